Context: an optimization exercise on an open-source flow, tuned for small area, a short achievable clock period and few clock cycles per item. The choices shown serve that exercise and are no tape-out recipe. Only simulation tests tie the RTL to the original design; equivalence was not proved. Order is by start time. A run may have started before the one above it ended, and the first run may already hold edits. The series may have gaps, and a smaller design here may also do less where the tests do not look. The clock port is modelled as an ideal driver; clocking choices that lean on that would not hold on a real chip.

==> constraint.sdc <==
create_clock -name core_clock -period 10.0 [get_ports {clk}]
set_input_delay 2.0000 -clock core_clock [delete_from_list [all_inputs] [get_ports {clk}]]
set_output_delay 2.0000 -clock core_clock [all_outputs]
set_load 0.01 [all_outputs]
==> run.sh <==
#!/bin/bash
# synth_recipe.tcl (not shown) runs the flow's synth.tcl, then flattens the netlist and writes it again
# the make line also repeats each setting of config.mk as NAME=value (left out here)
make -C /OpenROAD-flow-scripts/flow DESIGN_CONFIG=/design/flow/config.mk WORK_HOME=/design/flow/orfs CLKGATE_MAP_FILE= SYNTH_SCRIPT=/design/flow/synth_recipe.tcl finish
==> config.mk <==
export PLATFORM = sky130hd
export DESIGN_NAME = rbs_rx
export DESIGN_NICKNAME = rbs_rx
export VERILOG_FILES = /design/flow/design.v
export SDC_FILE = /design/flow/constraint.sdc
export NUM_CORES = 4
export LEC_CHECK = 0
export CAP_MARGIN = 20
export CORE_MARGIN = 2
export CORE_UTILIZATION = 40
export PLACE_DENSITY = 0.6
export SLEW_MARGIN = 20
export SYNTH_MEMORY_MAX_BITS = 8192
==> design.v <==
module rbs_rx (
    input  wire       clk,
    input  wire       rst,         
    input  wire [7:0] my_addr,     
    input  wire       rx_valid,
    input  wire [7:0] rx_data,
    output wire       rx_ready,
    output wire       rd_valid,
    output wire [7:0] rd_data,
    input  wire       rd_ready,
    output reg        evt_valid,
    output reg  [2:0] evt_kind,
    output reg  [7:0] evt_src,
    output reg  [7:0] evt_seq,
    output reg  [7:0] evt_len
);
    localparam [7:0] TYPE_DATA = 8'h01;
    localparam [7:0] TYPE_ACK  = 8'h02;
    localparam [7:0] CRC_POLY  = 8'h8C;    
    localparam [7:0] CRC_INIT  = 8'h00;
    localparam [2:0] S_IDLE = 3'd0, S_LEN = 3'd1, S_DST = 3'd2, S_SRC = 3'd3,
                     S_SEQ  = 3'd4, S_PAY = 3'd5, S_CHK = 3'd6, S_COPY = 3'd7;
    localparam [2:0] EV_DATA = 3'd0, EV_DUP = 3'd1, EV_ACK = 3'd2,
                     EV_CRC  = 3'd3, EV_IGN = 3'd4;
    function [7:0] crc8_upd(input [7:0] c, input [7:0] b);
        integer i;
        reg [7:0] x;
        begin
            x = c ^ b;
            for (i = 0; i < 8; i = i + 1)
                x = x[0] ? ((x >> 1) ^ CRC_POLY) : (x >> 1);
            crc8_upd = x;
        end
    endfunction
    reg [2:0] st;
    reg       esc_skip;      
    reg [7:0] crc;
    reg [7:0] f_type, f_len, f_dst, f_src, f_seq;
    reg [7:0] idx;
    reg [7:0] pay [0:127];
    reg [7:0] ls_seq [0:255];
    reg [255:0] ls_vld;
    reg [7:0] rb [0:255];
    reg [7:0] head, tail;
    reg [7:0] cp_idx;        
    reg [7:0] cp_cnt;        
    assign rx_ready = (st != S_COPY);
    wire   rx_take  = rx_valid && rx_ready;
    wire   is_fill  = (rx_data == 8'h00) || (rx_data == 8'hFF);
    wire   lbyte    = rx_take && !esc_skip;    
    wire [7:0] b    = rx_data;
    wire [7:0] crc_next = crc8_upd(crc, b);
    assign rd_valid = (head != tail);
    assign rd_data  = rb[tail];
    wire   rd_take  = rd_valid && rd_ready;
    wire [7:0] used   = head - tail;
    wire [7:0] room   = 8'd255 - used;
    wire       dup    = ls_vld[f_src] && (ls_seq[f_src] == f_seq);
    wire [7:0] n_copy = (f_len < room) ? f_len : room;
    always @(posedge clk) begin
        if (rst) begin
            st        <= S_IDLE;
            esc_skip  <= 1'b0;
            ls_vld    <= 256'd0;
            head      <= 8'd0;
            tail      <= 8'd0;
            evt_valid <= 1'b0;
        end else begin
            evt_valid <= 1'b0;
            if (rd_take)
                tail <= tail + 8'd1;
            if (rx_take)
                esc_skip <= esc_skip ? 1'b0 : is_fill;
            if (lbyte) begin
                case (st)
                    S_IDLE: begin
                        f_type <= b;
                        crc    <= crc8_upd(CRC_INIT, b);
                        st     <= S_LEN;
                    end
                    S_LEN: begin
                        f_len <= (b > 8'd128) ? 8'd128 : b;
                        crc   <= crc_next;
                        st    <= S_DST;
                    end
                    S_DST: begin
                        f_dst <= b;
                        crc   <= crc_next;
                        st    <= S_SRC;
                    end
                    S_SRC: begin
                        f_src <= b;
                        crc   <= crc_next;
                        st    <= S_SEQ;
                    end
                    S_SEQ: begin
                        f_seq <= b;
                        crc   <= crc_next;
                        idx   <= 8'd0;
                        st    <= (f_len == 8'd0) ? S_CHK : S_PAY;
                    end
                    S_PAY: begin
                        pay[idx[6:0]] <= b;
                        crc <= crc_next;
                        idx <= idx + 8'd1;
                        if (idx + 8'd1 == f_len)
                            st <= S_CHK;
                    end
                    S_CHK: begin
                        st        <= S_IDLE;
                        evt_valid <= 1'b1;
                        evt_src   <= f_src;
                        evt_seq   <= f_seq;
                        evt_len   <= 8'd0;
                        if (b != crc) begin
                            evt_kind <= EV_CRC;
                        end else if (f_dst != my_addr) begin
                            evt_kind <= EV_IGN;
                        end else if (f_type == TYPE_DATA) begin
                            if (dup) begin
                                evt_kind <= EV_DUP;
                            end else begin
                                evt_kind        <= EV_DATA;
                                evt_len         <= n_copy;
                                ls_vld[f_src]   <= 1'b1;
                                ls_seq[f_src]   <= f_seq;
                                cp_idx          <= 8'd0;
                                cp_cnt          <= n_copy;
                                if (n_copy != 8'd0)
                                    st <= S_COPY;
                            end
                        end else if (f_type == TYPE_ACK) begin
                            evt_kind <= EV_ACK;
                        end else begin
                            evt_kind <= EV_IGN;
                        end
                    end
                    default: ;
                endcase
            end
            if (st == S_COPY) begin
                rb[head] <= pay[cp_idx[6:0]];
                head     <= head + 8'd1;
                cp_idx   <= cp_idx + 8'd1;
                if (cp_idx + 8'd1 == cp_cnt)
                    st <= S_IDLE;
            end
        end
    end
endmodule
==> results.tsv, run 1 <==
stage	metric	value	unit
synth	Post-Syn Instances	10300	
synth	synth top area cells	edfxtp_1, mux4_2, dfxtp_1	
global_route	initial antenna violation count	16	
synth	top cells by count, synth	edfxtp_1, mux4_2, nor2_1	
critical_path	Worst Setup End Kind	primary output	
global_route	first-pass GRT wire length	801	mm
floorplanning	Core Rows	269	
placed_design	post-DP HPWL	332	mm
timing	f_max	130	MHz
floorplanning	Ports	58	
clock_tree	H-tree lvl count	6	
drt	Via density	5.84	
worst_hold_path	hold wc startpoint	ls_vld[6]$_SDFFE_PP0P_	
synth	Mapped Avg Cell Area	20.9	um^2
placed_design	Routability Congestion	0.848	
floorplanning	die width	739	um
clock_tree	postcts setup bufs	0	
critical_path	CP Max Fanout	45	
timing	unrepaired setup endpoints after global routing	no	
clock_tree	post-cts sizing count	0	
synth	Primary FF master, synth	edfxtp_1	
synth	Synth cell types	76	
global_route	Congestion Overflow GR	0	
clock_tree	clock buffer depth	4	
drt	Final ANT Viol Nets	0	
finish	area delta synth->final	13.3	%
timing	setup violators final	0	
synth	Yosys top cell by area	edfxtp_1	
synth	mapped cell area	216000	um^2
placed_design	I/O Buffers	57	
global_route	largest net degree at the start of global routing	189	
timing	min cycle time layout	7710	ps
run_status	status	complete, no violations	
global_route	vias in the first global route	108000	
drt	Residual DRC	0	
floorplanning	die area	546000	um^2
synth	EDFF count, synth	5219	
drt	final wirelength	556	mm
critical_path	Worst Path Arrival	5710	ps
synth	Yosys reg bits	5519	
drt	Vias	106000	
synth	most common cell in the netlist	edfxtp_1	
clock_tree	TritonCTS buffer count	577	
timing	Final Hold Vio Count	0	
worst_hold_path	worst hold path class	flip-flop to flip-flop	
floorplanning	placeable core area	538000	um^2
job	max_cap viols	0	
clock_tree	Root Driver	clkbuf_16	
finish	ratio of cells with drive above 1 in the final layout	0.267	
clock_tree	Reg clk slew, reported paths	60	ps
timing	skew final	97.8	ps
synth	Ys Warns	1	
floorplanning	Starting Density	0.402	
synth	fraction of registers with async set/reset	0	
critical_path	Worst Setup Start Kind	flip-flop	
drt	DRT Pass-1 Iters	6	
synth	syn nets	10400	
synth	post-synthesis sequential area ratio	0.753	
clock_tree	CTS tree	done	
drt	Routed wire per std cell	30.5	um
drt	drt initial violations	13400	
timing	setup TNS	0	ps
timing	worst-margin pin slew	1210	ps
timing	fin crit share	0.771	
synth	top cell type's share of synthesized area	0.725	
timing	pins over their slew limit	0	
critical_path	kind of critical path	flip-flop to primary output	
floorplanning	die height	739	um
timing	max-slew headroom at the worst pin	0.194	
critical_path	reg2reg setup slack	2580	ps
clock_tree	hold buffers post-CTS	0	
clock_tree	clk sinks	5519	
critical_path	CP required	8000	ps
global_route	GRT Overall Usage	0.199	
clock_tree	Worst-Skew Late Latency	1060	ps
finish	nets	10600	
==> layer usage <==
layer  vias to the layer above  track usage  routed length [um]
met5                         -            0                  13
met4                         2       0.0537               15500
met3                       849       0.0341               44500
met2                      4859        0.321              268000
met1                     57200        0.282              227000
li1                      43300            -                   -
==> sequential cells by signal (all words and copies together), names as in the netlist, named ones only <==
name and cells:
ls_seq 2048, rb 2048, pay 1024, ls_vld 256, cp_cnt 8, cp_idx 8, crc 8, evt_len 8
evt_seq 8, evt_src 8, f_dst 8, f_len 8, f_seq 8, f_src 8, f_type 8, head 8
idx 8, tail 8, evt_kind 3, st 3, esc_skip 1, evt_valid 1
==> metrics by stage <==
stage	utilization	instance area (um^2)	worst slack [ps]	std cells	hold slack, ps
global placement	0.419	225000	2790	17100	437
detailed placement	0.419	225000	2740	17100	448
floorplan	-	216000	4330	10300	422
CTS	0.454	244000	2090	18200	458
finish	0.455	245000	2290	18200	460
global route	0.455	245000	2060	18200	473
==> worst max-delay path: stages, from the launching register on <==
cell and delay [ps]:
dfxtp_4 880, buf_4 810, mux4_2 650, mux4_2 550
mux4_2 620, mux4_2 600, clkdlybuf4s50_1 520
==> final timing paths <==
check | end | depth (start not counted)
hold / removal | ls_vld[6]$_SDFFE_PP0P_ | 2
setup / recovery | rd_data[4] | 6
setup reg to reg | ls_seq[147][2]$_DFFE_PP_ | 15
hold reg to reg | ls_vld[6]$_SDFFE_PP0P_ | 2
==> placed cells by master, fill, tap and decap left out, types with 15 or more instances in the layout <==
cell type / n
edfxtp_1: 5219
mux4_2: 1577
clkbuf_16: 590
nor2_1: 493
dfxtp_1: 284
inv_1: 238
nand2_1: 235
nor3_2: 199
buf_4: 197
o22ai_1: 196
clkbuf_1: 142
mux2i_1: 132
clkinv_1: 114
nor3_1: 94
a22oi_1: 85
nand2b_1: 78
clkinv_2: 70
xnor2_1: 65
nand3_1: 65
a21oi_1: 58
xor2_1: 55
o32ai_1: 53
o21ai_0: 51
nor2b_1: 49
clkdlybuf4s50_1: 48
bufinv_16: 46
mux2_2: 41
buf_12: 35
o31ai_1: 31
or2_2: 30
and2_1: 26
ha_1: 26
a211oi_1: 25
nand4_1: 24
nor4_1: 19
clkinv_8: 19
a31oi_1: 15
==> kinds of logic (layout without fill, tap and decap cells) <==
logic type                 Yosys count  after routing  synth area share
xor gates and xnor gates           120            120           0.00486
DFF                               5519           5519             0.753
AOI/OAI and AO/OA                  612            612            0.0195
other                                0              5                 0
buffers and inverters              891           1575            0.0178
muxes                             1758           1758             0.173
adders and majority gates           27             27           0.00160
and+or+nand+nor                   1402           1402            0.0303
==> final cells by class <==
type / count / area [um^2]
fill: 44300 / 293000
sequential: 5519 / 163000
tap: 7181 / 8980
inverter: 243 / 912
antenna: 5 / 12.5
multi-input combinational: 3919 / 50800
clock buffer: 741 / 15400
timing repair buffer: 292 / 2790
clock inverter: 299 / 3140
Testbench counts, summed over its fixed seeds: cycles 111,686, frames 960.
Power of run 1 is not shown: the default activity estimate is doubtful for this run.
==> run 2, diff against run 1 <==
==> design.v (replaced) <==
module rbs_rx (
    input  wire       clk,
    input  wire       rst,         
    input  wire [7:0] my_addr,     
    input  wire       rx_valid,
    input  wire [7:0] rx_data,
    output wire       rx_ready,
    output wire       rd_valid,
    output wire [7:0] rd_data,
    input  wire       rd_ready,
    output reg        evt_valid,
    output reg  [2:0] evt_kind,
    output reg  [7:0] evt_src,
    output reg  [7:0] evt_seq,
    output reg  [7:0] evt_len
);
    localparam [7:0] CRC_POLY  = 8'h8C;    
    localparam [2:0] S_IDLE = 3'd0, S_LEN = 3'd1, S_DST = 3'd2, S_SRC = 3'd3,
                     S_SEQ  = 3'd4, S_PAY = 3'd5, S_CHK = 3'd6;
    localparam [2:0] EV_DATA = 3'd0, EV_DUP = 3'd1, EV_ACK = 3'd2,
                     EV_CRC  = 3'd3, EV_IGN = 3'd4;
    localparam RB_LOOPS = 48;              
    localparam LS_LOOPS = 64;              
    function [7:0] crc8_upd(input [7:0] c, input [7:0] b);
        integer i;
        reg [7:0] x;
        begin
            x = c ^ b;
            for (i = 0; i < 8; i = i + 1)
                x = x[0] ? ((x >> 1) ^ CRC_POLY) : (x >> 1);
            crc8_upd = x;
        end
    endfunction
    function [8:0] pinc(input [8:0] p);
        pinc = (p == 9'd383) ? 9'd0 : p + 9'd1;
    endfunction
    integer l, k;
    reg [2:0] ph;
    reg [1:0] clr_cnt;
    wire      clearing = rst || (clr_cnt != 2'd0);
    always @(posedge clk) begin
        if (rst) begin
            ph      <= 3'd0;
            clr_cnt <= 2'd3;
        end else begin
            ph      <= ph + 3'd1;
            if (clr_cnt != 2'd0)
                clr_cnt <= clr_cnt - 2'd1;
        end
    end
    reg       rx_rdy;
    reg       in_v;
    reg [7:0] in_b;
    reg [7:0] my_addr_r;
    assign rx_ready = rx_rdy;
    always @(posedge clk) begin
        in_v      <= rx_valid && rx_rdy && !rst;
        in_b      <= rx_data;
        my_addr_r <= my_addr;
    end
    reg [8*8*RB_LOOPS-1:0] rb;             
    reg [9*4*LS_LOOPS-1:0] ls;             
    reg       rb_we;
    reg [5:0] rb_wl;
    reg [7:0] rb_wd;
    reg       ls_we;
    reg [5:0] ls_wl;
    reg [8:0] ls_wd;
    always @(posedge clk) begin
        for (l = 0; l < RB_LOOPS; l = l + 1) begin
            for (k = 0; k < 7; k = k + 1)
                rb[(l*8+k)*8 +: 8] <= rb[(l*8+k+1)*8 +: 8];
            rb[(l*8+7)*8 +: 8] <= (rb_we && rb_wl == l) ? rb_wd : rb[(l*8)*8 +: 8];
        end
        for (l = 0; l < LS_LOOPS; l = l + 1) begin
            for (k = 0; k < 3; k = k + 1)
                ls[(l*4+k)*9 +: 9] <= ls[(l*4+k+1)*9 +: 9];
            if (ls_we && ls_wl == l)
                ls[(l*4+3)*9 +: 9] <= ls_wd;
            else
                ls[(l*4+3)*9 +: 9] <= {ls[(l*4)*9+8] && !clearing, ls[(l*4)*9 +: 8]};
        end
    end
    reg [2:0] st;
    reg       esc_skip;
    reg [7:0] crc;
    reg       t_data, t_ack, dst_ok;
    reg [7:0] f_len, f_src, f_seq;
    reg [7:0] rem;
    reg [7:0] used;          
    reg       dec_pend;
    reg       c_crc_ok, c_dst_ok, c_data, c_ack;
    reg [7:0] c_n;
    reg [8:0] head_c;        
    reg [8:0] head_v;        
    reg [8:0] wp;            
    reg [8:0] tail;          
    reg       out_v;
    reg [7:0] out_d;
    reg [9:0] fq [0:15];
    reg [3:0] fq_rd, fq_wr;
    reg [4:0] fq_cnt;
    assign rd_valid = out_v;
    assign rd_data  = out_d;
    wire   rd_take  = out_v && rd_ready;
    wire       is_fill  = (in_b == 8'h00) || (in_b == 8'hFF);
    wire       lbyte    = in_v && !esc_skip;
    wire [7:0] b        = in_b;
    wire [7:0] crc_next = crc8_upd(crc, b);
    wire [8:0] sum_u   = {1'b0, used} + {1'b0, f_len};
    reg  [7:0] n_pre;
    always @(posedge clk)
        n_pre <= sum_u[8] ? 8'd255 - used : f_len;
    wire [7:0] n_copy  = n_pre;
    wire [8:0] pr1 = ls[(f_src[7:2]*4+1)*9 +: 9];
    reg        dup;
    always @(posedge clk)
        dup <= pr1[8] && (pr1[7:0] == f_seq);
    wire       dec      = dec_pend && (ph[1:0] == f_src[1:0]);
    wire       accept   = c_crc_ok && c_dst_ok && c_data && !dup;
    reg  [8:0] c_head;       
    wire [9:0] hsum     = {1'b0, head_c} + {2'd0, n_copy};
    wire [8:0] head_n   = accept ? c_head : head_c;
    wire       chk      = lbyte && (st == S_CHK);
    wire       pay      = lbyte && (st == S_PAY);
    wire [9:0] fq_h     = fq[fq_rd];
    wire       fq_ne    = (fq_cnt != 5'd0);
    wire       w_mark   = fq_ne && fq_h[9];
    wire [2:0] ph_n     = ph + 3'd1;
    wire       w_byte   = fq_ne && !fq_h[9] && (ph_n == wp[2:0]);
    wire       fq_pop   = w_mark || w_byte;
    wire       fq_push  = pay || dec;
    wire       ld_out   = (!out_v || rd_take) && (tail != head_v) && (ph == tail[2:0]);
    wire [7:0] rb_tap   = rb[(tail[8:3]*8)*8 +: 8];
    always @(posedge clk) begin
        rb_we <= w_byte && !rst;
        rb_wl <= wp[8:3];
        rb_wd <= fq_h[7:0];
    end
    always @(*) begin
        ls_we = dec && accept;
        ls_wl = f_src[7:2];
        ls_wd = {1'b1, f_seq};
    end
    always @(posedge clk) begin
        if (fq_push)
            fq[fq_wr] <= pay ? {2'b00, b} : {1'b1, head_n};
    end
    always @(posedge clk) begin
        if (rst) begin
            st        <= S_IDLE;
            esc_skip  <= 1'b0;
            used      <= 8'd0;
            dec_pend  <= 1'b0;
            head_c    <= 9'd0;
            head_v    <= 9'd0;
            wp        <= 9'd0;
            tail      <= 9'd0;
            out_v     <= 1'b0;
            fq_rd     <= 4'd0;
            fq_wr     <= 4'd0;
            fq_cnt    <= 5'd0;
            rx_rdy    <= 1'b1;
            evt_valid <= 1'b0;
        end else begin
            evt_valid <= 1'b0;
            rx_rdy    <= (fq_cnt <= 5'd10);
            if (in_v)
                esc_skip <= esc_skip ? 1'b0 : is_fill;
            if (lbyte) begin
                case (st)
                    S_IDLE: begin
                        t_data <= (b == 8'h01);
                        t_ack  <= (b == 8'h02);
                        crc    <= crc8_upd(8'h00, b);
                        st     <= S_LEN;
                    end
                    S_LEN: begin
                        f_len <= (b > 8'd128) ? 8'd128 : b;
                        crc   <= crc_next;
                        st    <= S_DST;
                    end
                    S_DST: begin
                        dst_ok <= (b == my_addr_r);
                        crc    <= crc_next;
                        st     <= S_SRC;
                    end
                    S_SRC: begin
                        f_src <= b;
                        crc   <= crc_next;
                        st    <= S_SEQ;
                    end
                    S_SEQ: begin
                        f_seq <= b;
                        crc   <= crc_next;
                        rem   <= f_len;
                        st    <= (f_len == 8'd0) ? S_CHK : S_PAY;
                    end
                    S_PAY: begin
                        crc <= crc_next;
                        rem <= rem - 8'd1;
                        if (rem == 8'd1)
                            st <= S_CHK;
                    end
                    default: begin
                        st       <= S_IDLE;
                        dec_pend <= 1'b1;
                        c_crc_ok <= (b == crc);
                        c_dst_ok <= dst_ok;
                        c_data   <= t_data;
                        c_ack    <= t_ack;
                        c_n      <= n_copy;
                        c_head   <= (hsum >= 10'd384) ? hsum - 10'd384 : hsum[8:0];
                    end
                endcase
            end
            if (dec) begin
                dec_pend  <= 1'b0;
                evt_valid <= 1'b1;
                evt_src   <= f_src;
                evt_seq   <= f_seq;
                evt_len   <= accept ? c_n : 8'd0;
                if (!c_crc_ok)
                    evt_kind <= EV_CRC;
                else if (!c_dst_ok)
                    evt_kind <= EV_IGN;
                else if (c_data)
                    evt_kind <= dup ? EV_DUP : EV_DATA;
                else if (c_ack)
                    evt_kind <= EV_ACK;
                else
                    evt_kind <= EV_IGN;
                head_c <= head_n;
            end
            if (fq_push)
                fq_wr <= fq_wr + 4'd1;
            if (fq_pop)
                fq_rd <= fq_rd + 4'd1;
            fq_cnt <= fq_cnt + {4'd0, fq_push} - {4'd0, fq_pop};
            if (w_mark) begin
                wp     <= fq_h[8:0];
                head_v <= fq_h[8:0];
            end else if (w_byte)
                wp <= pinc(wp);
            if (ld_out) begin
                out_d <= rb_tap;
                tail  <= pinc(tail);
                out_v <= 1'b1;
            end else if (rd_take)
                out_v <= 1'b0;
            used <= used + ((dec && accept) ? c_n : 8'd0) - {7'd0, rd_take};
        end
    end
endmodule
==> flow/run.sh (new file) <==
#!/bin/bash
# Own flow: the standard layout, with the timing repair aimed at a
# shorter period than the 10 ns clock and no dummy loads in the clock tree.
set -euo pipefail
MARGIN=$(cat flow/margin.txt)
bash standard.sh \
  SETUP_SLACK_MARGIN="$MARGIN" \
  "CTS_ARGS=-sink_clustering_enable -repair_clock_nets -dont_use_dummy_load" \
  finish > orfs_flow.log 2>&1
==> flow/margin.txt (new file) <==
6.4
==> standard.sh (new file) <==
#!/bin/bash
# synth_recipe.tcl (not shown) runs the flow's synth.tcl, then flattens the netlist and writes it again
# the make line also repeats each setting of config.mk as NAME=value (left out here)
make -C /OpenROAD-flow-scripts/flow DESIGN_CONFIG=/design/flow/config.mk WORK_HOME=/design/flow/orfs CLKGATE_MAP_FILE= SYNTH_SCRIPT=/design/flow/synth_recipe.tcl "${@:-finish}"
--- a/config.mk
+++ b/config.mk
@@ -5,6 +5,7 @@
 export SDC_FILE = /design/flow/constraint.sdc
 export NUM_CORES = 4
 export LEC_CHECK = 0
+export ABC_CLOCK_PERIOD_IN_PS = 3500
 export CAP_MARGIN = 20
 export CORE_MARGIN = 2
 export CORE_UTILIZATION = 40
removed: run.sh
==> results.tsv, run 2 <==
stage	metric	value	unit
critical_path	kind of critical path	flip-flop to flip-flop	
timing	setup TNS	0	ps
synth	mapped cell area	143000	um^2
finish	Core Util, Final	0.455	
global_route	largest net degree at the start of global routing	69	
clock_tree	clock buffer depth	4	
clock_tree	TritonCTS buffer count	484	
worst_hold_path	hold wc startpoint	rb[2594]$_DFF_P_	
finish	Reg area	118000	um^2
critical_path	worst path cell trace	clkbuf_16, buf_12, mux4_2, a22o_1, a221oi_1, o22ai_1, nor3_2, xor2_1, nand2_1, nor4b_2	
critical_path	Critical Path Max Stage Delay	570	ps
critical_path	Worst Setup Start Kind	flip-flop	
floorplanning	Core Rows	219	
critical_path	CP required	10790	ps
timing	unrepaired setup endpoints after global routing	yes	
floorplanning	Ports	58	
finish	area delta synth->final	13.2	%
timing	fin crit share	0.368	
synth	most common cell in the netlist	dfxtp_1	
job	max_cap viols	0	
finish	most common cell after layout, fill and taps aside	dfxtp_1	
synth	top cells by count, synth	dfxtp_1, mux2_2, mux4_2	
synth	fraction of registers with async set/reset	0	
finish	ratio of cells with drive above 1 in the final layout	0.222	
timing	f_max	272	MHz
drt	final wirelength	260	mm
global_route	Congestion Overflow GR	0	
synth	EDFF count, synth	259	
floorplanning	die width	601	um
synth	syn nets	8423	
worst_hold_path	worst hold path class	flip-flop to flip-flop	
drt	Vias	60000	
timing	skew final	87.1	ps
clock_tree	Worst-Skew Late Latency	940	ps
finish	most frequent cells in the layout	dfxtp_1, mux2_2, clkbuf_16	
synth	Ys Warns	1	
finish	multi-input logic area	24200	um^2
critical_path	Slowest cell on crit path	mux4_2	
critical_path	Worst Path Arrival	4460	ps
drt	Residual DRC	0	
timing	worst-margin pin slew	1220	ps
drt	drt initial violations	3067	
run_status	status	complete, no violations	
clock_tree	H-tree lvl count	5	
synth	top cell type's share of synthesized area	0.770	
synth	synth top area cells	dfxtp_1, mux2_2, edfxtp_1	
placed_design	I/O Buffers	57	
drt	Via density	4.45	
synth	Synth cell types	68	
drt	Routed wire per std cell	19.2	um
placed_design	post-DP HPWL	154	mm
global_route	initial antenna violation count	7	
critical_path	CP Max Fanout	27	
placed_design	Routability Congestion	0.761	
finish	nets	8810	
clock_tree	Root Driver	clkbuf_16	
critical_path	Setup crit start	f_src[2]$_DFFE_PP_	
clock_tree	CTS tree	done	
timing	pins over their slew limit	0	
critical_path	Worst Setup End Kind	flip-flop	
synth	post-synthesis sequential area ratio	0.825	
global_route	vias in the first global route	63400	
timing	Final Hold Vio Count	0	
finish	Largest register FFs	3072	
finish	Top reg by flops	rb	
synth	Post-Syn Instances	8351	
drt	DRT Pass-1 Iters	7	
floorplanning	die height	601	um
floorplanning	placeable core area	355000	um^2
timing	min cycle time layout	3680	ps
floorplanning	Starting Density	0.402	
clock_tree	hold buffers post-CTS	0	
synth	Yosys top cell by area	dfxtp_1	
synth	Primary FF master, synth	dfxtp_1	
global_route	GRT Overall Usage	0.141	
synth	Mapped Avg Cell Area	17.1	um^2
clock_tree	Reg clk slew, reported paths	60	ps
timing	max-slew headroom at the worst pin	0.184	
drt	Final ANT Viol Nets	0	
clock_tree	clk sinks	5750	
critical_path	reg2reg start	f_src[2]$_DFFE_PP_	
finish	fill count	30300	
global_route	first-pass GRT wire length	394	mm
timing	setup violators final	0	
synth	Yosys reg bits	5750	
floorplanning	die area	362000	um^2
## run 2: changes by cell type in the layout (fill, tap and decap cells not counted), sizes merged, moves of 59 or more
cell    delta
mux2     +855
edfxtp  -4960
clkinv   -217
nor3     -266
dfxtp   +5191
inv      -216
mux4    -1282
nor2     -346
buf      -136
clkbuf   -255
o22ai    -189
nand2b    -59
a22oi     -65
## run 2: metal layers
| metal | GRT usage | vias up | part of all wire |
|---|---|---|---|
| met1 | 0.197 | 30100 | 0.48 |
| met4 | 0.0450 | 0 | 0.028 |
| met5 | 0 | - | 0 |
| li1 | - | 28500 | - |
| met2 | 0.226 | 924 | 0.46 |
| met3 | 0.0208 | 482 | 0.034 |
## run 2: cell type report
type                       instances  share of cell area
multi-input combinational       2298               0.150
antenna                            5           0.0000774
sequential                      5750               0.728
clock buffer                     484              0.0749
tap                             4751              0.0368
timing repair buffer             152             0.00880
inverter                          52             0.00123
## run 2: kinds of logic after synthesis
kind of cell,Yosys count,synth area share
AOI/OAI and AO/OA,237,0.0109
xor gates and xnor gates,116,0.00712
adders and majority gates,52,0.00472
buffers and inverters,303,0.00878
DFF,5750,0.825
muxes,1284,0.124
and+or+nand+nor,609,0.0199
## run 2: timing repair
action,CTS,global route
pin swaps,2,3
cloned,3,2
gates resized for setup,176,34
setup buffers,2,5
setup endpoints to repair,589,162
## run 2: final timing paths
kind | slack (ps) | cells past startpoint | end
hold / removal | 270 | 0 | rb[2586]$_DFF_P_
hold reg to reg | 270 | 0 | rb[2586]$_DFF_P_
setup reg to reg | 6320 | 10 | dup$_DFF_P_
setup / recovery | 6320 | 10 | dup$_DFF_P_
## run 2: worst max-delay path: cells and delay by family (launching register included)
family | cells | cell delay, ps
XOR/XNOR | 1 | 170
flip-flops | 1 | 560
AND/OR/NAND/NOR | 3 | 620
multiplexers | 1 | 570
buffers and inverters | 2 | 650
AO/OA/AOI/OAI | 3 | 930
## run 2: metrics by stage
step	setup slack, ps	instance area [um^2]	std cells	hold WS (ps)
finish	6320	162000	13500	270
global route	6210	162000	13500	271
CTS	6120	161000	13500	274
detailed placement	5250	149000	13000	312
global placement	4990	149000	13000	310
floorplan	6270	143000	8351	310
Testbench counts for the RTL of run 2, summed over its fixed seeds: cycles 68,034, frames 960.
Power of run 2 is not shown: the default activity estimate is doubtful for this run.
==> run 3, diff against run 2 <==
--- a/config.mk
+++ b/config.mk
@@ -8,7 +8,7 @@
 export ABC_CLOCK_PERIOD_IN_PS = 3500
 export CAP_MARGIN = 20
 export CORE_MARGIN = 2
-export CORE_UTILIZATION = 40
-export PLACE_DENSITY = 0.6
+export CORE_UTILIZATION = 55
+export PLACE_DENSITY = 0.7
 export SLEW_MARGIN = 20
 export SYNTH_MEMORY_MAX_BITS = 8192
==> results.tsv, run 3 <==
stage	metric	value	unit
finish	nets	8848	
finish	ratio of cells with drive above 1 in the final layout	0.223	
timing	f_max	278	MHz
timing	pins over their slew limit	0	
synth	synth top area cells	dfxtp_1, mux2_2, edfxtp_1	
critical_path	kind of critical path	flip-flop to primary output	
global_route	largest net degree at the start of global routing	76	
synth	mapped cell area	143000	um^2
clock_tree	TritonCTS buffer count	526	
worst_hold_path	hold wc startpoint	rb[1207]$_DFF_P_	
synth	fraction of registers with async set/reset	0	
timing	setup TNS	0	ps
floorplanning	placeable core area	259000	um^2
finish	Top reg by flops	rb	
synth	post-synthesis sequential area ratio	0.825	
floorplanning	die width	513	um
floorplanning	die area	264000	um^2
floorplanning	Core Rows	187	
synth	top cell type's share of synthesized area	0.770	
placed_design	I/O Buffers	57	
clock_tree	CTS tree	done	
critical_path	FF-to-FF End	fq_cnt[4]$_SDFF_PP0_	
synth	Mapped Avg Cell Area	17.1	um^2
finish	Reg area	118000	um^2
synth	Primary FF master, synth	dfxtp_1	
drt	final wirelength	255	mm
drt	Via density	5.00	
critical_path	Worst Path Arrival	1590	ps
synth	Yosys top cell by area	dfxtp_1	
clock_tree	clock buffer depth	4	
timing	unrepaired setup endpoints after global routing	yes	
finish	multi-input logic area	24100	um^2
finish	most frequent cells in the layout	dfxtp_1, mux2_2, clkbuf_16	
synth	syn nets	8423	
synth	most common cell in the netlist	dfxtp_1	
critical_path	CP Max Fanout	1	
drt	Residual DRC	0	
synth	Post-Syn Instances	8351	
critical_path	Slowest cell on crit path	edfxtp_1	
finish	Largest register FFs	3072	
timing	max-slew headroom at the worst pin	0.200	
synth	Synth cell types	68	
timing	Final Hold Vio Count	0	
clock_tree	Reg clk slew, reported paths	70	ps
critical_path	delay-heaviest family, CP	flip-flops	
placed_design	Post-Place Cells	11600	
timing	min cycle time layout	3590	ps
critical_path	reg2reg setup slack	6460	ps
clock_tree	clk sinks	5750	
floorplanning	Starting Density	0.552	
timing	skew final	70.2	ps
placed_design	Routability Congestion	0.789	
floorplanning	die height	513	um
drt	drt initial violations	3366	
finish	area delta synth->final	12.8	%
critical_path	CP required	8000	ps
finish	fill count	18000	
critical_path	Critical Path Max Stage Delay	510	ps
placed_design	post-DP HPWL	145	mm
clock_tree	H-tree lvl count	6	
finish	most common cell after layout, fill and taps aside	dfxtp_1	
synth	top cells by count, synth	dfxtp_1, mux2_2, mux4_2	
finish	Non-Filler Instances	12200	
critical_path	Worst Setup End Kind	primary output	
global_route	Congestion Overflow GR	0	
critical_path	Worst Setup Start Kind	flip-flop	
critical_path	worst path cell trace	buf_2	
drt	Routed wire per std cell	20.9	um
timing	fin crit share	0.359	
drt	Final ANT Viol Nets	0	
clock_tree	hold buffers post-CTS	0	
global_route	GRT Overall Usage	0.193	
worst_hold_path	worst hold path class	flip-flop to flip-flop	
global_route	first-pass GRT wire length	392	mm
synth	Yosys reg bits	5750	
clock_tree	Root Driver	clkbuf_16	
global_route	vias in the first global route	65200	
worst_hold_path	Hold Crit Endpoint	rb[1199]$_DFF_P_	
run_status	status	complete, no violations	
clock_tree	Worst-Skew Late Latency	890	ps
timing	setup violators final	0	
drt	DRT Pass-1 Iters	5	
drt	Vias	60900	
job	max_cap viols	0	
floorplanning	Ports	58	
global_route	initial antenna violation count	10	
worst_hold_path	hold path cells	0	
critical_path	r2r worst-path depth	18	
critical_path	Worst Path Buf+Inv	1	
synth	EDFF count, synth	259	
synth	Ys Warns	1	
timing	worst-margin pin slew	1200	ps
run 3: cell counts after synthesis:
Identical to the previous run, type by type.
run 3: final cells by class:
cell class,count,area share
sequential,5750,0.732
multi-input combinational,2298,0.150
clock buffer,526,0.0818
tap,3402,0.0265
timing repair buffer,148,0.00885
inverter,52,0.00124
antenna,6,0.0000933
run 3: worst max-delay path by stage:
stage | from | endpoint | depth (start not counted)
after CTS | flip-flop | fq_cnt[4]$_SDFF_PP0_ | 18
after global routing | flip-flop | fq_cnt[4]$_SDFF_PP0_ | 18
after detailed placement | rd_ready | out_d[5]$_DFFE_PP_ | 4
after floorplan | rd_ready | used[6]$_SDFF_PP0_ | 12
after global placement | rd_ready | out_d[0]$_DFFE_PP_ | 4
final | evt_src[0]$_DFFE_PP_ | evt_src[0] | 1
run 3: per-stage QoR:
step	setup slack (ps)	hold WS, ps	cell area, um^2	util
after floorplan	6270	310	143000	-
after global placement	5260	310	147000	0.569
after detailed placement	5220	312	147000	0.569
after CTS	6180	281	161000	0.621
after global routing	6270	282	161000	0.622
final	6410	279	161000	0.622
run 3: kinds of logic after synthesis:
kind of cell / count (synthesis) / share of synthesized area
flops: 5750 / 0.825
mux: 1284 / 0.124
simple gates: 609 / 0.0199
buf+inv: 303 / 0.00878
compound gates: 237 / 0.0109
xor+xnor: 116 / 0.00712
fa+ha+maj: 52 / 0.00472
run 3: what timing repair did:
| item | in CTS | in global routing |
|---|---|---|
| endpoints found under the setup margin | 781 | 107 |
| gates cloned | 4 | 3 |
| pin swaps | 2 | 2 |
| resized for setup | 173 | 24 |
| setup buffers | 3 | 9 |
run 3: layer usage:
layer | part of all wire | global-route usage | routed length, um | vias up
li1 | - | - | - | 28600
met1 | 0.47 | 0.269 | 119000 | 30600
met2 | 0.46 | 0.311 | 118000 | 1205
met3 | 0.041 | 0.0303 | 10600 | 483
met4 | 0.030 | 0.0638 | 7600 | 0
met5 | 0 | 0 | 0 | -
Power of run 3 is not shown: the default activity estimate is doubtful for this run.
==> run 4, diff against run 3 <==
--- a/design.v
+++ b/design.v
@@ -91,6 +91,7 @@
     reg       dec_pend;
     reg       c_crc_ok, c_dst_ok, c_data, c_ack;
     reg [7:0] c_n;
+    reg [7:0] c_src;         
     reg [8:0] head_c;        
     reg [8:0] head_v;        
     reg [8:0] wp;            
@@ -112,15 +113,21 @@
     always @(posedge clk)
         n_pre <= sum_u[8] ? 8'd255 - used : f_len;
     wire [7:0] n_copy  = n_pre;
-    wire [8:0] pr1 = ls[(f_src[7:2]*4+1)*9 +: 9];
-    reg        dup;
-    always @(posedge clk)
-        dup <= pr1[8] && (pr1[7:0] == f_seq);
-    wire       dec      = dec_pend && (ph[1:0] == f_src[1:0]);
-    wire       accept   = c_crc_ok && c_dst_ok && c_data && !dup;
+    reg  [8:0] pr;
+    reg        dup, acc, dec;
+    wire [1:0] ph_n2    = ph[1:0] + 2'd1;
+    wire       dup_n    = pr[8] && (pr[7:0] == f_seq);
+    always @(posedge clk) begin
+        pr  <= ls[(f_src[7:2]*4+2)*9 +: 9];
+        dup <= dup_n;
+        acc <= c_crc_ok && c_dst_ok && c_data && !dup_n;
+        dec <= dec_pend && !dec && !rst && (ph_n2 == f_src[1:0]);
+    end
+    wire       accept   = acc;
     reg  [8:0] c_head;       
     wire [9:0] hsum     = {1'b0, head_c} + {2'd0, n_copy};
     wire [8:0] head_n   = accept ? c_head : head_c;
+    wire [7:0] used_a   = (dec && accept) ? used + c_n : used;
     wire       chk      = lbyte && (st == S_CHK);
     wire       pay      = lbyte && (st == S_PAY);
     wire [9:0] fq_h     = fq[fq_rd];
@@ -138,8 +145,8 @@
         rb_wd <= fq_h[7:0];
     end
     always @(*) begin
-        ls_we = dec && accept;
-        ls_wl = f_src[7:2];
+        ls_we = dec && accept && !rst;
+        ls_wl = c_src[7:2];
         ls_wd = {1'b1, f_seq};
     end
     always @(posedge clk) begin
@@ -210,6 +217,7 @@
                         c_data   <= t_data;
                         c_ack    <= t_ack;
                         c_n      <= n_copy;
+                        c_src    <= f_src;
                         c_head   <= (hsum >= 10'd384) ? hsum - 10'd384 : hsum[8:0];
                     end
                 endcase
@@ -217,7 +225,7 @@
             if (dec) begin
                 dec_pend  <= 1'b0;
                 evt_valid <= 1'b1;
-                evt_src   <= f_src;
+                evt_src   <= c_src;
                 evt_seq   <= f_seq;
                 evt_len   <= accept ? c_n : 8'd0;
                 if (!c_crc_ok)
@@ -248,7 +256,7 @@
                 out_v <= 1'b1;
             end else if (rd_take)
                 out_v <= 1'b0;
-            used <= used + ((dec && accept) ? c_n : 8'd0) - {7'd0, rd_take};
+            used <= rd_take ? used_a - 8'd1 : used_a;
         end
     end
 endmodule
==> flow/margin.txt (replaced) <==
6.6
==> results.tsv, run 4 <==
stage	metric	value	unit
critical_path	CP required	8000	ps
run_status	status	complete, no violations	
clock_tree	H-tree lvl count	6	
timing	f_max	279	MHz
critical_path	kind of critical path	flip-flop to primary output	
finish	Top reg by flops	rb	
placed_design	I/O Buffers	57	
synth	Mapped Avg Cell Area	17.2	um^2
synth	post-synthesis compound-gate area fraction	0.0106	
synth	Simple-Gate Fraction of Synth Area	0.0212	
global_route	GRT Overall Usage	0.191	
synth	multiplexer share of the synthesized area	0.125	
drt	Routed wire per std cell	21.0	um
synth	xor/xnor cell area share of the yosys netlist	0.00682	
floorplanning	die height	515	um
drt	Via density	5.00	
synth	adder-cell share of the synthesized area	0.00417	
critical_path	Worst Path Buf+Inv	1	
critical_path	r2r worst-path depth	16	
critical_path	FF-to-FF End	fq_cnt[4]$_SDFF_PP0_	
drt	Routed met2 length	114	mm
global_route	first-pass GRT wire length	389	mm
clock_tree	Root Driver	clkbuf_16	
synth	most common cell in the netlist	dfxtp_1	
synth	top cells by count, synth	dfxtp_1, mux2_2, mux4_2	
drt	drt initial violations	3508	
finish	most common cell after layout, fill and taps aside	dfxtp_1	
synth	synth top area cells	dfxtp_1, mux2_2, edfxtp_1	
synth	EDFF count, synth	267	
critical_path	Worst Path Arrival	1590	ps
global_route	largest net degree at the start of global routing	94	
drt	Top Layer Used	met5	
worst_hold_path	hold path cells	0	
synth	Ys Warns	1	
critical_path	Worst Setup Start Kind	flip-flop	
floorplanning	die width	515	um
timing	worst-margin pin slew	1170	ps
drt	final wirelength	256	mm
drt	Final ANT Viol Nets	0	
floorplanning	die area	265000	um^2
synth	Post-Syn Instances	8328	
synth	largest family of logic cells by synthesized area	multiplexers	
clock_tree	clock buffer depth	4	
synth	mapped cell area	143000	um^2
worst_hold_path	worst hold path class	flip-flop to flip-flop	
worst_hold_path	hold wc startpoint	rb[393]$_DFF_P_	
finish	fill count	17800	
critical_path	Worst Setup End Kind	primary output	
synth	top cell type's share of synthesized area	0.768	
critical_path	Critical Path Max Stage Delay	450	ps
synth	fraction of registers with async set/reset	0	
global_route	initial antenna violation count	9	
critical_path	worst path cell trace	buf_2	
floorplanning	placeable core area	259000	um^2
synth	Yosys reg bits	5769	
timing	setup TNS	0	ps
clock_tree	Reg clk slew, reported paths	60	ps
timing	unrepaired setup endpoints after global routing	yes	
critical_path	CP Max Fanout	1	
synth	Synth cell types	72	
synth	post-synthesis sequential area ratio	0.824	
timing	Final Hold Vio Count	0	
timing	skew final	138	ps
floorplanning	Core Rows	187	
synth	syn nets	8394	
finish	Largest register FFs	3072	
critical_path	delay-heaviest family, CP	flip-flops	
clock_tree	clk sinks	5769	
drt	Residual DRC	0	
drt	Vias	60800	
floorplanning	Ports	58	
finish	most frequent cells in the layout	dfxtp_1, mux2_2, clkbuf_16	
global_route	Congestion Overflow GR	0	
finish	ratio of cells with drive above 1 in the final layout	0.223	
clock_tree	TritonCTS buffer count	521	
synth	Primary FF master, synth	dfxtp_1	
finish	Reg area	118000	um^2
drt	M1 WL	124	mm
clock_tree	CTS tree	done	
clock_tree	Worst-Skew Late Latency	1010	ps
placed_design	Routability Congestion	0.809	
drt	DRT Pass-1 Iters	5	
critical_path	Slowest cell on crit path	edfxtp_1	
critical_path	reg2reg setup slack	6600	ps
global_route	vias in the first global route	64200	
floorplanning	Starting Density	0.553	
timing	pins over their slew limit	0	
worst_hold_path	Hold Crit Endpoint	rb[385]$_DFF_P_	
synth	Yosys top cell by area	dfxtp_1	
job	max_cap viols	0	
finish	multi-input logic area	24500	um^2
finish	area delta synth->final	12.8	%
drt	met3 wire length	11.9	mm
timing	min cycle time layout	3590	ps
finish	nets	8835	
timing	max-slew headroom at the worst pin	0.212	
timing	fin crit share	0.359	
timing	setup violators final	0	
placed_design	post-DP HPWL	149	mm
[run 4: cell types whose count changed in the layout (fill, tap and decap cells not counted), sizes merged, moves of 11 or more]
cell,delta
buf,+40
dfxtp,+11
dlygate4sd2,-13
inv,-22
mux2i,-43
mux4,+32
nand2,-28
nor2,+24
o22ai,+13
[run 4: logic make-up after synthesis]
group | count (synthesis)
DFF | 5769
adders and majority gates | 46
xor gates and xnor gates | 110
and+or+nand+nor | 614
AOI/OAI and AO/OA | 235
muxes | 1272
buffers and inverters | 282
[run 4: area by class of cell]
type / count / share of cell area
clock buffer: 521 / 0.0805
timing repair inverter: 1 / 0.0000464
antenna: 3 / 0.0000464
multi-input combinational: 2280 / 0.152
tap: 3402 / 0.0263
inverter: 31 / 0.000765
sequential: 5769 / 0.730
timing repair buffer: 165 / 0.0106
[run 4: worst max path at each step]
stage                              start              end  slack [ps]  cells after the start
detailed placement                   rst  ls[567]$_DFF_P_        4910                      8
CTS                   out_d[4]$_DFFE_PP_       rd_data[4]        6330                      1
global placement                     rst  ls[428]$_DFF_P_        4990                      8
global route          out_d[4]$_DFFE_PP_       rd_data[4]        6350                      1
floorplan                            rst   ls[27]$_DFF_P_        6180                      7
finish              evt_src[4]$_DFFE_PP_       evt_src[4]        6410                      1
[run 4: timing repair]
item	in CTS	in global routing
cloned	5	2
setup buffers	25	21
pin swaps	21	11
setup endpoints to repair	777	255
resized for setup	194	23
hold buffers	0	0
[run 4: routing by layer]
layer,up-vias,global-route usage
met5,-,0
met4,2,0.0550
met3,463,0.0333
met2,1283,0.294
met1,30400,0.280
li1,28700,-
[run 4: per-stage QoR]
stage               instances  hold WS (ps)   util  area [um^2]  worst slack (ps)
finish                  12200           252  0.624       162000              6410
global route            12200           244  0.624       162000              6350
CTS                     12100           242  0.622       161000              6330
detailed placement      11600           312  0.570       148000              4910
floorplan                8328           310      -       144000              6180
global placement        11600           310  0.570       148000              4990
Testbench counts for the RTL of run 4, summed over its fixed seeds: cycles 68,034, frames 960.
Power of run 4 is not shown: the default activity estimate is doubtful for this run.
==> run 5, diff against run 4 <==
==> flow/run.sh (replaced) <==
#!/bin/bash
# Own flow: the standard layout, with the timing repair aimed at a
# shorter period than the 10 ns clock, larger clock sink clusters and no
# dummy loads in the clock tree.
set -euo pipefail
MARGIN=$(cat flow/margin.txt)
bash standard.sh \
  SETUP_SLACK_MARGIN="$MARGIN" \
  "CTS_ARGS=-sink_clustering_enable -repair_clock_nets -dont_use_dummy_load -sink_clustering_size 30 -sink_clustering_max_diameter 80" \
  finish > orfs_flow.log 2>&1
==> results.tsv, run 5 <==
stage	metric	value	unit
run_status	status	complete, no violations	
timing	skew final	95.4	ps
floorplanning	die height	515	um
synth	EDFF count, synth	267	
timing	pins over their slew limit	0	
timing	setup TNS	0	ps
clock_tree	clk sinks	5769	
finish	nets	8522	
critical_path	delay-heaviest family, CP	flip-flops	
critical_path	CP Max Fanout	1	
global_route	initial antenna violation count	8	
timing	max-slew headroom at the worst pin	0.185	
finish	Reg area	118000	um^2
synth	Ys Warns	1	
clock_tree	clock buffer depth	3	
finish	most frequent cells in the layout	dfxtp_1, mux2_2, mux4_2	
synth	mapped cell area	143000	um^2
critical_path	Worst Path Arrival	1550	ps
critical_path	Critical Path Max Stage Delay	500	ps
synth	post-synthesis sequential area ratio	0.824	
synth	Yosys reg bits	5769	
finish	fill count	18800	
worst_hold_path	worst hold path class	flip-flop to flip-flop	
placed_design	Post-Place Cells	11600	
placed_design	post-DP HPWL	149	mm
synth	Primary FF master, synth	dfxtp_1	
critical_path	reg2reg setup slack	6580	ps
timing	unrepaired setup endpoints after global routing	yes	
finish	most common cell after layout, fill and taps aside	dfxtp_1	
timing	fin crit share	0.355	
drt	Vias	58600	
critical_path	Worst Path Buf+Inv	1	
global_route	vias in the first global route	60100	
synth	Synth cell types	72	
drt	DRT Pass-1 Iters	5	
clock_tree	Reg clk slew, reported paths	110	ps
finish	Largest register FFs	3072	
clock_tree	TritonCTS buffer count	214	
floorplanning	Ports	58	
global_route	largest net degree at the start of global routing	94	
timing	worst-margin pin slew	1210	ps
synth	top cells by count, synth	dfxtp_1, mux2_2, mux4_2	
global_route	Congestion Overflow GR	0	
floorplanning	Starting Density	0.553	
job	max_cap viols	0	
drt	Final ANT Viol Nets	0	
synth	most common cell in the netlist	dfxtp_1	
timing	setup violators final	0	
drt	Routed wire per std cell	20.7	um
placed_design	I/O Buffers	57	
timing	min cycle time layout	3550	ps
synth	top cell type's share of synthesized area	0.768	
finish	Non-Filler Instances	11900	
critical_path	kind of critical path	flip-flop to primary output	
global_route	first-pass GRT wire length	371	mm
finish	area delta synth->final	7.43	%
drt	Residual DRC	0	
synth	synth top area cells	dfxtp_1, mux2_2, edfxtp_1	
drt	final wirelength	245	mm
synth	fraction of registers with async set/reset	0	
finish	Top reg by flops	rb	
clock_tree	Root Driver	clkbuf_16	
critical_path	Slowest cell on crit path	edfxtp_1	
critical_path	Worst Setup Start Kind	flip-flop	
critical_path	worst path cell trace	buf_2	
finish	multi-input logic area	24600	um^2
clock_tree	CTS tree	done	
floorplanning	placeable core area	259000	um^2
floorplanning	die area	265000	um^2
placed_design	Routability Congestion	0.809	
critical_path	CP required	8000	ps
clock_tree	H-tree lvl count	4	
synth	syn nets	8394	
timing	Final Hold Vio Count	0	
floorplanning	die width	515	um
floorplanning	Core Rows	187	
global_route	GRT Overall Usage	0.184	
synth	Post-Syn Instances	8328	
finish	ratio of cells with drive above 1 in the final layout	0.195	
synth	Yosys top cell by area	dfxtp_1	
clock_tree	Worst-Skew Late Latency	910	ps
drt	drt initial violations	3719	
critical_path	Worst Setup End Kind	primary output	
synth	Mapped Avg Cell Area	17.2	um^2
timing	f_max	282	MHz
drt	Via density	4.94	
run 5: cell count changes in the layout (fill, tap and decap cells not counted), moves of 2 or more:
cell       change
clkbuf_16    -307
buf_6          +2
nand2_1        -3
buf_12         -2
nand2_2        +3
buf_4          -7
nor2_4         +2
run 5: layout make-up:
| type | instances | area share |
|---|---|---|
| inverters | 31 | 0.000804 |
| flip-flops and latches | 5769 | 0.767 |
| well taps | 3402 | 0.0276 |
| clock buffers | 214 | 0.0347 |
| repair inverters | 1 | 0.0000487 |
| multi-input cells | 2282 | 0.159 |
| repair buffers | 157 | 0.0106 |
| diodes | 3 | 0.0000487 |
run 5: worst register-to-register path, stage by stage (launching register included):
cell and delay, ps:
dfxtp_4 550, clkbuf_8 530, buf_12 490, mux4_2 430, mux2i_1 480, a21oi_1 140, a22oi_1 410, o21ai_1 140
run 5: per-stage QoR:
step / setup WS (ps) / hold WS, ps / util / area, um^2
after detailed placement: 4910 / 312 / 0.570 / 148000
final: 6450 / 261 / 0.594 / 154000
after floorplan: 6180 / 310 / - / 144000
after CTS: 6380 / 266 / 0.593 / 154000
after global routing: 6390 / 273 / 0.594 / 154000
after global placement: 4990 / 310 / 0.570 / 148000
run 5: logic make-up after synthesis:
group	share of synthesized area
xor+xnor	0.00682
fa+ha+maj	0.00417
buf+inv	0.00858
flops	0.824
compound gates	0.0106
simple gates	0.0212
mux	0.125
run 5: per-layer routing:
metal,GRT usage,part of all wire,up-vias
met1,0.277,0.50,29400
met4,0.0368,0.017,0
li1,-,-,28000
met5,0,0,-
met3,0.0278,0.039,306
met2,0.282,0.44,920
run 5: path summary, 6_finish.rpt:
check                        from            endpoint  depth (start not counted)
min reg2reg      rb[1108]$_DFF_P_    rb[1100]$_DFF_P_                          0
max reg2reg  tail[4]$_SDFFE_PP0P_  out_d[5]$_DFFE_PP_                          7
max            out_d[2]$_DFFE_PP_          rd_data[2]                          1
min              rb[1108]$_DFF_P_    rb[1100]$_DFF_P_                          0
run 5: timing repair:
action                     4_1_cts  5_1_grt
setup buffers                   27        9
hold buffers                     0        0
cloned                           8        1
setup endpoints to repair      801      178
pin swaps                       23        4
gates resized for setup        200       24
Power of run 5 is not shown: the default activity estimate is doubtful for this run.
==> run 6, diff against run 5 <==
--- a/design.v
+++ b/design.v
@@ -36,16 +36,16 @@
     endfunction
     integer l, k;
     reg [2:0] ph;
-    reg [1:0] clr_cnt;
-    wire      clearing = rst || (clr_cnt != 2'd0);
+    reg [2:0] clr_cnt;
+    wire      clearing = (clr_cnt != 3'd0);
     always @(posedge clk) begin
         if (rst) begin
             ph      <= 3'd0;
-            clr_cnt <= 2'd3;
+            clr_cnt <= 3'd4;
         end else begin
             ph      <= ph + 3'd1;
-            if (clr_cnt != 2'd0)
-                clr_cnt <= clr_cnt - 2'd1;
+            if (clr_cnt != 3'd0)
+                clr_cnt <= clr_cnt - 3'd1;
         end
     end
     reg       rx_rdy;
@@ -102,7 +102,8 @@
     reg [3:0] fq_rd, fq_wr;
     reg [4:0] fq_cnt;
     assign rd_valid = out_v;
-    assign rd_data  = out_d;
+    reg  [7:0] rd_q;         
+    assign rd_data  = rd_q;
     wire   rd_take  = out_v && rd_ready;
     wire       is_fill  = (in_b == 8'h00) || (in_b == 8'hFF);
     wire       lbyte    = in_v && !esc_skip;
@@ -130,6 +131,21 @@
     wire [7:0] used_a   = (dec && accept) ? used + c_n : used;
     wire       chk      = lbyte && (st == S_CHK);
     wire       pay      = lbyte && (st == S_PAY);
+    always @(posedge clk) begin
+        evt_src <= c_src;
+        evt_seq <= f_seq;
+        evt_len <= accept ? c_n : 8'd0;
+        if (!c_crc_ok)
+            evt_kind <= EV_CRC;
+        else if (!c_dst_ok)
+            evt_kind <= EV_IGN;
+        else if (c_data)
+            evt_kind <= dup ? EV_DUP : EV_DATA;
+        else if (c_ack)
+            evt_kind <= EV_ACK;
+        else
+            evt_kind <= EV_IGN;
+    end
     wire [9:0] fq_h     = fq[fq_rd];
     wire       fq_ne    = (fq_cnt != 5'd0);
     wire       w_mark   = fq_ne && fq_h[9];
@@ -145,10 +161,12 @@
         rb_wd <= fq_h[7:0];
     end
     always @(*) begin
-        ls_we = dec && accept && !rst;
+        ls_we = dec && accept;
         ls_wl = c_src[7:2];
         ls_wd = {1'b1, f_seq};
     end
+    always @(posedge clk)
+        rd_q <= ld_out ? rb_tap : out_d;
     always @(posedge clk) begin
         if (fq_push)
             fq[fq_wr] <= pay ? {2'b00, b} : {1'b1, head_n};
@@ -225,20 +243,7 @@
             if (dec) begin
                 dec_pend  <= 1'b0;
                 evt_valid <= 1'b1;
-                evt_src   <= c_src;
-                evt_seq   <= f_seq;
-                evt_len   <= accept ? c_n : 8'd0;
-                if (!c_crc_ok)
-                    evt_kind <= EV_CRC;
-                else if (!c_dst_ok)
-                    evt_kind <= EV_IGN;
-                else if (c_data)
-                    evt_kind <= dup ? EV_DUP : EV_DATA;
-                else if (c_ack)
-                    evt_kind <= EV_ACK;
-                else
-                    evt_kind <= EV_IGN;
-                head_c <= head_n;
+                head_c    <= head_n;
             end
             if (fq_push)
                 fq_wr <= fq_wr + 4'd1;
==> results.tsv, run 6 <==
stage	metric	value	unit
floorplanning	Ports	58	
worst_hold_path	worst hold path class	flip-flop to flip-flop	
job	max_cap viols	0	
global_route	first-pass GRT wire length	375	mm
synth	most common cell in the netlist	dfxtp_1	
clock_tree	clk sinks	5778	
synth	post-synthesis sequential area ratio	0.823	
timing	pins over their slew limit	0	
critical_path	FF-to-FF End	fq_cnt[4]$_SDFF_PP0_	
timing	hold_ws	229	ps
global_route	initial antenna violation count	4	
synth	fraction of registers with async set/reset	0	
timing	max-slew headroom at the worst pin	0.203	
global_route	Congestion Overflow GR	0	
timing	skew final	151	ps
placed_design	Post-Place Cells	11700	
critical_path	Worst Setup End Kind	primary output	
finish	Top reg by flops	rb	
drt	Via density	4.97	
synth	Mapped Avg Cell Area	17.1	um^2
placed_design	Cell Area, Placed	148000	um^2
placed_design	I/O Buffers	57	
clock_tree	hold buffers post-CTS	0	
clock_tree	CTS tree	done	
critical_path	Slowest cell on crit path	dfxtp_4	
critical_path	delay-heaviest family, CP	flip-flops	
critical_path	kind of critical path	flip-flop to primary output	
timing	min cycle time layout	3440	ps
timing	setup violators final	0	
timing	Final Hold Vio Count	0	
drt	Residual DRC	0	
synth	top cell type's share of synthesized area	0.773	
drt	DRT Pass-1 Iters	5	
critical_path	Worst Setup EP	rd_data[6]	
finish	most frequent cells in the layout	dfxtp_1, mux2_2, mux4_2	
floorplanning	die area	265000	um^2
clock_tree	Worst-Skew Late Latency	930	ps
placed_design	post-DP HPWL	150	mm
global_route	largest net degree at the start of global routing	104	
synth	EDFF count, synth	240	
synth	Yosys reg bits	5778	
critical_path	Worst Setup Start Kind	flip-flop	
synth	Synth cell types	78	
critical_path	Setup crit start	rd_q[6]$_DFF_P_	
placed_design	Routability Congestion	0.822	
critical_path	Critical Path Max Stage Delay	430	ps
clock_tree	Reg clk slew, reported paths	110	ps
floorplanning	die width	515	um
drt	Final ANT Viol Nets	0	
drt	drt initial violations	3680	
critical_path	reg2reg setup slack	6650	ps
critical_path	CP required	8000	ps
drt	Routed met2 length	112	mm
drt	Top Layer Used	met4	
critical_path	Worst Path Arrival	1440	ps
drt	met3 wire length	9.04	mm
floorplanning	Starting Density	0.553	
drt	final wirelength	248	mm
synth	top cells by count, synth	dfxtp_1, mux2_2, mux4_2	
finish	Non-Filler Instances	11900	
synth	Yosys top cell by area	dfxtp_1	
run_status	status	complete, no violations	
timing	unrepaired setup endpoints after global routing	yes	
critical_path	worst path cell trace	buf_6	
synth	Ys Warns	1	
synth	mapped cell area	143000	um^2
finish	area delta synth->final	6.98	%
drt	Routed wire per std cell	20.8	um
finish	ratio of cells with drive above 1 in the final layout	0.195	
finish	nets	8566	
critical_path	CP Max Fanout	1	
floorplanning	Core Rows	187	
floorplanning	placeable core area	259000	um^2
drt	M1 WL	121	mm
clock_tree	H-tree lvl count	4	
finish	Largest register FFs	3072	
clock_tree	clock buffer depth	3	
global_route	GRT Overall Usage	0.186	
timing	worst-margin pin slew	1200	ps
synth	Primary FF master, synth	dfxtp_1	
finish	most common cell after layout, fill and taps aside	dfxtp_1	
critical_path	r2r worst-path depth	16	
global_route	vias in the first global route	60700	
floorplanning	die height	515	um
finish	Final Cell Area	153000	um^2
clock_tree	Root Driver	clkbuf_16	
timing	f_max	290	MHz
critical_path	Levels on crit path	1	
clock_tree	TritonCTS buffer count	215	
synth	syn nets	8464	
synth	Post-Syn Instances	8397	
drt	Vias	59200	
critical_path	Worst Path Buf+Inv	1	
timing	fin crit share	0.344	
synth	synth top area cells	dfxtp_1, mux2_2, edfxtp_1	
timing	setup TNS	0	ps
-- run 6: cell types whose count changed after synthesis, moves of 21 or more --
cell	delta
dfxtp_1	+36
edfxtp_1	-27
mux2_1	-67
mux2_2	+72
mux4_2	-21
nand2_1	+30
-- run 6: layout make-up --
| class | count | area [um^2] |
|---|---|---|
| diodes | 3 | 7.51 |
| clock buffers | 215 | 5380 |
| fillers | 19000 | 106000 |
| inverters | 34 | 135 |
| multi-input cells | 2332 | 24200 |
| flip-flops and latches | 5778 | 118000 |
| well taps | 3402 | 4260 |
| repair buffers | 138 | 1240 |
-- run 6: worst reg2reg max path, cell delays in order (launching register included) --
cell and delay, ps:
dfxtp_4 410, mux4_1 560, mux2_4 300, a22o_4 280
nor2_4 110, inv_2 70, ha_1 280, inv_1 50
ha_1 160, inv_1 60, fa_2 360, nor2_1 100
nor2_1 50, nor2_1 110, nor2_1 70, xor2_1 190
nor2_1 70
-- run 6: kinds of logic (layout without fill, tap and decap cells) --
kind of cell             after synthesis  in the layout  share of synthesized area
AO/OA/AOI/OAI                        273            274                     0.0129
XOR/XNOR                             107            107                    0.00669
adder cells (fa/ha/maj)               47             47                    0.00426
buffers and inverters                288            387                    0.00894
flip-flops                          5778           5778                      0.823
multiplexers                        1255           1255                      0.122
other                                  0              3                          0
AND/OR/NAND/NOR                      649            649                     0.0214
-- run 6: worst min-delay path by stage --
stage	start	to	slack, ps	depth (start not counted)
3_3_place_gp	rb[1134]$_DFF_P_	rb[1126]$_DFF_P_	310	0
3_5_place_dp	ls[1416]$_DFF_P_	ls[1407]$_DFF_P_	310	0
4_1_cts	rb[1627]$_DFF_P_	rb[1619]$_DFF_P_	220	0
2_1_floorplan	ls[9]$_DFF_P_	ls[0]$_DFF_P_	310	0
6_report	rb[1643]$_DFF_P_	rb[1635]$_DFF_P_	230	0
5_1_grt	rb[1643]$_DFF_P_	rb[1635]$_DFF_P_	230	0
-- run 6: per-layer routing --
| layer | vias to the layer above | global-route usage |
|---|---|---|
| li1 | 28200 | - |
| met1 | 29700 | 0.272 |
| met2 | 950 | 0.294 |
| met3 | 323 | 0.0254 |
| met4 | 0 | 0.0431 |
| met5 | - | 0 |
-- run 6: what timing repair did --
item	4_1_cts	5_1_grt
resized for setup	224	22
gates cloned	2	0
setup buffers	8	9
pin swaps	2	4
endpoints found under the setup margin	273	131
-- run 6: stage by stage --
stage | utilization | worst slack [ps]
2_1_floorplan | - | 6610
3_3_place_gp | 0.569 | 5270
3_5_place_dp | 0.569 | 5310
4_1_cts | 0.590 | 6340
5_1_grt | 0.591 | 6490
6_report | 0.591 | 6560
Testbench counts for the RTL of run 6, summed over its fixed seeds: cycles 68,034, frames 960.
Power of run 6 is not shown: the default activity estimate is doubtful for this run.
==> run 7, diff against run 6 <==
==> flow/margin.txt (replaced) <==
6.8
==> results.tsv, run 7 <==
stage	metric	value	unit
timing	Final Hold Vio Count	0	
clock_tree	Worst-Skew Late Latency	900	ps
synth	Post-Syn Instances	8397	
critical_path	worst path cell trace	buf_6	
synth	post-synthesis sequential area ratio	0.823	
timing	fin crit share	0.341	
synth	most common cell in the netlist	dfxtp_1	
synth	Mapped Avg Cell Area	17.1	um^2
synth	mapped cell area	143000	um^2
global_route	Congestion Overflow GR	0	
timing	min cycle time layout	3410	ps
global_route	GRT Overall Usage	0.190	
critical_path	CP Max Fanout	1	
clock_tree	clk sinks	5778	
floorplanning	Starting Density	0.553	
critical_path	Critical Path Max Stage Delay	410	ps
placed_design	post-DP HPWL	153	mm
critical_path	Worst Path Arrival	1410	ps
drt	Residual DRC	0	
finish	multi-input logic area	24200	um^2
critical_path	Worst Setup End Kind	primary output	
timing	unrepaired setup endpoints after global routing	yes	
floorplanning	Core Rows	187	
synth	EDFF count, synth	240	
critical_path	Worst Setup Start Kind	flip-flop	
finish	Reg area	118000	um^2
synth	Synth cell types	78	
drt	Routed wire per std cell	21.2	um
timing	pins over their slew limit	0	
global_route	vias in the first global route	61300	
floorplanning	die area	265000	um^2
finish	most frequent cells in the layout	dfxtp_1, mux2_2, mux4_2	
floorplanning	Ports	58	
global_route	first-pass GRT wire length	382	mm
synth	Yosys reg bits	5778	
job	max_cap viols	0	
run_status	status	complete, no violations	
finish	Top reg by flops	rb	
global_route	initial antenna violation count	6	
synth	fraction of registers with async set/reset	0	
critical_path	CP required	8000	ps
finish	area delta synth->final	7.12	%
timing	skew final	105	ps
global_route	largest net degree at the start of global routing	68	
timing	f_max	293	MHz
timing	worst-margin pin slew	1130	ps
floorplanning	placeable core area	259000	um^2
critical_path	kind of critical path	flip-flop to primary output	
synth	top cell type's share of synthesized area	0.773	
synth	Primary FF master, synth	dfxtp_1	
drt	Final ANT Viol Nets	0	
drt	DRT Pass-1 Iters	5	
floorplanning	die height	515	um
finish	ratio of cells with drive above 1 in the final layout	0.198	
synth	synth top area cells	dfxtp_1, mux2_2, edfxtp_1	
finish	fill count	18800	
synth	syn nets	8464	
finish	nets	8578	
floorplanning	die width	515	um
synth	top cells by count, synth	dfxtp_1, mux2_2, mux4_2	
synth	Yosys top cell by area	dfxtp_1	
clock_tree	CTS tree	done	
placed_design	I/O Buffers	57	
timing	setup violators final	0	
critical_path	Worst Path Buf+Inv	1	
finish	most common cell after layout, fill and taps aside	dfxtp_1	
critical_path	Slowest cell on crit path	dfxtp_4	
clock_tree	Reg clk slew, reported paths	110	ps
drt	final wirelength	253	mm
clock_tree	hold buffers post-CTS	0	
critical_path	delay-heaviest family, CP	flip-flops	
synth	Ys Warns	1	
timing	setup TNS	0	ps
clock_tree	TritonCTS buffer count	214	
clock_tree	Root Driver	clkbuf_16	
clock_tree	clock buffer depth	3	
drt	Via density	4.98	
placed_design	Routability Congestion	0.783	
finish	Largest register FFs	3072	
drt	Vias	59300	
clock_tree	H-tree lvl count	4	
worst_hold_path	worst hold path class	flip-flop to flip-flop	
timing	max-slew headroom at the worst pin	0.246	
drt	drt initial violations	3696	
-- run 7: cell types whose count changed in the layout (fill, tap and decap cells not counted), moves of 4 or more --
cell,change
nor2_2,-4
dfxtp_1,-10
buf_6,+9
buf_4,+11
buf_2,-11
inv_1,-5
nor2_1,+4
dfxtp_2,+8
-- run 7: area by class of cell --
type                       instances  share of cell area
sequential                      5778               0.769
multi-input combinational       2332               0.158
clock buffer                     214              0.0349
tap                             3402              0.0277
timing repair buffer             150             0.00929
inverter                          34            0.000945
antenna                            5           0.0000815
timing repair inverter             1           0.0000489
-- run 7: stage by stage --
| step | instance area [um^2] | hold slack, ps | std cells | utilization | setup WS (ps) |
|---|---|---|---|---|---|
| finish | 154000 | 288 | 11900 | 0.592 | 6590 |
| global route | 154000 | 286 | 11900 | 0.592 | 6510 |
| CTS | 153000 | 281 | 11900 | 0.591 | 6370 |
| detailed placement | 148000 | 312 | 11700 | 0.569 | 5380 |
| global placement | 148000 | 309 | 11700 | 0.569 | 5360 |
| floorplan | 143000 | 310 | 8397 | - | 6680 |
-- run 7: metal layers --
layer / up-vias / GRT usage / wire (um)
li1: 28200 / - / -
met5: - / 0 / 0
met4: 0 / 0.0437 / 5560
met2: 946 / 0.311 / 118000
met3: 341 / 0.0243 / 9180
met1: 29800 / 0.270 / 120000
-- run 7: worst paths after layout --
check / startpoint / end / slack [ps] / depth (start not counted)
worst min-delay path: rb[1903]$_DFF_P_ / rb[1895]$_DFF_P_ / 290 / 0
worst min register to register: rb[1903]$_DFF_P_ / rb[1895]$_DFF_P_ / 290 / 0
worst max register to register: f_src[3]$_DFFE_PP_ / pr[5]$_DFF_P_ / 6870 / 6
worst max-delay path: rd_q[1]$_DFF_P_ / rd_data[1] / 6590 / 1
-- run 7: logic make-up after synthesis --
kind of cell,synth area share
compound gates,0.0129
xor+xnor,0.00669
fa+ha+maj,0.00426
buf+inv,0.00894
flops,0.823
mux,0.122
simple gates,0.0214
-- run 7: repair_timing --
item                       CTS  global route
resized for setup          258            23
pin swaps                    3             9
setup endpoints to repair  381            73
setup buffers               12             9
gates cloned                 4             0
Power of run 7 is not shown: the default activity estimate is doubtful for this run.
==> run 8, diff against run 7 <==
--- a/config.mk
+++ b/config.mk
@@ -8,7 +8,7 @@
 export ABC_CLOCK_PERIOD_IN_PS = 3500
 export CAP_MARGIN = 20
 export CORE_MARGIN = 2
-export CORE_UTILIZATION = 55
-export PLACE_DENSITY = 0.7
+export CORE_UTILIZATION = 70
+export PLACE_DENSITY = 0.8
 export SLEW_MARGIN = 20
 export SYNTH_MEMORY_MAX_BITS = 8192
==> results.tsv, run 8 <==
stage	metric	value	unit
finish	nets	8574	
clock_tree	clk sinks	5778	
critical_path	Slowest cell on crit path	dfxtp_4	
timing	Final Hold Vio Count	0	
placed_design	Cell Area, Placed	147000	um^2
finish	most frequent cells in the layout	dfxtp_1, mux2_2, mux4_2	
timing	max-slew headroom at the worst pin	0.221	
critical_path	Levels on crit path	1	
placed_design	post-DP HPWL	158	mm
synth	syn nets	8464	
global_route	largest net degree at the start of global routing	75	
global_route	first-pass GRT wire length	394	mm
floorplanning	die height	457	um
placed_design	I/O Buffers	57	
synth	Post-Syn Instances	8397	
drt	DRT Pass-1 Iters	6	
timing	pins over their slew limit	0	
synth	top cell type's share of synthesized area	0.773	
placed_design	Routability Congestion	0.837	
synth	Primary FF master, synth	dfxtp_1	
synth	Mapped Avg Cell Area	17.1	um^2
drt	Final ANT Viol Nets	0	
finish	fill count	11300	
worst_hold_path	hold path cells	0	
finish	Reg area	118000	um^2
timing	unrepaired setup endpoints after global routing	yes	
synth	Ys Warns	1	
finish	most common cell after layout, fill and taps aside	dfxtp_1	
clock_tree	Root Driver	clkbuf_16	
clock_tree	Worst-Skew Late Latency	900	ps
finish	Top reg by flops	rb	
drt	Residual DRC	0	
global_route	initial antenna violation count	5	
timing	min cycle time layout	3410	ps
critical_path	kind of critical path	flip-flop to primary output	
critical_path	Worst Setup End Kind	primary output	
worst_hold_path	hold wc startpoint	ls[1671]$_DFF_P_	
drt	final wirelength	263	mm
synth	post-synthesis sequential area ratio	0.823	
timing	fin crit share	0.341	
timing	setup TNS	0	ps
critical_path	reg2reg start	c_src[4]$_DFFE_PP_	
finish	multi-input logic area	24300	um^2
job	max_cap viols	0	
critical_path	Worst Path Arrival	1410	ps
critical_path	Worst Setup Start Kind	flip-flop	
clock_tree	Reg clk slew, reported paths	110	ps
critical_path	CP Max Fanout	1	
clock_tree	TritonCTS buffer count	213	
clock_tree	clock buffer depth	3	
synth	mapped cell area	143000	um^2
global_route	Congestion Overflow GR	0	
critical_path	Worst Path Buf+Inv	1	
timing	worst-margin pin slew	1170	ps
global_route	GRT Overall Usage	0.251	
critical_path	r2r worst-path depth	4	
critical_path	FF-to-FF End	ls[322]$_DFF_P_	
clock_tree	CTS tree	done	
clock_tree	hold buffers post-CTS	0	
finish	Final Cell Area	153000	um^2
synth	EDFF count, synth	240	
synth	Yosys reg bits	5778	
floorplanning	Starting Density	0.702	
timing	f_max	293	MHz
critical_path	Setup crit start	evt_src[2]$_DFF_P_	
floorplanning	placeable core area	204000	um^2
finish	area delta synth->final	6.53	%
finish	ratio of cells with drive above 1 in the final layout	0.200	
drt	Via density	5.39	
synth	fraction of registers with async set/reset	0	
critical_path	Worst Setup EP	evt_src[2]	
floorplanning	Ports	58	
synth	most common cell in the netlist	dfxtp_1	
critical_path	CP required	8000	ps
timing	skew final	105	ps
finish	Largest register FFs	3072	
timing	setup violators final	0	
synth	Synth cell types	78	
critical_path	Critical Path Max Stage Delay	410	ps
floorplanning	Core Rows	166	
critical_path	reg2reg setup slack	6810	ps
clock_tree	H-tree lvl count	4	
synth	Yosys top cell by area	dfxtp_1	
worst_hold_path	worst hold path class	flip-flop to flip-flop	
synth	synth top area cells	dfxtp_1, mux2_2, edfxtp_1	
drt	Vias	60300	
floorplanning	die width	457	um
drt	Routed wire per std cell	23.5	um
global_route	vias in the first global route	63300	
run_status	status	complete, no violations	
drt	drt initial violations	4183	
synth	top cells by count, synth	dfxtp_1, mux2_2, mux4_2	
critical_path	worst path cell trace	buf_6	
floorplanning	die area	208000	um^2
critical_path	delay-heaviest family, CP	flip-flops	
[run 8: cell counts after synthesis]
No cell type changed its count.
[run 8: cell families (layout without fill, tap and decap cells)]
kind of cell,count (synthesis),count (layout),share of synthesized area
buffers and inverters,288,395,0.00894
AND/OR/NAND/NOR,649,649,0.0214
AO/OA/AOI/OAI,273,274,0.0129
flip-flops,5778,5778,0.823
other,0,5,0
multiplexers,1255,1255,0.122
XOR/XNOR,107,107,0.00669
adder cells (fa/ha/maj),47,47,0.00426
[run 8: final cells by class]
type                       instances  area share
sequential                      5778       0.774
multi-input combinational       2332       0.159
clock buffer                     213      0.0349
tap                             2688      0.0220
timing repair buffer             148     0.00909
inverter                          34    0.000934
antenna                            5   0.0000819
[run 8: timing repair]
| action | in CTS | in global routing |
|---|---|---|
| resized for setup | 266 | 43 |
| cloned | 2 | 1 |
| pin swaps | 5 | 12 |
| setup buffers | 16 | 7 |
| setup endpoints to repair | 385 | 177 |
[run 8: stage by stage]
stage               hold slack [ps]   util  std cells  setup slack, ps
floorplan                       310      -       8397             6680
global placement                309  0.719      11000             5380
detailed placement              312  0.719      11000             5360
CTS                             244  0.747      11200             6520
global route                    249  0.748      11200             6540
finish                          243  0.748      11200             6590
[run 8: worst min path at each step]
stage	slack (ps)	to
after floorplan	310	ls[0]$_DFF_P_
after global placement	310	rb[999]$_DFF_P_
after detailed placement	310	ls[1051]$_DFF_P_
after CTS	240	ls[1662]$_DFF_P_
after global routing	250	ls[1662]$_DFF_P_
final	240	ls[1662]$_DFF_P_
[run 8: metal layers]
layer  vias to the layer above  track usage  part of all wire
li1                      28200            -                 -
met1                     30400        0.341              0.44
met2                      1251        0.422              0.49
met3                       453       0.0338             0.041
met4                         0       0.0799             0.033
met5                         -            0                 0
Power of run 8 is not shown: the default activity estimate is doubtful for this run.
==> run 9, diff against run 8 <==
==> flow/run.sh (replaced) <==
#!/bin/bash
# Own flow: the standard layout, with the timing repair aimed at a
# shorter period than the 10 ns clock, larger clock sink clusters, no dummy
# loads in the clock tree, and the flip-flops that drive output ports placed
# next to the ports' buffers.
set -euo pipefail
MARGIN=$(cat flow/margin.txt)
KNOBS=(SETUP_SLACK_MARGIN="$MARGIN"
  "CTS_ARGS=-sink_clustering_enable -repair_clock_nets -dont_use_dummy_load -sink_clustering_size 30 -sink_clustering_max_diameter 80")
bash standard.sh "${KNOBS[@]}" place > orfs_place.log 2>&1
RESULTS=$PWD/orfs/results/$FLOW_PLATFORM/rbs_rx/base openroad -no_init -exit flow/place_out.tcl > place_out.log 2>&1
bash standard.sh "${KNOBS[@]}" finish > orfs_finish.log 2>&1
==> flow/place_out.tcl (new file) <==
# Move each flip-flop that drives an output port's buffer next to that
# buffer, then legalize: the register-to-port paths then have no long wire.
read_db $::env(RESULTS)/3_place.odb
set block [ord::get_db_block]
set moved 0
foreach bterm [$block getBTerms] {
  if {[$bterm getIoType] != "OUTPUT"} { continue }
  set net [$bterm getNet]
  set buf ""
  foreach it [$net getITerms] { if {[$it isOutputSignal]} { set buf [$it getInst] } }
  if {$buf == ""} { continue }
  set in_net ""
  foreach it [$buf getITerms] { if {[$it isInputSignal]} { set in_net [$it getNet] } }
  if {$in_net == ""} { continue }
  set ff ""
  foreach it [$in_net getITerms] { if {[$it isOutputSignal]} { set ff [$it getInst] } }
  if {$ff == ""} { continue }
  if {![string match "*__df*" [[$ff getMaster] getName]]} { continue }
  set loc [$buf getLocation]
  $ff setLocation [lindex $loc 0] [lindex $loc 1]
  incr moved
}
puts "moved $moved flip-flops next to their output buffers"
detailed_placement
check_placement
write_db $::env(RESULTS)/3_place.odb
--- a/config.mk
+++ b/config.mk
@@ -8,7 +8,7 @@
 export ABC_CLOCK_PERIOD_IN_PS = 3500
 export CAP_MARGIN = 20
 export CORE_MARGIN = 2
-export CORE_UTILIZATION = 70
-export PLACE_DENSITY = 0.8
+export CORE_UTILIZATION = 55
+export PLACE_DENSITY = 0.7
 export SLEW_MARGIN = 20
 export SYNTH_MEMORY_MAX_BITS = 8192
==> results.tsv, run 9 <==
stage	metric	value	unit
run_status	status	complete, no violations	
critical_path	worst path cell trace	buf_6	
clock_tree	CTS tree	done	
timing	Final Hold Vio Count	0	
synth	syn nets	8464	
critical_path	Worst Setup End Kind	primary output	
worst_hold_path	hold wc startpoint	rb[3049]$_DFF_P_	
floorplanning	Starting Density	0.553	
finish	most common cell after layout, fill and taps aside	dfxtp_1	
finish	Core Util, Final	0.592	
synth	Primary FF master, synth	dfxtp_1	
drt	Vias	59200	
synth	Mapped Avg Cell Area	17.1	um^2
clock_tree	Root Driver	clkbuf_16	
job	max_cap viols	0	
global_route	initial antenna violation count	16	
synth	Yosys top cell by area	dfxtp_1	
critical_path	r2r worst-path depth	8	
clock_tree	clock buffer depth	3	
finish	Largest register FFs	3072	
critical_path	Slowest cell on crit path	dfxtp_2	
drt	DRT Pass-1 Iters	7	
timing	final worst slack	6680	ps
synth	fraction of registers with async set/reset	0	
global_route	largest net degree at the start of global routing	105	
placed_design	Post-Place Worst Slack	5380	ps
critical_path	Worst Path Buf+Inv	1	
critical_path	Critical Path Max Stage Delay	340	ps
timing	setup TNS	0	ps
finish	Top reg by flops	rb	
drt	Via density	4.97	
floorplanning	die height	515	um
drt	drt initial violations	3649	
timing	fin crit share	0.332	
clock_tree	clk sinks	5778	
timing	worst-margin pin slew	1180	ps
clock_tree	Worst-Skew Late Latency	910	ps
finish	ratio of cells with drive above 1 in the final layout	0.197	
global_route	first-pass GRT wire length	381	mm
clock_tree	Reg clk slew, reported paths	100	ps
global_route	GRT Overall Usage	0.189	
critical_path	FF-to-FF End	out_d[4]$_DFFE_PN_	
critical_path	Worst Path Arrival	1320	ps
floorplanning	Ports	58	
drt	Routed wire per std cell	21.2	um
floorplanning	die area	265000	um^2
finish	Final Cell Area	154000	um^2
synth	Ys Warns	1	
global_route	Congestion Overflow GR	0	
timing	pins over their slew limit	0	
timing	min cycle time layout	3320	ps
critical_path	reg2reg start	tail[5]$_SDFFE_PP0P_	
worst_hold_path	hold path cells	0	
floorplanning	die width	515	um
worst_hold_path	worst hold path class	flip-flop to flip-flop	
critical_path	Worst Setup Start Kind	flip-flop	
synth	Post-Syn Instances	8397	
timing	setup violators final	0	
finish	nets	8576	
synth	most common cell in the netlist	dfxtp_1	
floorplanning	Core Rows	187	
drt	Residual DRC	0	
placed_design	I/O Buffers	57	
synth	Synth cell types	78	
worst_hold_path	Hold Crit Endpoint	rb[3041]$_DFF_P_	
critical_path	CP required	8000	ps
clock_tree	TritonCTS buffer count	215	
placed_design	Cell Area, Placed	148000	um^2
critical_path	kind of critical path	flip-flop to primary output	
timing	skew final	110	ps
timing	unrepaired setup endpoints after global routing	yes	
synth	mapped cell area	143000	um^2
synth	post-synthesis sequential area ratio	0.823	
floorplanning	placeable core area	259000	um^2
synth	EDFF count, synth	240	
finish	area delta synth->final	7.09	%
clock_tree	H-tree lvl count	4	
synth	Yosys reg bits	5778	
critical_path	CP Max Fanout	1	
timing	max-slew headroom at the worst pin	0.210	
placed_design	post-DP HPWL	153	mm
synth	top cells by count, synth	dfxtp_1, mux2_2, mux4_2	
synth	synth top area cells	dfxtp_1, mux2_2, edfxtp_1	
synth	top cell type's share of synthesized area	0.773	
timing	f_max	301	MHz
critical_path	delay-heaviest family, CP	flip-flops	
placed_design	Routability Congestion	0.783	
critical_path	reg2reg setup slack	6810	ps
drt	Final ANT Viol Nets	0	
global_route	vias in the first global route	61300	
finish	most frequent cells in the layout	dfxtp_1, mux2_2, mux4_2	
drt	final wirelength	252	mm
## run 9: cell counts after synthesis
Identical to the previous run, type by type.
## run 9: timing repair
| action | CTS | global route |
|---|---|---|
| setup buffers | 17 | 1 |
| cloned | 3 | 1 |
| gates resized for setup | 240 | 31 |
| pin swaps | 4 | 0 |
| hold buffers | 0 | 0 |
| setup endpoints to repair | 393 | 106 |
| hold endpoints to repair | 0 | 0 |
## run 9: cell families (layout without fill, tap and decap cells)
| logic type | after synthesis | in the layout | share of synthesized area |
|---|---|---|---|
| and+or+nand+nor | 649 | 649 | 0.0214 |
| muxes | 1255 | 1255 | 0.122 |
| other | 0 | 6 | 0 |
| adders and majority gates | 47 | 47 | 0.00426 |
| xor gates and xnor gates | 107 | 107 | 0.00669 |
| AOI/OAI and AO/OA | 273 | 274 | 0.0129 |
| buffers and inverters | 288 | 397 | 0.00894 |
| DFF | 5778 | 5778 | 0.823 |
## run 9: cell type report
class	count	area, um^2
clock buffer	215	5380
multi-input combinational	2332	24200
tap	3402	4260
inverter	34	139
sequential	5778	118000
timing repair inverter	1	7.51
fill	18900	106000
antenna	6	15.0
timing repair buffer	147	1390
## run 9: per-stage QoR
stage / hold WS, ps / instances
after floorplan: 310 / 8397
after global placement: 309 / 11700
after detailed placement: 312 / 11700
after CTS: 265 / 11900
after global routing: 276 / 11900
final: 278 / 11900
## run 9: metal layers
| metal | part of all wire | up-vias | GRT usage |
|---|---|---|---|
| met5 | 0 | - | 0 |
| met4 | 0.022 | 0 | 0.0458 |
| met3 | 0.037 | 325 | 0.0248 |
| met2 | 0.47 | 923 | 0.312 |
| met1 | 0.47 | 29800 | 0.266 |
| li1 | - | 28200 | - |
## run 9: worst max path at each step
stage                                       to               start  cells after the start
final                               evt_src[6]  evt_src[6]$_DFF_P_                      1
after global routing                rd_data[2]     rd_q[2]$_DFF_P_                      1
after CTS                             rd_valid  out_v$_SDFFE_PP0P_                      1
after detailed placement    out_d[6]$_DFFE_PN_            rd_ready                      6
after global placement    tail[7]$_SDFFE_PP0P_            rd_ready                      7
after floorplan             out_d[6]$_DFFE_PN_            rd_ready                      6
Power of run 9 is not shown: the default activity estimate is doubtful for this run.

-- static timing again, ports no longer ideal --
No port has a modelled driver above. Below, the same layouts with a new extraction and two added sets of constraints. Step 1, drivers: a clkbuf_16 drives clk and a buf_2 each remaining input, both assumed. Step 2, shift: input delay + t, output delay - t, t = (earliest + latest rising clock arrival at the registers) / 2. This alone moves slack from input paths to output paths. Three values: ideal, step 1, step 2; two values: the first two.
run	shift t [ns]	setup slack, ns	hold WS [ns]	worst slew at a driven data input, ns
run 1	1.139	2.291 / 2.171 / 2.580	0.460 / 0.460 / 0.460	0.07
run 2	0.992	6.322 / 6.322 / 5.577	0.270 / 0.270 / 0.270	0.12
run 3	0.950	6.409 / 6.313 / 5.687	0.279 / 0.279 / 0.279	0.04
run 4	1.028	6.414 / 6.321 / 5.676	0.252 / 0.252 / 0.252	0.04
run 5	0.942	6.454 / 6.361 / 5.717	0.261 / 0.261 / 0.261	0.04
run 6	0.955	6.557 / 6.464 / 5.705	0.229 / 0.229 / 0.229	0.11
run 7	0.938	6.587 / 6.497 / 6.014	0.288 / 0.288 / 0.288	0.12
run 8	0.940	6.592 / 6.499 / 6.022	0.243 / 0.243 / 0.243	0.05
run 9	0.940	6.681 / 6.589 / 5.870	0.278 / 0.278 / 0.278	0.13
After both steps every run listed still meets setup and hold. For run 6, which loses most, drivers alone change the setup slack by -0.093 ns; drivers and shift together by -0.852 ns.
